This is an optimization exercise on Yosys and OpenROAD, whose aim is small area, a short achievable clock period and few clock cycles, not a production implementation. RTL that was checked went through simulation tests only; none was proved equivalent to the original. Order is by start time. A run may have started before the one above it ended, and the first run may already hold edits. Some runs may be left out. An edit can pass the tests and still lose a function that they never use. The RTL of run 2 was laid out without a check of its function. Power and IR drop assume default switching activity.

--- design/flow/design.v ---
module pscb_encoder (
    input  wire        clk,
    input  wire        rst,
    input  wire        in_valid,
    output wire        in_ready,
    input  wire [15:0] in_data,
    input  wire        in_last,
    output wire        out_valid,
    input  wire        out_ready,
    output wire [7:0]  out_data,
    output wire        out_last
);
    localparam NMAX      = 64;
    localparam MAX_FLOOR = 64;
    localparam WINDOW    = 3;
    localparam DOM_PCT   = 10;
    localparam ST_IN    = 3'd0;
    localparam ST_SCAN  = 3'd1;
    localparam ST_FLOOR = 3'd2;
    localparam ST_P2    = 3'd3;
    localparam ST_WID   = 3'd4;
    localparam ST_EMIT  = 3'd5;
    localparam ST_LEN   = 3'd6;
    localparam PH_TAG  = 5'd0;
    localparam PH_RAW  = 5'd1;
    localparam PH_A    = 5'd2;
    localparam PH_W    = 5'd3;
    localparam PH_SB   = 5'd4;
    localparam PH_SIG  = 5'd5;
    localparam PH_PAD1 = 5'd6;
    localparam PH_O    = 5'd7;
    localparam PH_OW   = 5'd8;
    localparam PH_OB   = 5'd9;
    localparam PH_OUTL = 5'd10;
    localparam PH_PAD2 = 5'd11;
    localparam PH_N    = 5'd12;
    localparam PH_FL   = 5'd13;
    localparam PH_S    = 5'd14;
    localparam PH_SEGS = 5'd15;
    localparam PH_SEGL = 5'd16;
    localparam PH_DONE = 5'd17;
    reg [2:0]  st;
    reg [15:0] mem  [0:NMAX-1];
    reg [6:0]  hist [0:MAX_FLOOR-1];
    reg [6:0]  cnt;           
    reg [6:0]  n;             
    reg [5:0]  scan_v;
    reg [5:0]  best;
    reg [6:0]  bestc;
    reg        fnone;         
    reg [5:0]  fval;          
    reg [6:0]  idx;
    reg [15:0] prev;
    reg        open;
    reg [6:0]  act_cnt;       
    reg [5:0]  seg_cnt;       
    reg [6:0]  wh [1:17];     
    reg [4:0]  wi;
    reg [6:0]  cum;
    reg [4:0]  w;
    reg [10:0] best_cost;
    reg [6:0]  w_cum;         
    reg [4:0]  ph;
    reg [6:0]  eidx;
    reg [15:0] eprev;
    reg        eopen;
    reg [6:0]  run;
    reg [39:0] acc;
    reg [5:0]  acc_n;
    reg [9:0]  bcnt;
    integer k;
    function is_active;
        input [15:0] x;
        input        none;
        input [5:0]  fl;
        begin
            if (none)
                is_active = 1'b1;
            else
                is_active = ({1'b0, x} + WINDOW < {11'd0, fl}) ||
                            ({1'b0, x} > {11'd0, fl} + WINDOW);
        end
    endfunction
    function [16:0] zigzag;
        input [15:0] x;
        input [15:0] p;
        reg   [16:0] d;
        begin
            d = {1'b0, x} - {1'b0, p};
            if (d[16])
                zigzag = ~{d[15:0], 1'b0};      
            else
                zigzag = {d[15:0], 1'b0};       
        end
    endfunction
    function [4:0] bits_needed;
        input [15:0] x;
        input [15:0] p;
        reg   [16:0] d;
        reg   [15:0] mag;
        integer      b;
        begin
            d = {1'b0, x} - {1'b0, p};
            mag = d[16] ? (~d[15:0] + 16'd1) : d[15:0];
            bits_needed = 5'd1;
            for (b = 0; b < 16; b = b + 1)
                if (mag[b]) bits_needed = b[4:0] + 5'd2;
        end
    endfunction
    wire [10:0] sig_bits = act_cnt * w;
    wire [7:0]  sb       = (sig_bits + 11'd7) >> 3;
    wire [6:0]  out_cnt  = act_cnt - w_cum;
    wire [10:0] out_bits = out_cnt * 5'd17;
    wire [7:0]  ob       = (out_bits + 11'd7) >> 3;
    wire [9:0]  frame_len = 10'd28 + sb + ob + {seg_cnt, 3'b000};
    reg         raw;          
    reg  [9:0]  last_idx;     
    reg  [7:0]  sb_r;
    reg  [7:0]  ob_r;
    wire [15:0] marker = (16'd1 << w) - 16'd1;
    wire [15:0] bound  = marker - 16'd1;
    wire [15:0] ex     = (eidx < n) ? mem[eidx[5:0]] : 16'd0;
    wire        eact   = (eidx < n) && is_active(ex, fnone, fval);
    wire [16:0] ez     = zigzag(ex, eprev);
    wire        eout   = ez > {1'b0, bound};
    reg  [31:0] item_val;
    reg  [5:0]  item_bits;
    always @(*) begin
        item_val  = 32'd0;
        item_bits = 6'd0;
        case (ph)
            PH_TAG:  begin item_val = raw ? 32'd0 : 32'hFFFFFFFF; item_bits = 6'd32; end
            PH_RAW:  begin item_val = {16'd0, ex}; item_bits = 6'd16; end
            PH_A:    begin item_val = {25'd0, act_cnt}; item_bits = 6'd32; end
            PH_W:    begin item_val = {27'd0, w}; item_bits = 6'd8; end
            PH_SB:   begin item_val = {24'd0, sb_r}; item_bits = 6'd32; end
            PH_SIG:  if (eact) begin
                         item_val  = eout ? {16'd0, marker} : {15'd0, ez};
                         item_bits = {1'b0, w};
                     end
            PH_O:    begin item_val = {25'd0, out_cnt}; item_bits = 6'd32; end
            PH_OW:   begin item_val = 32'd17; item_bits = 6'd8; end
            PH_OB:   begin item_val = {24'd0, ob_r}; item_bits = 6'd32; end
            PH_OUTL: if (eact && eout) begin
                         item_val  = {15'd0, ez};
                         item_bits = 6'd17;
                     end
            PH_N:    begin item_val = {25'd0, n}; item_bits = 6'd32; end
            PH_FL:   begin item_val = fnone ? 32'h0000FFFF : {26'd0, fval}; item_bits = 6'd16; end
            PH_S:    begin item_val = {26'd0, seg_cnt}; item_bits = 6'd32; end
            PH_SEGS: if (eact && !eopen) begin
                         item_val  = {25'd0, eidx};
                         item_bits = 6'd32;
                     end
            PH_SEGL: if (!eact && run != 7'd0) begin
                         item_val  = {25'd0, run};
                         item_bits = 6'd32;
                     end
            default: ;
        endcase
    end
    assign in_ready  = (st == ST_IN);
    assign out_valid = (st == ST_EMIT) && (acc_n >= 6'd8);
    assign out_data  = acc[7:0];
    assign out_last  = (bcnt == last_idx);
    wire [15:0] px   = mem[idx[5:0]];
    wire        pact = is_active(px, fnone, fval);
    wire [4:0]  pbn  = bits_needed(px, prev);
    wire [6:0]  cum_n  = cum + wh[wi];
    wire [10:0] cost_n = wi * cum_n + 5'd17 * (act_cnt - cum_n);
    always @(posedge clk) begin
        if (rst || (st == ST_EMIT && out_valid && out_ready && out_last)) begin
            st        <= ST_IN;
            cnt       <= 7'd0;
            n         <= 7'd0;
            scan_v    <= 6'd0;
            best      <= 6'd0;
            bestc     <= 7'd0;
            fnone     <= 1'b1;
            fval      <= 6'd0;
            idx       <= 7'd0;
            prev      <= 16'd0;
            open      <= 1'b0;
            act_cnt   <= 7'd0;
            seg_cnt   <= 6'd0;
            wi        <= 5'd1;
            cum       <= 7'd0;
            w         <= 5'd1;
            best_cost <= 11'd0;
            w_cum     <= 7'd0;
            ph        <= PH_TAG;
            eidx      <= 7'd0;
            eprev     <= 16'd0;
            eopen     <= 1'b0;
            run       <= 7'd0;
            acc       <= 40'd0;
            acc_n     <= 6'd0;
            bcnt      <= 10'd0;
            raw       <= 1'b0;
            last_idx  <= 10'd0;
            sb_r      <= 8'd0;
            ob_r      <= 8'd0;
            for (k = 0; k < MAX_FLOOR; k = k + 1) hist[k] <= 7'd0;
            for (k = 1; k <= 17; k = k + 1) wh[k] <= 7'd0;
        end else begin
            case (st)
                ST_IN: if (in_valid) begin
                    mem[cnt[5:0]] <= in_data;
                    if (in_data < MAX_FLOOR)
                        hist[in_data[5:0]] <= hist[in_data[5:0]] + 7'd1;
                    if (in_last || cnt == NMAX - 1) begin
                        n  <= cnt + 7'd1;
                        st <= ST_SCAN;
                    end else begin
                        cnt <= cnt + 7'd1;
                    end
                end
                ST_SCAN: begin
                    if (hist[scan_v] > bestc) begin
                        best  <= scan_v;
                        bestc <= hist[scan_v];
                    end
                    scan_v <= scan_v + 6'd1;
                    if (scan_v == MAX_FLOOR - 1)
                        st <= ST_FLOOR;
                end
                ST_FLOOR: begin
                    if (bestc * 7'd100 > DOM_PCT * n) begin
                        fnone <= 1'b0;
                        fval  <= best;
                    end else begin
                        fnone <= 1'b1;
                        fval  <= 6'd0;
                    end
                    st <= ST_P2;
                end
                ST_P2: begin
                    if (pact) begin
                        wh[pbn] <= wh[pbn] + 7'd1;
                        act_cnt <= act_cnt + 7'd1;
                        prev    <= px;
                        if (!open) seg_cnt <= seg_cnt + 6'd1;
                    end
                    open <= pact;
                    idx  <= idx + 7'd1;
                    if (idx == n - 7'd1)
                        st <= ST_WID;
                end
                ST_WID: begin
                    cum <= cum_n;
                    if (wi == 5'd1 || cost_n < best_cost) begin
                        w         <= wi;
                        best_cost <= cost_n;
                        w_cum     <= cum_n;
                    end
                    wi <= wi + 5'd1;
                    if (wi == 5'd16)
                        st <= ST_LEN;
                end
                ST_LEN: begin
                    sb_r <= sb;
                    ob_r <= ob;
                    if (frame_len > {2'b00, n, 1'b0}) begin
                        raw      <= 1'b1;
                        last_idx <= 10'd3 + {2'b00, n, 1'b0};
                    end else begin
                        raw      <= 1'b0;
                        last_idx <= 10'd3 + frame_len;
                    end
                    st <= ST_EMIT;
                end
                ST_EMIT: begin
                    if (acc_n >= 6'd8) begin
                        if (out_ready) begin
                            acc   <= acc >> 8;
                            acc_n <= acc_n - 6'd8;
                            bcnt  <= bcnt + 10'd1;
                        end
                    end else begin
                        acc   <= acc | ({8'd0, item_val} << acc_n);
                        acc_n <= acc_n + item_bits;
                        case (ph)
                            PH_TAG:  ph <= raw ? PH_RAW : PH_A;
                            PH_RAW:  begin
                                eidx <= eidx + 7'd1;
                                if (eidx == n - 7'd1) ph <= PH_DONE;
                            end
                            PH_A:    ph <= PH_W;
                            PH_W:    ph <= PH_SB;
                            PH_SB:   ph <= PH_SIG;
                            PH_SIG:  begin
                                if (eact) eprev <= ex;
                                eidx <= eidx + 7'd1;
                                if (eidx == n - 7'd1) begin
                                    ph    <= PH_PAD1;
                                    eidx  <= 7'd0;
                                    eprev <= 16'd0;
                                end
                            end
                            PH_PAD1: begin
                                if (acc_n != 6'd0) acc_n <= 6'd8;
                                ph <= PH_O;
                            end
                            PH_O:    ph <= PH_OW;
                            PH_OW:   ph <= PH_OB;
                            PH_OB:   ph <= PH_OUTL;
                            PH_OUTL: begin
                                if (eact) eprev <= ex;
                                eidx <= eidx + 7'd1;
                                if (eidx == n - 7'd1) begin
                                    ph   <= PH_PAD2;
                                    eidx <= 7'd0;
                                end
                            end
                            PH_PAD2: begin
                                if (acc_n != 6'd0) acc_n <= 6'd8;
                                ph <= PH_N;
                            end
                            PH_N:    ph <= PH_FL;
                            PH_FL:   ph <= PH_S;
                            PH_S:    ph <= PH_SEGS;
                            PH_SEGS: begin
                                eopen <= eact;
                                eidx  <= eidx + 7'd1;
                                if (eidx == n - 7'd1) begin
                                    ph   <= PH_SEGL;
                                    eidx <= 7'd0;
                                end
                            end
                            PH_SEGL: begin
                                run  <= eact ? run + 7'd1 : 7'd0;
                                eidx <= eidx + 7'd1;
                                if (eidx == n) ph <= PH_DONE;
                            end
                            default: ;
                        endcase
                    end
                end
                default: st <= ST_IN;
            endcase
        end
    end
endmodule
--- design/flow/constraint.sdc ---
create_clock -name core_clock -period 12.0 [get_ports {clk}]
set_input_delay 2.4000 -clock core_clock [delete_from_list [all_inputs] [get_ports {clk}]]
set_output_delay 2.4000 -clock core_clock [all_outputs]
set_load 0.01 [all_outputs]
--- design/flow/run.sh ---
#!/bin/bash
# synth_recipe.tcl (not shown) runs the flow's synth.tcl, then flattens the netlist and writes it again
# the make line also repeats each setting of config.mk as NAME=value (left out here)
make -C /OpenROAD-flow-scripts/flow DESIGN_CONFIG=/design/flow/config.mk WORK_HOME=/design/flow/orfs CLKGATE_MAP_FILE= SYNTH_SCRIPT=/design/flow/synth_recipe.tcl finish
--- design/flow/config.mk ---
export PLATFORM = sky130hd
export DESIGN_NAME = pscb_encoder
export DESIGN_NICKNAME = pscb_encoder
export VERILOG_FILES = /design/flow/design.v
export SDC_FILE = /design/flow/constraint.sdc
export NUM_CORES = 4
export LEC_CHECK = 0
export CAP_MARGIN = 20
export CORE_MARGIN = 2
export CORE_UTILIZATION = 40
export PLACE_DENSITY = 0.6
export SLEW_MARGIN = 20
==> notes.md, run 1 <==
run status timing/DRC/antenna clean; initial drt markers 9,139; gr ovfl total 0; VDD IR max 0.000154 V; Die Y 515 um; Cell Pwr Density 139 nW/um2; compound-gate portion of the synthesized area 0.0781; register area share after synthesis 0.537; clock sinks 1,953; Hold Crit Depth 2; area delta synth->final 10.9%; worst hold slack 0.453 ns; Core ar. 260,000 um2; crit path max fanout 38; most used cell, CP mux4_2; Hold Crit Class flip-flop to flip-flop; Reg clk slew, reported paths 0.06 ns; non-filler cells, final 11,353; Post-synth EDFFs 1,696; leakage 38.5 nW; Final Cycle Share 0.861; clock latency on the worst-skew pair 0.88 ns; xor/xnor cell area share of the yosys netlist 0.0207; antenna violations before repair 19; Final HPWL DP 220 mm; Pwr Total 16.1 mW; Post-synth ARST share 0; GP Congestion 0.967; main combinational cell family by area after synthesis multiplexers; Max stage delay on crit path 0.85 ns; mux contribution to synthesized area 0.189; Synth Cell Area 104,000 um2; maxcap violations 0; Critical Path AT 10.88 ns; CTS root buf clkbuf_16; post-CTS sizing 0; Fmax achieved 96.8 MHz; placed cell count 10,973; Post-Syn Instances 7,725; Slew @ Worst Pin 1.21 ns; Hold Path Origin prev[10]$_SDFFE_PP0P_; Routed WL per cell 29.5 um; CTS max path bufs 3; distinct cell type count after synthesis 117; IO Port Bufs 31; Setup violations, final 0; Ys Warns 1; pin count of the biggest net entering global routing 76; slowest cell on the critical path dfxtp_4; global-route wire length before repair 490 mm; drt first pass iters 6; WL final 335 mm; Clock Skews 0.0335 ns; drt drc 0; DR vias 71,550; final hold violation count 0; kind of critical path flip-flop to flip-flop; Total GRT Usage 0.250; RSZ-0062 raised after global routing false; TritonCTS clock tree done; filler cell count 22,990; DP Worst Slack 1.57 ns; crit end category flip-flop; Initial Util 0.402; setup ws final 1.67 ns; nets 8,144; total setup buffers inserted after CTS 0; minimum clock period 10.33 ns; post-route ant nets 0; drt via density 6.30; Worst setup SP type flip-flop; H-tree levels 4; Die Area 265,000 um2; # rows 187; fraction of the mapped netlist area in simple logic gates 0.0961; Ports 32; Adder-Cell Fraction of Synth Area 0.0455; Num CTS Buffers 205; ys flop type edfxtp_1; count of hold-fix buffers inserted at cts 0; vias in the first global route 70,567; Max-slew headroom 0.188; Avg Cell Area, Syn 13.5 um2; DIE WIDTH 515 um; register bit total from synthesis 1,953; crit path cell chain buf_4, mux4_2, mux4_2, mux4_2, fa_1, a211oi_2, o21bai_1, a21oi_1, xor2_1, nand4_2, o31ai_1, xor2_1, o21ba_2, a21o_1, nand2_2, a221oi_1, a2111oi_0, and3_1, ha_1, and4_1, nand4_2, xnor2_4, inv_2; Slew Limit Fails 0; setup TNS 0 ns; Worst R2R Path Depth 23; worst endpoint required time 12.56 ns; share of cells above drive strength 1 0.195
-- critical path: cells and delay by family (launching register included) --
family / cells / cell delay, ns
XOR/XNOR: 3 / 1.49
buffers and inverters: 2 / 0.95
AO/OA/AOI/OAI: 8 / 2.22
AND/OR/NAND/NOR: 5 / 1.86
multiplexers: 3 / 1.74
flip-flops: 1 / 0.85
adder cells (fa/ha/maj): 2 / 0.83
-- kinds of logic (layout without fill, tap and decap cells) --
group | Yosys count | after routing
AOI/OAI and AO/OA | 1191 | 1191
xor gates and xnor gates | 240 | 240
muxes | 1011 | 1011
other | 1 | 110
buffers and inverters | 812 | 929
and+or+nand+nor | 2172 | 2172
DFF | 1953 | 1953
adders and majority gates | 345 | 345
-- path summary, 6_finish.rpt --
check                          endpoint  slack (ns)
setup reg to reg    wh[26][6]$_DFFE_PP_        1.67
hold reg to reg   prev[10]$_SDFFE_PP0P_        0.45
hold / removal    prev[10]$_SDFFE_PP0P_        0.45
setup / recovery    wh[26][6]$_DFFE_PP_        1.67
-- metal layers --
layer  GRT usage  wire, um
met1       0.338    131000
met2       0.394    154000
met3      0.0516     35500
met4      0.0994     15100
met5           0        94
-- layout make-up --
class | instances | area [um2] | area share
timing repair buffer | 277 | 2200 | 0.0190
clock inverter | 110 | 1040 | 0.00895
antenna | 5 | 12.5 | 0.000108
inverter | 277 | 1040 | 0.00897
multi-input combinational | 5064 | 45700 | 0.394
clock buffer | 265 | 5600 | 0.0483
sequential | 1953 | 56100 | 0.484
tap | 3402 | 4260 | 0.0367
-- synthesized netlist by cell type, types with 80 or more instances --
library cell  count  area [um2]
nand2_1         530        1990
mux2i_1         206        2060
ha_1            286        3580
nand4_1         115         719
a21oi_1         283        1420
and3_1           99         619
edfxtp_1       1696       50900
nor2_1          915        3430
nor3_1           93         465
nand3_1         102         510
o21ai_0         121         606
inv_1           271        1020
xnor2_1         154        1350
dfxtp_1         257        5140
clkbuf_1        333        1250
mux4_2          769       17300
xor2_1           80         701
a22oi_1         362        2720
-- through the flow --
step / utilization / cell area, um2
2_1_floorplan: - / 105000
6_report: 0.446 / 116000
5_1_grt: 0.446 / 116000
3_3_place_gp: 0.421 / 109000
3_5_place_dp: 0.421 / 109000
4_1_cts: 0.446 / 116000
-- registers in the layout (all words and copies together) (netlist names), 8 cells and up, named ones only --
signal / cells
mem: 1024
hist: 448
wh: 224
acc: 40
eprev: 16
prev: 16
best_cost: 11
bcnt: 10
last_idx: 10
ob_r: 8
sb_r: 8
-- layout by cell type (no fill, tap or decap), types with 42 or more instances in the layout --
master and instances:
edfxtp_1 1696, nor2_1 856, mux4_2 769, nand2_1 529
a22oi_1 362, ha_1 285, a21oi_1 282, inv_1 271
dfxtp_1 243, buf_4 241, clkbuf_16 216, mux2i_1 206
xnor2_1 151, o21ai_0 121, nand4_1 115, conb_1 105
nand3_1 102, and3_1 98, nor3_1 87, xor2_1 78
nor2_2 63, fa_1 59, nor2b_1 49, and2_1 49
a21o_1 48, clkbuf_1 45, nand2b_1 44, clkinv_1 44
a211oi_1 42
-- where the power goes --
part / internal, mW / switching, mW / leakage [nW]
Clock: 3.61 / 2.75 / 3.21
Sequential: 7.62 / 0.107 / 18.2
Combinational: 0.729 / 1.31 / 17.1
Testbench counts, summed over its fixed seeds: cycles 71,333.
==> inputs of run 2 (changes only) <==
==> design/flow/design.v (replaced) <==
module pscb_encoder (
    input  wire        clk,
    input  wire        rst,
    input  wire        in_valid,
    output wire        in_ready,
    input  wire [15:0] in_data,
    input  wire        in_last,
    output wire        out_valid,
    input  wire        out_ready,
    output wire [7:0]  out_data,
    output wire        out_last
);
    localparam CAP = 40;
    localparam P_IDLE = 5'd0;
    localparam P_TAG  = 5'd1;
    localparam P_RAW  = 5'd2;
    localparam P_A    = 5'd3;
    localparam P_W    = 5'd4;
    localparam P_SB   = 5'd5;
    localparam P_SIG  = 5'd6;
    localparam P_O    = 5'd7;
    localparam P_17   = 5'd8;
    localparam P_OB   = 5'd9;
    localparam P_OUT  = 5'd10;
    localparam P_N    = 5'd11;
    localparam P_FL   = 5'd12;
    localparam P_S    = 5'd13;
    localparam P_SEGS = 5'd14;
    localparam P_SEGL = 5'd15;
    localparam P_FIN  = 5'd16;
    localparam P_OUTB = 5'd17;
    localparam K_OBF  = 4'd0;     
    localparam K_A    = 4'd1;
    localparam K_W    = 4'd2;
    localparam K_SB   = 4'd3;
    localparam K_SIG  = 4'd4;
    localparam K_PAD  = 4'd5;
    localparam K_O    = 4'd6;
    localparam K_17   = 4'd7;
    localparam K_OB   = 4'd8;
    localparam K_OUT  = 4'd9;
    localparam K_N    = 4'd10;
    localparam K_FL   = 4'd11;
    localparam K_S    = 4'd12;
    localparam K_SEG  = 4'd13;
    localparam K_RAW  = 4'd14;
    localparam K_SEGL = 4'd15;
    integer k, p;
    reg [64*17-1:0] ring;
    reg        wr;            
    reg [15:0] ir;
    reg        ir_small;
    reg [5:0]  ir_idx;
    reg [5:0]  pos0;          
    wire clr = wr && (ir_idx == 6'd0);
    integer q;
    always @(posedge clk) begin
        ring[64*17-1 -: 17] <= wr ? {ir_small, ir} : ring[16:0];
        for (q = 0; q < 63; q = q + 1) begin
            ring[17*q +: 16] <= ring[17*(q+1) +: 16];
            ring[17*q + 16]  <= ring[17*(q+1) + 16] && !clr;
        end
    end
    always @(posedge clk)
        pos0 <= (wr && ir_idx == 6'd0) ? 6'd63 : pos0 - 6'd1;
    function [3:0] ffs8;      
        input [7:0] v;
        begin
            casez (v)
                8'b???????1: ffs8 = 4'b1000;
                8'b??????10: ffs8 = 4'b1001;
                8'b?????100: ffs8 = 4'b1010;
                8'b????1000: ffs8 = 4'b1011;
                8'b???10000: ffs8 = 4'b1100;
                8'b??100000: ffs8 = 4'b1101;
                8'b?1000000: ffs8 = 4'b1110;
                8'b10000000: ffs8 = 4'b1111;
                default:     ffs8 = 4'b0000;
            endcase
        end
    endfunction
    function [16:0] zz;       
        input [16:0] d;
        begin
            zz = {d[15:0] ^ {16{d[16]}}, d[16]};
        end
    endfunction
    function [15:0] therm;
        input [16:0] d;
        reg   [16:0] z;
        integer      i;
        begin
            z = zz(d);
            for (i = 1; i <= 16; i = i + 1)
                therm[i-1] = ((z >> i) == 17'd0) &&
                             ((z & ((17'd1 << i) - 17'd1)) != ((17'd1 << i) - 17'd1));
        end
    endfunction
    function [2:0] pop4;
        input [3:0] v;
        reg   [1:0] a, b;
        begin
            a = {1'b0, v[0]} + {1'b0, v[1]};
            b = {1'b0, v[2]} + {1'b0, v[3]};
            pop4 = {1'b0, a} + {1'b0, b};
        end
    endfunction
    reg        in_rdy;
    reg        ring_busy;     
    reg        indone;        
    reg [6:0]  icnt;
    reg [5:0]  g;             
    reg [6:0]  nin;           
    reg [1:0]  fcnt;
    assign in_ready = in_rdy;
    wire xfer  = in_valid & in_rdy & ~rst;
    wire xlast = in_last | (icnt == 7'd63);
    reg [3:0]  gs_r [0:7];
    reg [5:0]  fv_r, fv_r2;
    reg        fs_r, fs_r2;
    reg        fz_r, fz_r2;   
    reg [5:0]  pc_r;
    reg        bval;          
    reg [5:0]  bestp;         
    reg [5:0]  best;
    reg [62:0] match;
    always @(*)
        for (p = 1; p < 64; p = p + 1)
            match[p-1] = ring[17*p+16] && (ring[17*p +: 6] == ir[5:0]);
    reg [3:0] gs [0:7];
    always @(*)
        for (p = 0; p < 8; p = p + 1) begin
            if (p < 7)
                gs[p] = {1'b0, pop4(match[8*p +: 4])} + {1'b0, pop4(match[8*p+4 +: 4])};
            else
                gs[p] = {1'b0, pop4(match[56 +: 4])} + {1'b0, pop4({1'b0, match[62:60]})};
        end
    reg [5:0] pc;
    always @(*)
        pc = (({2'b00, gs_r[0]} + {2'b00, gs_r[1]}) + ({2'b00, gs_r[2]} + {2'b00, gs_r[3]})) +
             (({2'b00, gs_r[4]} + {2'b00, gs_r[5]}) + ({2'b00, gs_r[6]} + {2'b00, gs_r[7]}));
    wire [6:0] bestc = bval ? {1'b0, bestp} + 7'd1 : 7'd0;
    reg        an_on;
    reg [4:0]  at;
    reg        an_ready;
    reg        fnone;
    reg [5:0]  fval;
    reg [6:0]  flo, fhi;
    reg [6:0]  n_cur;
    reg [3:0]  xv;            
    reg        l1on;          
    reg        fixon;         
    reg [15:0] pv [0:3];
    reg [3:0]  hp;
    reg [15:0] fa [0:3];
    reg [3:0]  pa;
    reg [15:0] sr [0:3];
    reg [3:0]  dv;
    reg [16:0] dd [0:3];
    reg [15:0] th [0:3];
    reg [6:0]  C [1:16];
    reg [6:0]  Acnt;
    reg [5:0]  Scnt;
    reg [1:0]  wi;
    reg        con;           
    reg        awld;          
    reg [6:0]  cm_r [0:3];
    reg [4:0]  mm_r [0:3];
    reg [3:0]  gw_r [0:3];
    reg [10:0] gp [0:3];
    reg [3:0]  gw [0:3];
    reg [10:0] bestg;
    reg [4:0]  w;
    reg [7:0]  sb;
    reg [6:0]  O;
    reg [7:0]  ob;
    reg        raw;
    reg [7:0]  lidx_c;
    reg [15:0] marker;
    wire [63:0] act = {sr[3], sr[2], sr[1], sr[0]};
    reg  [15:0] xa [0:3];
    always @(*) begin
        xa[0] = ring[17*61 +: 16];
        xa[1] = ring[17*13 +: 16];
        xa[2] = ring[17*29 +: 16];
        xa[3] = ring[17*45 +: 16];
    end
    reg  [3:0]  lact;
    reg  [15:0] pred [1:3];
    always @(*) begin
        for (k = 0; k < 4; k = k + 1)
            lact[k] = xv[k] && (fnone || (xa[k][15:7] != 9'd0) ||
                                ({1'b0, xa[k][6:0]} < flo) || ({1'b0, xa[k][6:0]} > fhi));
        pred[1] = pv[0];
        pred[2] = hp[1] ? pv[1] : pv[0];
        pred[3] = hp[2] ? pv[2] : (hp[1] ? pv[1] : pv[0]);
    end
    reg  [6:0]  cm [0:3];
    reg  [4:0]  mm [0:3];
    reg  [11:0] prod [0:3];
    reg  [3:0]  gwn [0:3];
    always @(*) begin
        for (k = 0; k < 4; k = k + 1) begin
            cm[k]  = C[{wi, 2'b00} + k + 1];
            mm[k]  = 5'd16 - {1'b0, wi, 2'b00} - k[4:0];
            gwn[k] = {wi, 2'b00} + k[3:0];
        end
        if (awld) begin
            cm[0] = Acnt;
            mm[0] = w;
        end
        for (k = 0; k < 4; k = k + 1)
            prod[k] = cm_r[k] * mm_r[k];
    end
    always @(posedge clk) begin
        for (k = 0; k < 4; k = k + 1) begin
            cm_r[k] <= cm[k];
            mm_r[k] <= mm[k];
            gw_r[k] <= gwn[k];
            gp[k]   <= prod[k][10:0];
            gw[k]   <= gw_r[k];
            th[k]   <= dv[k] ? therm(dd[k]) : 16'd0;
        end
        dd[0] <= {1'b0, xa[0]} - {1'b0, pv[0]};
        for (k = 1; k < 4; k = k + 1)
            dd[k] <= fixon ? {1'b0, fa[k]} - {1'b0, pred[k]} : {1'b0, xa[k]} - {1'b0, pv[k]};
        for (k = 1; k <= 16; k = k + 1)
            C[k] <= start_an ? 7'd0 :
                    C[k] + {4'd0, pop4({th[3][k-1], th[2][k-1], th[1][k-1], th[0][k-1]})};
    end
    reg [10:0] cv [0:4];
    reg [4:0]  cx [0:4];
    reg        lg [0:4][0:4];     
    reg [10:0] cg;
    reg [4:0]  cw;
    reg        win;
    integer    i2, j2;
    always @(*) begin
        cv[0] = bestg; cx[0] = w;
        for (k = 0; k < 4; k = k + 1) begin
            cv[k+1] = gp[k];
            cx[k+1] = {1'b0, gw[k]} + 5'd1;
        end
        for (i2 = 0; i2 < 5; i2 = i2 + 1)
            for (j2 = 0; j2 < 5; j2 = j2 + 1)
                lg[j2][i2] = (j2 > i2) && (cv[j2] > cv[i2]);
        cg = cv[0];
        cw = cx[0];
        for (i2 = 0; i2 < 5; i2 = i2 + 1) begin
            win = 1'b1;
            for (j2 = 0; j2 < 5; j2 = j2 + 1) begin
                if (j2 < i2 && !lg[i2][j2]) win = 1'b0;
                if (j2 > i2 && lg[j2][i2])  win = 1'b0;
            end
            if (win) begin
                cg = cv[i2];
                cw = cx[i2];
            end
        end
    end
    wire [63:0] st = act & ~{act[62:0], 1'b0};
    wire [63:0] en = act & ~{1'b0, act[63:1]};
    reg [4:0]  ph;
    reg [5:0]  cur;           
    reg        cfirst;        
    reg        incl;          
    reg        sub;
    reg        vs_st;         
    reg        vs_en;         
    reg        vs_lim;        
    reg [5:0]  segs_r;
    reg        ofirst;        
    reg        r1_v;
    reg [3:0]  r1_k;
    reg [5:0]  r1_x;
    reg [5:0]  r1_s;
    reg        r1_pr;
    reg        r2_v;
    reg [3:0]  r2_k;
    reg [6:0]  r2_x;
    reg        r2_pr;
    reg [15:0] r2_d;
    reg        r4_v;
    reg [3:0]  r4_k;
    reg [6:0]  r4_x;
    reg        r4_pr;
    reg [16:0] r4_z;
    reg        r3_v;
    reg        r3_pad;
    reg [31:0] r3_val;
    reg [5:0]  r3_nb;
    reg [15:0] prev;
    reg        sig_any;
    reg [5:0]  pidx;
    reg        ofound;
    reg [5:0]  ostart;
    reg        oprime;
    reg [5:0]  olast;
    reg [6:0]  rd_cnt;        
    wire [6:0] rthr = {1'b0, n_cur[6:1]} + {6'd0, n_cur[0]} + 7'd3;
    reg [16:0] obuf [0:2];    
    reg [1:0]  ocnt;
    wire       useob = (O <= 7'd3);
    reg [CAP-1:0] acc;
    reg [5:0]  cnt;
    reg        ov;
    reg        ol;
    reg [7:0]  bcnt;
    reg [7:0]  lidx;
    reg        out_busy;
    assign out_valid = ov;
    assign out_data  = acc[7:0];
    assign out_last  = ol;
    wire take = ov & out_ready & ~rst;
    wire fits = r3_pad || ({1'b0, cnt} + {1'b0, r3_nb} <= CAP);
    wire adv  = !r3_v || fits;
    reg  [63:0] lmask;
    always @(*)
        for (p = 0; p < 64; p = p + 1)
            lmask[p] = !vs_lim || (p[5:0] <= olast);
    wire [63:0] vbase = (vs_en ? en : (vs_st ? st : act)) & lmask;
    reg  [7:0]  gany;
    reg  [2:0]  gfb [0:7];
    reg  [3:0]  t4;
    reg  [7:0]  lom;
    reg  [7:0]  him;
    always @(*) begin
        for (p = 0; p < 8; p = p + 1) begin
            gany[p] = |vbase[8*p +: 8];
            t4      = ffs8(vbase[8*p +: 8]);
            gfb[p]  = t4[2:0];
            lom[p]  = cfirst || (p[2:0] > cur[2:0]) || (incl && p[2:0] == cur[2:0]);
            him[p]  = (p[2:0] > cur[5:3]);
        end
    end
    wire [7:0]  sgb = vbase[8*cur[5:3] +: 8] & lom;
    wire [3:0]  fsg = ffs8(sgb);
    wire [3:0]  fgr = ffs8(gany & him);
    wire        nf  = fsg[3] | fgr[3];
    wire [5:0]  nx  = fsg[3] ? {cur[5:3], fsg[2:0]} : {fgr[2:0], gfb[fgr[2:0]]};
    wire [15:0] rw [0:63];
    genvar gq;
    generate
        for (gq = 0; gq < 64; gq = gq + 1) begin : g_rw
            assign rw[gq] = ring[17*gq +: 16];
        end
    endgenerate
    wire [5:0]  rpos = pos0 + r1_x;
    wire [15:0] rdat = rw[rpos];
    wire [16:0] d2 = {1'b0, r2_d} - {1'b0, prev};
    wire        out4 = r4_z[16] || ((r4_z[15:0] & ~marker) != 16'd0) ||
                       ((r4_z[15:0] & marker) == marker);
    reg  [31:0] ival;
    reg  [5:0]  inb;
    reg         ipad;
    reg         iv;
    always @(*) begin
        ival = 32'd0;
        inb  = 6'd32;
        ipad = 1'b0;
        iv   = r4_v;
        case (r4_k)
            K_OBF:  begin ival = {15'd0, obuf[r4_x[1:0]]}; inb = 6'd17; end
            K_A:    ival = {25'd0, Acnt};
            K_W:    begin ival = {27'd0, w}; inb = 6'd8; end
            K_SB:   ival = {24'd0, sb};
            K_SIG:  begin ival = out4 ? {16'd0, marker} : {15'd0, r4_z}; inb = {1'b0, w}; end
            K_PAD:  ipad = 1'b1;
            K_O:    ival = {25'd0, O};
            K_17:   begin ival = 32'd17; inb = 6'd8; end
            K_OB:   ival = {24'd0, ob};
            K_OUT:  begin ival = {15'd0, r4_z}; inb = 6'd17; iv = r4_v && out4 && !r4_pr; end
            K_N:    ival = {25'd0, n_cur};
            K_FL:   begin ival = fnone ? 32'h0000FFFF : {26'd0, fval}; inb = 6'd16; end
            K_S:    ival = {26'd0, Scnt};
            K_SEG:  ival = {25'd0, r4_x};
            K_SEGL: ival = {25'd0, r4_x};
            K_RAW:  begin ival = {16'd0, r4_z[15:0]}; inb = 6'd16; end
            default: iv = 1'b0;
        endcase
    end
    reg        wv;
    reg [3:0]  wk;
    reg        wpr;
    reg [4:0]  ph_n;
    reg [5:0]  cur_n;
    reg        cfirst_n;
    reg        incl_n;
    reg        sub_n;
    reg        ofirst_n;
    always @(*) begin
        wv = 1'b1; wk = K_OBF; wpr = 1'b0;
        ph_n = ph; cur_n = nx; cfirst_n = cfirst; sub_n = sub; ofirst_n = ofirst; incl_n = 1'b0;
        case (ph)
            P_RAW:  begin
                        wk = K_RAW;
                        cur_n = cur + 6'd1;
                        if ({1'b0, cur} == n_cur - 7'd1) ph_n = P_FIN;
                    end
            P_A:    begin wk = K_A;  ph_n = P_W; end
            P_W:    begin wk = K_W;  ph_n = P_SB; end
            P_SB:   begin wk = K_SB; ph_n = P_SIG; cfirst_n = 1'b1; cur_n = 6'd0; end
            P_SIG:  if (nf) begin
                        wk = K_SIG; cfirst_n = 1'b0;
                    end else begin
                        wk = K_PAD; ph_n = P_O;
                    end
            P_O:    begin wk = K_O;  ph_n = P_17; end
            P_17:   begin wk = K_17; ph_n = P_OB; end
            P_OB:   begin
                        wk = K_OB; ofirst_n = 1'b1;
                        if (useob) begin
                            ph_n = P_OUTB; cur_n = 6'd0;
                        end else begin
                            ph_n = P_OUT; cur_n = ostart; cfirst_n = 1'b0;
                        end
                    end
            P_OUTB: if ({1'b0, cur} < O) begin
                        wk = K_OBF; cur_n = cur + 6'd1;
                    end else begin
                        wk = K_PAD; ph_n = P_N;
                    end
            P_OUT:  if (ofound && (nf || ofirst)) begin
                        wk = K_OUT; wpr = ofirst && oprime; ofirst_n = 1'b0;
                        if (ofirst) cur_n = cur;
                    end else begin
                        wk = K_PAD; ph_n = P_N;
                    end
            P_N:    begin wk = K_N;  ph_n = P_FL; end
            P_FL:   begin wk = K_FL; ph_n = P_S; end
            P_S:    begin wk = K_S;  ph_n = P_SEGS; cfirst_n = 1'b1; cur_n = 6'd0; end
            P_SEGS: if (nf) begin
                        wk = K_SEG; cfirst_n = 1'b0;
                    end else begin
                        wv = 1'b0; ph_n = P_SEGL; cfirst_n = 1'b1; sub_n = 1'b0; cur_n = 6'd0;
                    end
            P_SEGL: if (!sub) begin
                        wv = 1'b0;
                        if (nf) begin
                            sub_n = 1'b1; cfirst_n = 1'b0; incl_n = 1'b1;
                        end else
                            ph_n = P_FIN;
                    end else begin
                        wk = K_SEGL; sub_n = 1'b0; cfirst_n = 1'b0;
                    end
            default: begin wv = 1'b0; end
        endcase
    end
    wire [5:0] wx = (ph == P_RAW || ph == P_OUTB) ? cur : (ph == P_OUT && ofirst) ? cur : nx;
    wire r1_read = r1_v && (r1_k == K_SIG || r1_k == K_OUT || r1_k == K_RAW);
    wire post_read = (useob && (ph == P_O || ph == P_17 || ph == P_OB || ph == P_OUTB)) || (ph == P_N) || (ph == P_FL) || (ph == P_S) || (ph == P_SEGS) ||
                     (ph == P_SEGL) || (ph == P_FIN) || (ph == P_IDLE);
    wire       rel  = ring_busy && !indone && !an_on && !an_ready && post_read && !r1_read;
    wire       rb_n = (xfer && xlast) ? 1'b1 : (rel ? 1'b0 : ring_busy);
    wire [6:0] ic_n = (xfer && xlast) ? 7'd0 : (xfer ? icnt + 7'd1 : icnt);
    wire [5:0] g_n  = (xfer && icnt == 7'd0) ? 6'd0 : g + 6'd1 - {5'd0, xfer};
    wire rbq    = rel ? 1'b0 : ring_busy;
    wire shr    = rbq && raw && (ph == P_RAW || ph == P_FIN) && !indone && !an_on && !an_ready;
    wire [6:0] ic1 = icnt + 7'd1;
    wire rdy_x  = !xlast && (icnt == 7'd0 || g == 6'd0) &&
                  (!rbq || (shr && (ic1 >= n_cur || rd_cnt > ic1)));
    wire rdy_nx = (!rbq && (icnt == 7'd0 || g == 6'd63)) ||
                  (shr && ((icnt == 7'd0) ? (pos0 == 6'd2 && rd_cnt >= rthr) :
                                            (g == 6'd63 && (icnt >= n_cur || rd_cnt > icnt))));
    wire start_an = indone && (fcnt == 2'd3) && (pos0 == 6'd62) && !an_on &&
                    !an_ready && (ph == P_IDLE);
    wire start_em = an_ready && !out_busy && (ph == P_IDLE);
    wire [CAP-1:0] comb  = acc | ({{(CAP-32){1'b0}}, r3_val} << cnt);
    wire           app   = r3_v && !r3_pad && fits;
    wire [5:0]     cnt_a = app ? cnt + r3_nb :
                           (r3_v && r3_pad) ? ((cnt + 6'd7) & 6'b111000) : cnt;
    wire [5:0]     cnt_n = cnt_a - (take ? 6'd8 : 6'd0);
    wire           eq0   = (bcnt == lidx);
    wire           eq1   = (bcnt + 8'd1 == lidx);
    wire [7:0]     bcnt_n = (take && ol) ? 8'd0 : bcnt + (take ? 8'd1 : 8'd0);
    always @(posedge clk) begin
        if (rst) begin
            in_rdy    <= 1'b1;
            ring_busy <= 1'b0;
            indone    <= 1'b0;
            icnt      <= 7'd0;
            g         <= 6'd0;
            wr        <= 1'b0;
            fcnt      <= 2'd0;
            fs_r      <= 1'b0;
            fs_r2     <= 1'b0;
        end else begin
            wr <= xfer;
            if (xfer) begin
                ir       <= in_data;
                ir_small <= (in_data[15:6] == 10'd0);
                ir_idx   <= icnt[5:0];
            end
            if (xfer && icnt == 7'd0) begin
                best <= 6'd0;
                bval <= 1'b0;
            end else if (fs_r2 && (!bval || pc_r > bestp || (pc_r == bestp && fv_r2 < best))) begin
                best  <= fv_r2;
                bestp <= fz_r2 ? 6'd0 : pc_r;
                bval  <= 1'b1;
            end
            pc_r  <= pc;
            fv_r2 <= fv_r;
            fs_r2 <= fs_r;
            fz_r  <= (ir_idx == 6'd0);
            fz_r2 <= fz_r;
            for (p = 0; p < 8; p = p + 1) gs_r[p] <= gs[p];
            fv_r <= ir[5:0];
            fs_r <= wr && ir_small;
            if (fcnt != 2'd3) fcnt <= fcnt + 2'd1;
            if (xfer && xlast) begin
                nin    <= icnt + 7'd1;
                indone <= 1'b1;
                fcnt   <= 2'd0;
            end
            icnt <= ic_n;
            g    <= g_n;
            if (start_an)
                indone <= 1'b0;
            ring_busy <= rb_n;
            in_rdy    <= xfer ? rdy_x : rdy_nx;
        end
        if (rst) begin
            an_on    <= 1'b0;
            an_ready <= 1'b0;
            at       <= 5'd0;
            l1on     <= 1'b0;
            fixon    <= 1'b0;
            con      <= 1'b0;
            awld     <= 1'b0;
            dv       <= 4'd0;
        end else if (start_an) begin
            an_on <= 1'b1;
            at    <= 5'd1;
            l1on  <= 1'b1;
            fval  <= best;
            fnone <= !({bestc, 3'b000} + {3'b000, bestc} > {3'b000, nin});
            flo   <= (best < 6'd3) ? 7'd0 : {1'b0, best} - 7'd3;
            fhi   <= {1'b0, best} + 7'd3;
            n_cur <= nin;
            for (k = 0; k < 4; k = k + 1) begin
                xv[k] <= ({k[2:0], 4'd0} < nin);
                pv[k] <= 16'd0;
            end
            dv    <= 4'd0;
            hp    <= 4'd0;
            pa    <= 4'd0;
            Acnt  <= 7'd0;
            Scnt  <= 6'd0;
            bestg <= 11'd0;
            w     <= 5'd1;
        end else if (an_on) begin
            at    <= at + 5'd1;
            l1on  <= (at <= 5'd15);
            fixon <= (at == 5'd16);
            con   <= (at >= 5'd21) && (at <= 5'd24);
            awld  <= (at == 5'd25);
            wi    <= (at == 5'd19) ? 2'd0 : wi + 2'd1;
            if (at <= 5'd15)
                for (k = 0; k < 4; k = k + 1)
                    xv[k] <= ({k[2:0], 4'd0} + {2'b00, at[3:0]} < n_cur);
            dv <= 4'd0;
            if (l1on) begin
                for (k = 0; k < 4; k = k + 1) begin
                    sr[k] <= {lact[k], sr[k][15:1]};
                    pa[k] <= lact[k];
                    if (lact[k]) begin
                        pv[k] <= xa[k];
                        hp[k] <= 1'b1;
                        if (k == 0 || hp[k]) dv[k] <= 1'b1;
                        else                 fa[k] <= xa[k];
                    end
                end
                Acnt <= Acnt + {4'd0, pop4(lact)};
                Scnt <= Scnt + {3'd0, pop4(lact & ~pa)};
            end
            if (fixon) begin
                for (k = 1; k < 4; k = k + 1)
                    dv[k] <= hp[k];
                Scnt <= Scnt - {4'd0, pop4({1'b0, sr[2][15] & sr[3][0], sr[1][15] & sr[2][0],
                                            sr[0][15] & sr[1][0]})};
            end
            if (con) begin
                bestg <= cg;
                w     <= cw;
            end
            if (awld)
                O <= Acnt - C[w];
            if (at == 5'd27)
                ob <= ({O, 4'd0} + {4'd0, O} + 11'd7) >> 3;
            if (at == 5'd28) begin
                sb     <= (gp[0] + 11'd7) >> 3;
                marker <= (16'd1 << w) - 16'd1;
            end
            if (at == 5'd29) begin
                raw    <= ({2'b00, 8'd28} + sb + ob + {1'b0, Scnt, 3'b000}) > {2'b00, n_cur, 1'b0};
                lidx_c <= (({2'b00, 8'd28} + sb + ob + {1'b0, Scnt, 3'b000}) > {2'b00, n_cur, 1'b0}) ?
                          ({n_cur, 1'b0} + 8'd3) : (8'd31 + sb + ob + {Scnt, 3'b000});
                an_on    <= 1'b0;
                an_ready <= 1'b1;
            end
        end else if (start_em) begin
            an_ready <= 1'b0;
        end
        if (rst) begin
            ph    <= P_IDLE;
            r1_v  <= 1'b0;
            r2_v  <= 1'b0;
            r4_v  <= 1'b0;
            r3_v  <= 1'b0;
            acc   <= {CAP{1'b0}};
            cnt   <= 6'd0;
            ov    <= 1'b0;
            ol    <= 1'b0;
            bcnt  <= 8'd0;
            out_busy <= 1'b0;
        end else begin
            if (start_em) begin
                ph       <= raw ? P_RAW : P_A;
                cur      <= 6'd0;
                out_busy <= 1'b1;
                lidx     <= lidx_c;
                vs_st    <= 1'b0;
                vs_en    <= 1'b0;
                vs_lim   <= 1'b0;
            end else if (adv && ph != P_IDLE) begin
                ph     <= (ph == P_FIN) ? P_IDLE : ph_n;
                cur    <= cur_n;
                cfirst <= cfirst_n;
                incl   <= incl_n;
                sub    <= sub_n;
                ofirst <= ofirst_n;
                vs_st  <= (ph_n == P_SEGS) || (ph_n == P_SEGL && !sub_n);
                vs_en  <= (ph_n == P_SEGL && sub_n);
                vs_lim <= (ph_n == P_OUT);
                if (ph == P_SEGL && !sub && nf) segs_r <= nx;
            end
            if (adv) begin
                r1_v  <= wv && (ph != P_IDLE) && !start_em;
                r1_k  <= wk;
                r1_x  <= wx;
                r1_s  <= segs_r;
                r1_pr <= wpr;
                r2_v  <= r1_v;
                r2_k  <= r1_k;
                r2_x  <= (r1_k == K_SEGL) ? {1'b0, r1_x - r1_s} + 7'd1 : {1'b0, r1_x};
                r2_pr <= r1_pr;
                r2_d  <= rdat;
                r4_v  <= r2_v;
                r4_k  <= r2_k;
                r4_x  <= r2_x;
                r4_pr <= r2_pr;
                r4_z  <= (r2_k == K_RAW) ? {1'b0, r2_d} : zz(d2);
                if (r2_v) begin
                    if (r2_k == K_O) prev <= 16'd0;
                    if (r2_k == K_SIG || r2_k == K_OUT) prev <= r2_d;
                end
                if (r4_v) begin
                    if (r4_k == K_SIG) begin
                        sig_any <= 1'b1;
                        pidx    <= r4_x[5:0];
                        if (out4) begin
                            if (ocnt != 2'd3) begin
                                obuf[ocnt] <= r4_z;
                                ocnt       <= ocnt + 2'd1;
                            end
                            if (!ofound) begin
                                ofound <= 1'b1;
                                ostart <= sig_any ? pidx : r4_x[5:0];
                                oprime <= sig_any;
                            end
                            olast <= r4_x[5:0];
                        end
                    end
                end
                r3_v   <= iv;
                r3_pad <= ipad;
                r3_val <= ival;
                r3_nb  <= inb;
            end
            if (start_em) begin
                r3_v    <= 1'b1;
                r3_pad  <= 1'b0;
                r3_val  <= raw ? 32'd0 : 32'hFFFFFFFF;
                r3_nb   <= 6'd32;
                prev    <= 16'd0;
                sig_any <= 1'b0;
                ofound  <= 1'b0;
                ocnt    <= 2'd0;
            end
            if (start_em)
                rd_cnt <= 7'd0;
            else if (adv && r1_v && r1_k == K_RAW)
                rd_cnt <= rd_cnt + 7'd1;
            if (app)
                acc <= take ? (comb >> 8) : comb;
            else
                acc <= take ? (acc >> 8) : acc;
            cnt  <= cnt_n;
            bcnt <= bcnt_n;
            ov   <= take ? (cnt_a >= 6'd16) : (cnt_a >= 6'd8);
            ol   <= take ? (!ol && cnt_a >= 6'd16 && eq1) : (cnt_a >= 6'd8 && eq0 && !start_em);
            if (take && ol) out_busy <= 1'b0;
        end
    end
endmodule
==> design/flow/flow/run.sh (new file) <==
#!/bin/bash
set -euo pipefail
bash standard.sh SETUP_SLACK_MARGIN=7.5 finish > standard.log 2>&1
==> design/flow/standard.sh (new file) <==
#!/bin/bash
# synth_recipe.tcl (not shown) runs the flow's synth.tcl, then flattens the netlist and writes it again
# the make line also repeats each setting of config.mk as NAME=value (left out here)
make -C /OpenROAD-flow-scripts/flow DESIGN_CONFIG=/design/flow/config.mk WORK_HOME=/design/flow/orfs CLKGATE_MAP_FILE= SYNTH_SCRIPT=/design/flow/synth_recipe.tcl "${@:-finish}"
--- a/design/flow/config.mk
+++ b/design/flow/config.mk
@@ -7,6 +7,7 @@
 export LEC_CHECK = 0
 export CAP_MARGIN = 20
 export CORE_MARGIN = 2
-export CORE_UTILIZATION = 40
-export PLACE_DENSITY = 0.6
+export CORE_UTILIZATION = 50
+export PLACE_DENSITY = 0.65
+export SETUP_SLACK_MARGIN = 5
 export SLEW_MARGIN = 20
removed: design/flow/run.sh
==> run 2 against run 1 <==
Clock skew grew 0.033 ns; flip-flop and latch count increased by 182; worst hold slack got worse by 0.13 ns; count of clock-buffer cells in the layout increased by 32; highest routed layer unchanged; utilization grew 12 points; final cell count increased by 10%; still clean; first-iteration DRC count decreased by 4.7%; setup slack improved by 5.9 ns; synthesized area down 4.4%.
==> notes.md, run 2 <==
max reg flops 1,088 (was 1,024); Setup violations, final 0 (unchanged); Ys Warns 31 (was 1); setup TNS 0 ns (unchanged); gr ovfl total 0 (unchanged); crit path max fanout 65 (was 38); Final HPWL DP 261 mm (was 220 mm); worst hold slack 0.325 ns (was 0.453 ns); Worst setup SP type flip-flop (unchanged); leakage 45.3 nW (was 38.5 nW); count of hold-fix buffers inserted at cts 0 (unchanged); H-tree levels 4 (unchanged); Fmax achieved 225 MHz (was 96.8 MHz); Num CTS Buffers 215 (was 205); Die Y 451 um (was 515 um); crit end category flip-flop (unchanged); filler cell count 16,956 (was 22,990); Ports 32 (unchanged); Final Cycle Share 0.371 (was 0.861); Avg Cell Area, Syn 10.5 um2 (was 13.5 um2); non-filler cells, final 12,484 (was 11,353); worst endpoint required time 12.64 ns (was 12.56 ns); Hold Path Origin ring[824]$_DFF_P_ (was prev[10]$_SDFFE_PP0P_); Synth top cells by count 1,524 x dfxtp_1, 644 x nor2_1, 611 x edfxtp_1, 592 x inv_1, 582 x ha_1 (was 1,696 x edfxtp_1, 915 x nor2_1, 769 x mux4_2, 530 x nand2_1, 362 x a22oi_1); Clock Skews 0.0661 ns (was 0.0335 ns); post-route ant nets 0 (unchanged); Max-slew headroom 0.264 (was 0.188); Post-Syn Instances 9,523 (was 7,725); distinct cell type count after synthesis 107 (was 117); Initial Util 0.502 (was 0.402); Post-synth EDFFs 611 (was 1,696); drt drc 0 (unchanged); area delta synth->final 12.3% (was 10.9%); commonest non-fill, non-tap cell in the layout dfxtp_1 (was edfxtp_1); setup ws final 7.55 ns (was 1.67 ns); Post-synth ARST share 0 (unchanged); Routed WL per cell 28.4 um (was 29.5 um); clock sinks 2,135 (was 1,953); Synth Cell Area 99,900 um2 (was 104,000 um2); placed cell count 12,033 (was 10,973); Cell Pwr Density 159 nW/um2 (was 139 nW/um2); dominant cells by area after synthesis dfxtp_1 31%, edfxtp_1 18%, ha_1 7.3% (was edfxtp_1 49%, mux4_2 17%, dfxtp_1 4.9%); run status timing/DRC/antenna clean (unchanged); drt via density 6.19 (was 6.30); global-route wire length before repair 511 mm (was 490 mm); CTS root buf clkbuf_16 (unchanged); DP Worst Slack 6.33 ns (was 1.57 ns); Critical Path AT 5.09 ns (was 10.88 ns); antenna violations before repair 16 (was 19); final hold violation count 0 (unchanged); register area share after synthesis 0.489 (was 0.537); nets 10,404 (was 8,144); DR vias 77,318 (was 71,550); minimum clock period 4.45 ns (was 10.33 ns); Finished Cell Area 112,000 um2 (was 116,000 um2); Yosys top cell area share 0.305 (was 0.487); drt first pass iters 10 (was 6); multi-input logic area 47,900 um2 (was 45,700 um2); utilization after layout 0.564 (was 0.446); Reg clk slew, reported paths 0.06 ns (about the same); Pwr Total 17.8 mW (was 16.1 mW); Total GRT Usage 0.340 (was 0.250); register bit total from synthesis 2,135 (was 1,953); area leader, netlist dfxtp_1 (was edfxtp_1); worst setup path start ir[3]$_DFFE_PP_; Slew @ Worst Pin 1.09 ns (was 1.21 ns); Storage cell area 48,900 um2 (was 56,100 um2); kind of critical path flip-flop to flip-flop (unchanged); share of cells above drive strength 1 0.0879 (was 0.195); Slew Limit Fails 0 (unchanged); TritonCTS clock tree done (unchanged); DIE WIDTH 451 um (was 515 um); FF-to-FF setup slack 7.55 ns (was 1.67 ns); clock latency on the worst-skew pair 0.90 ns (was 0.88 ns); IO Port Bufs 31 (unchanged); initial drt markers 8,705 (was 9,139); Reg-to-Reg Start ir[3]$_DFFE_PP_; GP Congestion 1.07 (was 0.967); Hold Crit Class flip-flop to flip-flop (unchanged); most common cell in the netlist dfxtp_1 (was edfxtp_1); most frequent cells in the layout 1,517 x dfxtp_1, 616 x nor2_1, 611 x edfxtp_1, 585 x inv_1, 579 x ha_1 (was 1,696 x edfxtp_1, 856 x nor2_1, 769 x mux4_2, 529 x nand2_1, 362 x a22oi_1); pin count of the biggest net entering global routing 94 (was 76); maxcap violations 0 (unchanged); Core ar. 199,000 um2 (was 260,000 um2); CTS max path bufs 3 (unchanged); ys flop type dfxtp_1 (was edfxtp_1); vias in the first global route 74,453 (was 70,567); Die Area 203,000 um2 (was 265,000 um2); WL final 354 mm (was 335 mm); VDD IR max 0.000143 V (was 0.000154 V); RSZ-0062 raised after global routing true (was false); # rows 164 (was 187); Post-Place Cell Area 104,000 um2 (was 109,000 um2)
==> run 2: cell type report <==
type | count | share of cell area
antenna | 10 | 0.000223
clock inverter | 112 | 0.0134
tap | 2656 | 0.0296
clock buffer | 297 | 0.0552
multi-input combinational | 6424 | 0.427
sequential | 2135 | 0.436
timing repair buffer | 248 | 0.0186
timing repair inverter | 3 | 0.000134
inverter | 599 | 0.0202
==> run 2: logic make-up after synthesis <==
group | Yosys count | synth area share
AO/OA/AOI/OAI | 2082 | 0.146
XOR/XNOR | 729 | 0.0639
adder cells (fa/ha/maj) | 758 | 0.108
buffers and inverters | 976 | 0.0373
flip-flops | 2135 | 0.489
multiplexers | 196 | 0.0223
other | 1 | 0.0000375
AND/OR/NAND/NOR | 2646 | 0.133
==> run 2: what timing repair did <==
action                     4_1_cts  5_1_grt
resized for setup               37       58
setup buffers                    8       19
gates cloned                     1        2
hold endpoints to repair         0        0
pin swaps                        2        5
setup endpoints to repair      239      209
==> run 2: worst max-delay path: stages (launching register included) <==
cell and delay, ns:
edfxtp_1 0.41, clkbuf_16 0.30, xnor2_1 0.31, nand4_1 0.12, nor4_1 0.41, fa_1 0.63, inv_1 0.18, fa_1 0.43
inv_1 0.10, fa_1 0.40, ha_1 0.24, fa_1 0.38, xor2_1 0.15
==> run 2: path summary, 6_finish.rpt <==
check / endpoint / cells after the start
max: gs_r[5][2]$_DFFE_PN_ / 12
min: ring[807]$_DFF_P_ / 0
min reg2reg: ring[807]$_DFF_P_ / 0
max reg2reg: gs_r[5][2]$_DFFE_PN_ / 12
==> run 2: power breakdown <==
group	switching (mW)	internal (mW)	total [mW]
clock	3.04	4.16	7.20
combinational	1.50	0.820	2.32
sequential	0.504	7.77	8.28
total	5.05	12.8	17.8
==> run 2: routing by layer <==
metal  track usage  wire length (um)
met2         0.532            158000
met4         0.168             20200
met3        0.0724             32000
met5             0                74
met1         0.446            144000
==> inputs of run 3 (changes only) <==
--- a/design/flow/design.v
+++ b/design/flow/design.v
@@ -111,14 +111,15 @@
     reg [6:0]  icnt;
     reg [5:0]  g;             
     reg [6:0]  nin;           
-    reg [1:0]  fcnt;
+    reg [2:0]  fcnt;
     assign in_ready = in_rdy;
     wire xfer  = in_valid & in_rdy & ~rst;
     wire xlast = in_last | (icnt == 7'd63);
-    reg [3:0]  gs_r [0:7];
-    reg [5:0]  fv_r, fv_r2;
-    reg        fs_r, fs_r2;
-    reg        fz_r, fz_r2;   
+    reg [2:0]  gs_r [0:15];
+    reg [5:0]  fv_r, fv_r2, fv_r3;
+    reg        fs_r, fs_r2, fs_r3;
+    reg        fz_r, fz_r2, fz_r3;   
+    reg [4:0]  q4_r [0:3];
     reg [5:0]  pc_r;
     reg        bval;          
     reg [5:0]  bestp;         
@@ -127,18 +128,18 @@
     always @(*)
         for (p = 1; p < 64; p = p + 1)
             match[p-1] = ring[17*p+16] && (ring[17*p +: 6] == ir[5:0]);
-    reg [3:0] gs [0:7];
+    reg [2:0] gs [0:15];
+    wire [63:0] matchp = {1'b0, match};
     always @(*)
-        for (p = 0; p < 8; p = p + 1) begin
-            if (p < 7)
-                gs[p] = {1'b0, pop4(match[8*p +: 4])} + {1'b0, pop4(match[8*p+4 +: 4])};
-            else
-                gs[p] = {1'b0, pop4(match[56 +: 4])} + {1'b0, pop4({1'b0, match[62:60]})};
-        end
+        for (p = 0; p < 16; p = p + 1)
+            gs[p] = pop4(matchp[4*p +: 4]);
+    reg [4:0] q4 [0:3];
     reg [5:0] pc;
-    always @(*)
-        pc = (({2'b00, gs_r[0]} + {2'b00, gs_r[1]}) + ({2'b00, gs_r[2]} + {2'b00, gs_r[3]})) +
-             (({2'b00, gs_r[4]} + {2'b00, gs_r[5]}) + ({2'b00, gs_r[6]} + {2'b00, gs_r[7]}));
+    always @(*) begin
+        for (p = 0; p < 4; p = p + 1)
+            q4[p] = ({2'b00, gs_r[4*p]} + {2'b00, gs_r[4*p+1]}) + ({2'b00, gs_r[4*p+2]} + {2'b00, gs_r[4*p+3]});
+        pc = ({1'b0, q4_r[0]} + {1'b0, q4_r[1]}) + ({1'b0, q4_r[2]} + {1'b0, q4_r[3]});
+    end
     wire [6:0] bestc = bval ? {1'b0, bestp} + 7'd1 : 7'd0;
     reg        an_on;
     reg [4:0]  at;
@@ -155,8 +156,8 @@
     reg [15:0] fa [0:3];
     reg [3:0]  pa;
     reg [15:0] sr [0:3];
-    reg [3:0]  dv;
-    reg [16:0] dd [0:3];
+    reg  [3:0]  dvn;          
+    reg  [16:0] ldd [0:3];    
     reg [15:0] th [0:3];
     reg [6:0]  C [1:16];
     reg [6:0]  Acnt;
@@ -165,10 +166,10 @@
     reg        con;           
     reg        awld;          
     reg [6:0]  cm_r [0:3];
+    reg [1:0]  wi_r, wi_r2;   
+    reg        aw_r;
     reg [4:0]  mm_r [0:3];
-    reg [3:0]  gw_r [0:3];
     reg [10:0] gp [0:3];
-    reg [3:0]  gw [0:3];
     reg [10:0] bestg;
     reg [4:0]  w;
     reg [7:0]  sb;
@@ -177,13 +178,16 @@
     reg        raw;
     reg [7:0]  lidx_c;
     reg [15:0] marker;
+    reg [9:0]  lbase;         
+    wire [7:0] ob_c = ({O, 4'd0} + {4'd0, O} + 11'd7) >> 3;
+    wire [7:0] sb_c = (gp[0] + 11'd7) >> 3;
     wire [63:0] act = {sr[3], sr[2], sr[1], sr[0]};
     reg  [15:0] xa [0:3];
     always @(*) begin
-        xa[0] = ring[17*61 +: 16];
-        xa[1] = ring[17*13 +: 16];
-        xa[2] = ring[17*29 +: 16];
-        xa[3] = ring[17*45 +: 16];
+        xa[0] = ring[17*60 +: 16];
+        xa[1] = ring[17*12 +: 16];
+        xa[2] = ring[17*28 +: 16];
+        xa[3] = ring[17*44 +: 16];
     end
     reg  [3:0]  lact;
     reg  [15:0] pred [1:3];
@@ -195,15 +199,21 @@
         pred[2] = hp[1] ? pv[1] : pv[0];
         pred[3] = hp[2] ? pv[2] : (hp[1] ? pv[1] : pv[0]);
     end
+    always @(*) begin
+        ldd[0] = {1'b0, xa[0]} - {1'b0, pv[0]};
+        dvn[0] = l1on && lact[0];
+        for (k = 1; k < 4; k = k + 1) begin
+            ldd[k] = fixon ? {1'b0, fa[k]} - {1'b0, pred[k]} : {1'b0, xa[k]} - {1'b0, pv[k]};
+            dvn[k] = (l1on && lact[k] && hp[k]) || (fixon && hp[k]);
+        end
+    end
     reg  [6:0]  cm [0:3];
     reg  [4:0]  mm [0:3];
     reg  [11:0] prod [0:3];
-    reg  [3:0]  gwn [0:3];
     always @(*) begin
         for (k = 0; k < 4; k = k + 1) begin
             cm[k]  = C[{wi, 2'b00} + k + 1];
             mm[k]  = 5'd16 - {1'b0, wi, 2'b00} - k[4:0];
-            gwn[k] = {wi, 2'b00} + k[3:0];
         end
         if (awld) begin
             cm[0] = Acnt;
@@ -213,17 +223,15 @@
             prod[k] = cm_r[k] * mm_r[k];
     end
     always @(posedge clk) begin
+        wi_r  <= wi;
+        wi_r2 <= wi_r;
+        aw_r  <= awld;
         for (k = 0; k < 4; k = k + 1) begin
             cm_r[k] <= cm[k];
             mm_r[k] <= mm[k];
-            gw_r[k] <= gwn[k];
             gp[k]   <= prod[k][10:0];
-            gw[k]   <= gw_r[k];
-            th[k]   <= dv[k] ? therm(dd[k]) : 16'd0;
+            th[k]   <= dvn[k] ? therm(ldd[k]) : 16'd0;
         end
-        dd[0] <= {1'b0, xa[0]} - {1'b0, pv[0]};
-        for (k = 1; k < 4; k = k + 1)
-            dd[k] <= fixon ? {1'b0, fa[k]} - {1'b0, pred[k]} : {1'b0, xa[k]} - {1'b0, pv[k]};
         for (k = 1; k <= 16; k = k + 1)
             C[k] <= start_an ? 7'd0 :
                     C[k] + {4'd0, pop4({th[3][k-1], th[2][k-1], th[1][k-1], th[0][k-1]})};
@@ -239,7 +247,7 @@
         cv[0] = bestg; cx[0] = w;
         for (k = 0; k < 4; k = k + 1) begin
             cv[k+1] = gp[k];
-            cx[k+1] = {1'b0, gw[k]} + 5'd1;
+            cx[k+1] = {1'b0, wi_r2, 2'b00} + k[4:0] + 5'd1;
         end
         for (i2 = 0; i2 < 5; i2 = i2 + 1)
             for (j2 = 0; j2 < 5; j2 = j2 + 1)
@@ -287,7 +295,7 @@
     reg [16:0] r4_z;
     reg        r3_v;
     reg        r3_pad;
-    reg [31:0] r3_val;
+    reg [16:0] r3_val;        
     reg [5:0]  r3_nb;
     reg [15:0] prev;
     reg        sig_any;
@@ -350,32 +358,32 @@
     wire [16:0] d2 = {1'b0, r2_d} - {1'b0, prev};
     wire        out4 = r4_z[16] || ((r4_z[15:0] & ~marker) != 16'd0) ||
                        ((r4_z[15:0] & marker) == marker);
-    reg  [31:0] ival;
+    reg  [16:0] ival;
     reg  [5:0]  inb;
     reg         ipad;
     reg         iv;
     always @(*) begin
-        ival = 32'd0;
+        ival = 17'd0;
         inb  = 6'd32;
         ipad = 1'b0;
         iv   = r4_v;
         case (r4_k)
-            K_OBF:  begin ival = {15'd0, obuf[r4_x[1:0]]}; inb = 6'd17; end
-            K_A:    ival = {25'd0, Acnt};
-            K_W:    begin ival = {27'd0, w}; inb = 6'd8; end
-            K_SB:   ival = {24'd0, sb};
-            K_SIG:  begin ival = out4 ? {16'd0, marker} : {15'd0, r4_z}; inb = {1'b0, w}; end
+            K_OBF:  begin ival = obuf[r4_x[1:0]]; inb = 6'd17; end
+            K_A:    ival = {10'd0, Acnt};
+            K_W:    begin ival = {12'd0, w}; inb = 6'd8; end
+            K_SB:   ival = {9'd0, sb};
+            K_SIG:  begin ival = out4 ? {1'b0, marker} : r4_z; inb = {1'b0, w}; end
             K_PAD:  ipad = 1'b1;
-            K_O:    ival = {25'd0, O};
-            K_17:   begin ival = 32'd17; inb = 6'd8; end
-            K_OB:   ival = {24'd0, ob};
-            K_OUT:  begin ival = {15'd0, r4_z}; inb = 6'd17; iv = r4_v && out4 && !r4_pr; end
-            K_N:    ival = {25'd0, n_cur};
-            K_FL:   begin ival = fnone ? 32'h0000FFFF : {26'd0, fval}; inb = 6'd16; end
-            K_S:    ival = {26'd0, Scnt};
-            K_SEG:  ival = {25'd0, r4_x};
-            K_SEGL: ival = {25'd0, r4_x};
-            K_RAW:  begin ival = {16'd0, r4_z[15:0]}; inb = 6'd16; end
+            K_O:    ival = {10'd0, O};
+            K_17:   begin ival = 17'd17; inb = 6'd8; end
+            K_OB:   ival = {9'd0, ob};
+            K_OUT:  begin ival = r4_z; inb = 6'd17; iv = r4_v && out4 && !r4_pr; end
+            K_N:    ival = {10'd0, n_cur};
+            K_FL:   begin ival = fnone ? 17'h0FFFF : {11'd0, fval}; inb = 6'd16; end
+            K_S:    ival = {11'd0, Scnt};
+            K_SEG:  ival = {10'd0, r4_x};
+            K_SEGL: ival = {10'd0, r4_x};
+            K_RAW:  begin ival = {1'b0, r4_z[15:0]}; inb = 6'd16; end
             default: iv = 1'b0;
         endcase
     end
@@ -462,17 +470,19 @@
     wire rdy_nx = (!rbq && (icnt == 7'd0 || g == 6'd63)) ||
                   (shr && ((icnt == 7'd0) ? (pos0 == 6'd2 && rd_cnt >= rthr) :
                                             (g == 6'd63 && (icnt >= n_cur || rd_cnt > icnt))));
-    wire start_an = indone && (fcnt == 2'd3) && (pos0 == 6'd62) && !an_on &&
+    wire start_an = indone && (fcnt == 3'd4) && (pos0 == 6'd61) && !an_on &&
                     !an_ready && (ph == P_IDLE);
     wire start_em = an_ready && !out_busy && (ph == P_IDLE);
-    wire [CAP-1:0] comb  = acc | ({{(CAP-32){1'b0}}, r3_val} << cnt);
+    wire [CAP-1:0] comb  = acc | ({{(CAP-17){1'b0}}, r3_val} << cnt);
     wire           app   = r3_v && !r3_pad && fits;
     wire [5:0]     cnt_a = app ? cnt + r3_nb :
                            (r3_v && r3_pad) ? ((cnt + 6'd7) & 6'b111000) : cnt;
-    wire [5:0]     cnt_n = cnt_a - (take ? 6'd8 : 6'd0);
+    wire [5:0]     cnt_a8 = cnt_a - 6'd8;
+    wire [5:0]     cnt_n = take ? cnt_a8 : cnt_a;
     wire           eq0   = (bcnt == lidx);
     wire           eq1   = (bcnt + 8'd1 == lidx);
-    wire [7:0]     bcnt_n = (take && ol) ? 8'd0 : bcnt + (take ? 8'd1 : 8'd0);
+    wire [7:0]     bcnt_1 = ol ? 8'd0 : bcnt + 8'd1;
+    wire [7:0]     bcnt_n = take ? bcnt_1 : bcnt;
     always @(posedge clk) begin
         if (rst) begin
             in_rdy    <= 1'b1;
@@ -481,9 +491,10 @@
             icnt      <= 7'd0;
             g         <= 6'd0;
             wr        <= 1'b0;
-            fcnt      <= 2'd0;
+            fcnt      <= 3'd0;
             fs_r      <= 1'b0;
             fs_r2     <= 1'b0;
+            fs_r3     <= 1'b0;
         end else begin
             wr <= xfer;
             if (xfer) begin
@@ -494,24 +505,28 @@
             if (xfer && icnt == 7'd0) begin
                 best <= 6'd0;
                 bval <= 1'b0;
-            end else if (fs_r2 && (!bval || pc_r > bestp || (pc_r == bestp && fv_r2 < best))) begin
-                best  <= fv_r2;
-                bestp <= fz_r2 ? 6'd0 : pc_r;
+            end else if (fs_r3 && (!bval || pc_r > bestp || (pc_r == bestp && fv_r3 < best))) begin
+                best  <= fv_r3;
+                bestp <= fz_r3 ? 6'd0 : pc_r;
                 bval  <= 1'b1;
             end
             pc_r  <= pc;
+            for (p = 0; p < 4; p = p + 1) q4_r[p] <= q4[p];
+            fv_r3 <= fv_r2;
+            fs_r3 <= fs_r2;
+            fz_r3 <= fz_r2;
             fv_r2 <= fv_r;
             fs_r2 <= fs_r;
             fz_r  <= (ir_idx == 6'd0);
             fz_r2 <= fz_r;
-            for (p = 0; p < 8; p = p + 1) gs_r[p] <= gs[p];
+            for (p = 0; p < 16; p = p + 1) gs_r[p] <= gs[p];
             fv_r <= ir[5:0];
             fs_r <= wr && ir_small;
-            if (fcnt != 2'd3) fcnt <= fcnt + 2'd1;
+            if (fcnt != 3'd4) fcnt <= fcnt + 3'd1;
             if (xfer && xlast) begin
                 nin    <= icnt + 7'd1;
                 indone <= 1'b1;
-                fcnt   <= 2'd0;
+                fcnt   <= 3'd0;
             end
             icnt <= ic_n;
             g    <= g_n;
@@ -528,13 +543,12 @@
             fixon    <= 1'b0;
             con      <= 1'b0;
             awld     <= 1'b0;
-            dv       <= 4'd0;
         end else if (start_an) begin
             an_on <= 1'b1;
             at    <= 5'd1;
             l1on  <= 1'b1;
             fval  <= best;
-            fnone <= !({bestc, 3'b000} + {3'b000, bestc} > {3'b000, nin});
+            fnone <= !({bestc, 3'b000} + {2'b00, bestc, 1'b0} > {3'b000, nin});
             flo   <= (best < 6'd3) ? 7'd0 : {1'b0, best} - 7'd3;
             fhi   <= {1'b0, best} + 7'd3;
             n_cur <= nin;
@@ -542,7 +556,6 @@
                 xv[k] <= ({k[2:0], 4'd0} < nin);
                 pv[k] <= 16'd0;
             end
-            dv    <= 4'd0;
             hp    <= 4'd0;
             pa    <= 4'd0;
             Acnt  <= 7'd0;
@@ -553,13 +566,12 @@
             at    <= at + 5'd1;
             l1on  <= (at <= 5'd15);
             fixon <= (at == 5'd16);
-            con   <= (at >= 5'd21) && (at <= 5'd24);
-            awld  <= (at == 5'd25);
-            wi    <= (at == 5'd19) ? 2'd0 : wi + 2'd1;
+            con   <= (at >= 5'd20) && (at <= 5'd23);
+            awld  <= (at == 5'd24);
+            wi    <= (at == 5'd18) ? 2'd0 : wi + 2'd1;
             if (at <= 5'd15)
                 for (k = 0; k < 4; k = k + 1)
                     xv[k] <= ({k[2:0], 4'd0} + {2'b00, at[3:0]} < n_cur);
-            dv <= 4'd0;
             if (l1on) begin
                 for (k = 0; k < 4; k = k + 1) begin
                     sr[k] <= {lact[k], sr[k][15:1]};
@@ -567,16 +579,13 @@
                     if (lact[k]) begin
                         pv[k] <= xa[k];
                         hp[k] <= 1'b1;
-                        if (k == 0 || hp[k]) dv[k] <= 1'b1;
-                        else                 fa[k] <= xa[k];
+                        if (k != 0 && !hp[k]) fa[k] <= xa[k];
                     end
                 end
                 Acnt <= Acnt + {4'd0, pop4(lact)};
                 Scnt <= Scnt + {3'd0, pop4(lact & ~pa)};
             end
             if (fixon) begin
-                for (k = 1; k < 4; k = k + 1)
-                    dv[k] <= hp[k];
                 Scnt <= Scnt - {4'd0, pop4({1'b0, sr[2][15] & sr[3][0], sr[1][15] & sr[2][0],
                                             sr[0][15] & sr[1][0]})};
             end
@@ -586,16 +595,16 @@
             end
             if (awld)
                 O <= Acnt - C[w];
-            if (at == 5'd27)
-                ob <= ({O, 4'd0} + {4'd0, O} + 11'd7) >> 3;
-            if (at == 5'd28) begin
-                sb     <= (gp[0] + 11'd7) >> 3;
-                marker <= (16'd1 << w) - 16'd1;
+            if (at == 5'd26) begin
+                ob    <= ob_c;
+                lbase <= 10'd28 + {2'b00, ob_c} + {1'b0, Scnt, 3'b000};
             end
-            if (at == 5'd29) begin
-                raw    <= ({2'b00, 8'd28} + sb + ob + {1'b0, Scnt, 3'b000}) > {2'b00, n_cur, 1'b0};
-                lidx_c <= (({2'b00, 8'd28} + sb + ob + {1'b0, Scnt, 3'b000}) > {2'b00, n_cur, 1'b0}) ?
-                          ({n_cur, 1'b0} + 8'd3) : (8'd31 + sb + ob + {Scnt, 3'b000});
+            if (at == 5'd27) begin
+                sb     <= sb_c;
+                marker <= (16'd1 << w) - 16'd1;
+                raw    <= (lbase + {2'b00, sb_c}) > {2'b00, n_cur, 1'b0};
+                lidx_c <= ((lbase + {2'b00, sb_c}) > {2'b00, n_cur, 1'b0}) ?
+                          ({n_cur, 1'b0} + 8'd3) : (lbase[7:0] + sb_c + 8'd3);
                 an_on    <= 1'b0;
                 an_ready <= 1'b1;
             end
@@ -679,10 +688,6 @@
                 r3_nb  <= inb;
             end
             if (start_em) begin
-                r3_v    <= 1'b1;
-                r3_pad  <= 1'b0;
-                r3_val  <= raw ? 32'd0 : 32'hFFFFFFFF;
-                r3_nb   <= 6'd32;
                 prev    <= 16'd0;
                 sig_any <= 1'b0;
                 ofound  <= 1'b0;
@@ -700,6 +705,11 @@
             bcnt <= bcnt_n;
             ov   <= take ? (cnt_a >= 6'd16) : (cnt_a >= 6'd8);
             ol   <= take ? (!ol && cnt_a >= 6'd16 && eq1) : (cnt_a >= 6'd8 && eq0 && !start_em);
+            if (start_em) begin
+                acc <= raw ? {CAP{1'b0}} : {{(CAP-32){1'b0}}, 32'hFFFFFFFF};
+                cnt <= 6'd32;
+                ov  <= 1'b1;
+            end
             if (take && ol) out_busy <= 1'b0;
         end
     end
==> design/flow/flow/run.sh (replaced) <==
#!/bin/bash
set -euo pipefail
bash standard.sh SETUP_SLACK_MARGIN=8 finish > standard.log 2>&1
==> run 3 against run 2 <==
Die area is 1.3% higher; routed wire length increased by 6.1%; setup slack improved by 0.13 ns; flip-flop and latch count decreased by 20; count of clock-buffer cells in the layout decreased by 15; power increased by 4.8%; utilization is 2.7 points higher; sequential power barely moved; clock skew is 0.015 ns lower; fmax is 3.0% higher; non-clock buffer count up 282; critical path type unchanged; largest cell class is now multi-input combinational cells.
==> notes.md, run 3 <==
leakage 47.4 nW (was 45.3 nW); Ys Warns 30 (was 31); Yosys top cell area share 0.288 (was 0.305); count of hold-fix buffers inserted at cts 0 (unchanged); max reg flops 1,088 (unchanged); CTS root buf clkbuf_16 (unchanged); Final HPWL DP 267 mm (was 261 mm); drt via density 6.37 (was 6.19); ys flop type dfxtp_1 (unchanged); drt drc 0 (unchanged); gr ovfl total 0 (unchanged); CTS max path bufs 3 (unchanged); met2 WL 164 mm (was 158 mm); endpoint of the worst hold path ring[216]$_DFF_P_ (was ring[807]$_DFF_P_); DIE WIDTH 454 um (was 451 um); share of cells above drive strength 1 0.156 (was 0.0879); setup TNS 0 ns (unchanged); multi-input logic area 51,900 um2 (was 47,900 um2); worst endpoint required time 12.62 ns (was 12.64 ns); most used cell, CP fa_2 (was fa_1); filler cell count 16,462 (was 16,956); switch share 0.299 (was 0.284); Post-synth EDFFs 661 (was 611); Ports 32 (unchanged); area delta synth->final 17.8% (was 12.3%); commonest non-fill, non-tap cell in the layout dfxtp_1 (unchanged); VDD IR max 0.000175 V (was 0.000143 V); Core ar. 202,000 um2 (was 199,000 um2); Reg clk slew, reported paths 0.07 ns (was 0.06 ns); slowest cell on the critical path dfxtp_1 (was fa_1); Top Layer Used met5 (unchanged); Max stage delay on crit path 0.62 ns (was 0.63 ns); Synth top cells by count 1,454 x dfxtp_1, 661 x edfxtp_1, 628 x nor2_1, 609 x ha_1, 555 x inv_1 (was 1,524 x dfxtp_1, 644 x nor2_1, 611 x edfxtp_1, 592 x inv_1, 582 x ha_1); utilization after layout 0.591 (was 0.564); register area share after synthesis 0.484 (was 0.489); Die Y 454 um (was 451 um); non-filler cells, final 12,807 (was 12,484); M1 WL 147 mm (was 144 mm); distinct cell type count after synthesis 112 (was 107); Setup violations, final 0 (unchanged); Int Power 13.1 mW (was 12.8 mW); Synth Cell Area 101,000 um2 (was 99,900 um2); Logic pwr share 0.166 (was 0.130); post-route ant nets 0 (unchanged); Num CTS Buffers 214 (was 215); nets 10,734 (was 10,404); RSZ-0062 raised after global routing true (unchanged); area leader, netlist dfxtp_1 (unchanged); reg2reg end Acnt[6]$_SDFFCE_PP0P_ (was gs_r[5][2]$_DFFE_PN_); kind of critical path flip-flop to flip-flop (unchanged); Post-synth ARST share 0 (unchanged); clock share of power 0.389 (was 0.405); initial drt markers 10,933 (was 8,705); Worst R2R Path Depth 13 (was 12); FF-to-FF setup slack 7.68 ns (was 7.55 ns); Total GRT Usage 0.352 (was 0.340); Routed WL per cell 29.3 um (was 28.4 um); Slew @ Worst Pin 1.21 ns (was 1.09 ns); most common cell in the netlist dfxtp_1 (unchanged); crit end category flip-flop (unchanged); crit path cell chain nor4_4, o2111ai_1, a2111oi_4, nand2b_4, clkinvlp_4, fa_1, inv_2, fa_2, fa_2, nor2_2, nand3_1, xor2_1, nor2_1 (was clkbuf_16, xnor2_1, nand4_1, nor4_1, fa_1, inv_1, fa_1, inv_1, fa_1, ha_1, fa_1, xor2_1); Avg Cell Area, Syn 10.6 um2 (was 10.5 um2); H-tree levels 4 (unchanged); GP Congestion 1.11 (was 1.07); minimum clock period 4.32 ns (was 4.45 ns); Post-Syn Instances 9,566 (was 9,523); antenna violations before repair 24 (was 16); Sw Pwr 5.57 mW (was 5.05 mW); drt first pass iters 9 (was 10); pin count of the biggest net entering global routing 98 (was 94); run status timing/DRC/antenna clean (unchanged); Seq pwr share 0.445 (was 0.465); clock latency on the worst-skew pair 0.90 ns (about the same); setup ws final 7.68 ns (was 7.55 ns); TritonCTS clock tree done (unchanged); Storage cell area 49,000 um2 (was 48,900 um2); Slew Limit Fails 0 (unchanged); register bit total from synthesis 2,115 (was 2,135); final hold violation count 0 (unchanged); Hold Crit Depth 0 (unchanged); Pwr Total 18.7 mW (was 17.8 mW); Final Cycle Share 0.360 (was 0.371); vias in the first global route 78,125 (was 74,453); Die Area 206,000 um2 (was 203,000 um2); Clock Skews 0.0508 ns (was 0.0661 ns); most frequent cells in the layout 1,428 x dfxtp_1, 661 x edfxtp_1, 576 x ha_1, 558 x nor2_1, 530 x inv_1 (was 1,517 x dfxtp_1, 616 x nor2_1, 611 x edfxtp_1, 585 x inv_1, 579 x ha_1); Reg-to-Reg Start ring[487]$_DFF_P_ (was ir[3]$_DFFE_PP_); clock sinks 2,115 (was 2,135); Max-slew headroom 0.187 (was 0.264); Initial Util 0.502 (about the same); # rows 165 (was 164); Hold Path Origin ring[233]$_DFF_P_ (was ring[824]$_DFF_P_); DP Worst Slack 6.30 ns (was 6.33 ns); Hold Crit Class flip-flop to flip-flop (unchanged); placed cell count 12,065 (was 12,033); crit path max fanout 7 (was 65); DR vias 81,612 (was 77,318); IO Port Bufs 31 (unchanged); dominant cells by area after synthesis dfxtp_1 29%, edfxtp_1 20%, ha_1 7.5% (was dfxtp_1 31%, edfxtp_1 18%, ha_1 7.3%); WL final 376 mm (was 354 mm); Cell Pwr Density 156 nW/um2 (was 159 nW/um2); Fmax achieved 231 MHz (was 225 MHz); global-route wire length before repair 534 mm (was 511 mm); met3 WL post-DR 40.2 mm (was 32.0 mm); Critical Path AT 4.94 ns (was 5.09 ns); maxcap violations 0 (unchanged); Worst setup SP type flip-flop (unchanged)
run 3: final cells by class:
class / count / area share
Tap cell: 2672 / 0.0280
Clock inverter: 124 / 0.0139
Inverter: 565 / 0.0184
Timing Repair inverter: 2 / 0.000136
Antenna cell: 12 / 0.000252
Multi-Input combinational cell: 6505 / 0.435
Clock buffer: 282 / 0.0510
Timing Repair Buffer: 530 / 0.0417
Sequential cell: 2115 / 0.411
run 3: worst max-delay path: cells and delay by family, from the launching register on:
family                     cells  cell delay, ns
AOI/OAI and AO/OA              2            0.71
xor gates and xnor gates       1            0.19
adders and majority gates      3            1.25
buffers and inverters          2            0.15
DFF                            1            0.62
and+or+nand+nor                5            1.08
run 3: power groups by stage:
| stage | Clock, mW | Combinational [mW] | Sequential [mW] |
|---|---|---|---|
| finish | 7.25 | 3.10 | 8.31 |
| CTS | 7.29 | 2.85 | 8.28 |
| floorplan | 0 | 1.71 | 8.12 |
| detailed placement | 0 | 2.57 | 8.43 |
| global placement | 0 | 2.51 | 8.43 |
| global route | 7.58 | 3.27 | 8.31 |
run 3: kinds of logic after synthesis:
family                   count (synthesis)  share of synthesized area
buffers and inverters                  962                     0.0367
AND/OR/NAND/NOR                       2529                      0.126
other                                    1                  0.0000371
XOR/XNOR                               755                     0.0654
flip-flops                            2115                      0.484
multiplexers                           235                     0.0263
adder cells (fa/ha/maj)                781                      0.109
AO/OA/AOI/OAI                         2188                      0.152
run 3: routing by layer:
layer  global-route usage  vias up
met5                    0        -
met4                0.198       10
met3               0.0933     1300
met2                0.536     4936
met1                0.453    39727
li1                     -    35639
run 3: worst max path at each step:
| stage | from | end | cells past startpoint | slack, ns |
|---|---|---|---|---|
| after floorplan | rst | obuf[1][0]$_DFFE_PP_ | 5 | 6.68 |
| after detailed placement | hp[1]$_SDFFCE_PP0P_ | th[2][0]$_SDFF_PN0_ | 17 | 6.30 |
| final | ring[487]$_DFF_P_ | Acnt[6]$_SDFFCE_PP0P_ | 13 | 7.68 |
| after global routing | ring[1021]$_DFF_P_ | Scnt[4]$_SDFFCE_PP0P_ | 20 | 7.57 |
| after global placement | hp[1]$_SDFFCE_PP0P_ | th[3][15]$_SDFF_PN0_ | 17 | 6.39 |
| after CTS | fhi[1]$_DFFE_PP_ | Acnt[6]$_SDFFCE_PP0P_ | 19 | 7.74 |
run 3: metrics by stage:
stage | hold slack [ns] | instance area [um2]
6_report | 0.329 | 119000
5_1_grt | 0.333 | 119000
4_1_cts | 0.333 | 117000
3_5_place_dp | 0.319 | 105000
3_3_place_gp | 0.315 | 105000
2_1_floorplan | 0.310 | 102000
run 3: what timing repair did:
action | 4_1_cts | 5_1_grt
endpoints found under the setup margin | 539 | 345
gates cloned | 16 | 5
setup buffers | 197 | 105
resized for setup | 446 | 336
pin swaps | 119 | 157
Testbench counts for the RTL of run 3, summed over its fixed seeds: cycles 23,279.
==> inputs of run 4 (changes only) <==
--- a/design/flow/design.v
+++ b/design/flow/design.v
@@ -161,6 +161,7 @@
     reg [15:0] th [0:3];
     reg [6:0]  C [1:16];
     reg [6:0]  Acnt;
+    reg [3:0]  lac_r, lst_r;   
     reg [5:0]  Scnt;
     reg [1:0]  wi;
     reg        con;           
@@ -560,6 +561,8 @@
             pa    <= 4'd0;
             Acnt  <= 7'd0;
             Scnt  <= 6'd0;
+            lac_r <= 4'd0;
+            lst_r <= 4'd0;
             bestg <= 11'd0;
             w     <= 5'd1;
         end else if (an_on) begin
@@ -582,13 +585,15 @@
                         if (k != 0 && !hp[k]) fa[k] <= xa[k];
                     end
                 end
-                Acnt <= Acnt + {4'd0, pop4(lact)};
-                Scnt <= Scnt + {3'd0, pop4(lact & ~pa)};
-            end
-            if (fixon) begin
-                Scnt <= Scnt - {4'd0, pop4({1'b0, sr[2][15] & sr[3][0], sr[1][15] & sr[2][0],
-                                            sr[0][15] & sr[1][0]})};
             end
+            lac_r <= l1on ? lact : 4'd0;
+            lst_r <= l1on ? (lact & ~pa) : 4'd0;
+            Acnt  <= Acnt + {4'd0, pop4(lac_r)};
+            if (fixon)
+                Scnt <= Scnt + {3'd0, pop4(lst_r)} -
+                        {4'd0, pop4({1'b0, sr[2][15] & sr[3][0], sr[1][15] & sr[2][0], sr[0][15] & sr[1][0]})};
+            else
+                Scnt <= Scnt + {3'd0, pop4(lst_r)};
             if (con) begin
                 bestg <= cg;
                 w     <= cw;
==> design/flow/flow/run.sh (replaced) <==
#!/bin/bash
set -euo pipefail
bash standard.sh SETUP_SLACK_MARGIN=7.6 finish > standard.log 2>&1
==> run 4 against run 3 <==
Global-route usage shrank 1.0 points; sequential power is 4.9% higher; flip-flop and latch count is 8 higher; non-clock buffer count shrank 234; die area up 0.78%; count of clock-buffer cells in the layout up 16; critical path depth grew 3; via count decreased by 1.7%; largest power group unchanged; highest routed layer unchanged.
==> notes.md, run 4 <==
run status timing/DRC/antenna clean (unchanged); Core ar. 203,000 um2 (was 202,000 um2); Total GRT Usage 0.342 (was 0.352); commonest non-fill, non-tap cell in the layout dfxtp_1 (unchanged); Ys Warns 30 (unchanged); Fmax achieved 222 MHz (was 231 MHz); Storage cell area 49,200 um2 (was 49,000 um2); kind of critical path flip-flop to flip-flop (unchanged); share of cells above drive strength 1 0.104 (was 0.156); Max-slew headroom 0.131 (was 0.187); worst endpoint required time 12.59 ns (was 12.62 ns); antenna violations before repair 17 (was 24); vias in the first global route 77,339 (was 78,125); Clock Skews 0.0753 ns (was 0.0508 ns); Setup violations, final 0 (unchanged); Synth Cell Area 102,000 um2 (was 101,000 um2); Final Cycle Share 0.375 (was 0.360); Final HPWL DP 266 mm (was 267 mm); setup ws final 7.50 ns (was 7.68 ns); maxcap violations 0 (unchanged); CTS max path bufs 3 (unchanged); Sw Pwr 6.29 mW (was 5.57 mW); clock sinks 2,123 (was 2,115); Die Area 208,000 um2 (was 206,000 um2); clock latency on the worst-skew pair 0.91 ns (was 0.90 ns); Post-synth EDFFs 669 (was 661); nets 10,603 (was 10,734); Seq pwr share 0.438 (was 0.445); Slew @ Worst Pin 1.30 ns (was 1.21 ns); ys flop type dfxtp_1 (unchanged); Reg clk slew, reported paths 0.07 ns (about the same); DP Worst Slack 5.78 ns (was 6.30 ns); Ports 32 (unchanged); Slew Limit Fails 0 (unchanged); CTS root buf clkbuf_16 (unchanged); post-route ant nets 0 (unchanged); register area share after synthesis 0.482 (was 0.484); Synth top cells by count 1,454 x dfxtp_1, 669 x edfxtp_1, 620 x ha_1, 606 x nor2_1, 571 x inv_1 (was 1,454 x dfxtp_1, 661 x edfxtp_1, 628 x nor2_1, 609 x ha_1, 555 x inv_1); Post-synth ARST share 0 (unchanged); leakage 46.2 nW (was 47.4 nW); Cell Pwr Density 173 nW/um2 (was 156 nW/um2); Worst setup SP type flip-flop (unchanged); Num CTS Buffers 215 (was 214); most common cell in the netlist dfxtp_1 (unchanged); distinct cell type count after synthesis 113 (was 112); DR vias 80,184 (was 81,612); Initial Util 0.503 (was 0.502); drt first pass iters 10 (was 9); most frequent cells in the layout 1,444 x dfxtp_1, 669 x edfxtp_1, 611 x ha_1, 567 x nor2_1, 564 x inv_1 (was 1,428 x dfxtp_1, 661 x edfxtp_1, 576 x ha_1, 558 x nor2_1, 530 x inv_1); dominant cells by area after synthesis dfxtp_1 29%, edfxtp_1 20%, ha_1 7.6% (was dfxtp_1 29%, edfxtp_1 20%, ha_1 7.5%); H-tree levels 4 (unchanged); GP Congestion 1.02 (was 1.11); filler cell count 17,019 (was 16,462); global-route wire length before repair 527 mm (was 534 mm); drt via density 6.33 (was 6.37); area delta synth->final 13.2% (was 17.8%); multi-input logic area 50,500 um2 (was 51,900 um2); pin count of the biggest net entering global routing 108 (was 98); minimum clock period 4.50 ns (was 4.32 ns); crit path max fanout 10 (was 7); Routed WL per cell 29.0 um (was 29.3 um); final hold violation count 0 (unchanged); Critical Path AT 5.09 ns (was 4.94 ns); DIE WIDTH 456 um (was 454 um); Hold Crit Class flip-flop to flip-flop (unchanged); clock share of power 0.358 (was 0.389); crit end category flip-flop (unchanged); Int Power 13.6 mW (was 13.1 mW); max reg flops 1,088 (unchanged); initial drt markers 9,262 (was 10,933); IO Port Bufs 31 (unchanged); Yosys top cell area share 0.285 (was 0.288); Post-Syn Instances 9,678 (was 9,566); WL final 368 mm (was 376 mm); switch share 0.316 (was 0.299); drt drc 0 (unchanged); area leader, netlist dfxtp_1 (unchanged); TritonCTS clock tree done (unchanged); gr ovfl total 0 (unchanged); Logic pwr share 0.204 (was 0.166); # rows 165 (unchanged); VDD IR max 0.000172 V (was 0.000175 V); count of hold-fix buffers inserted at cts 0 (unchanged); setup TNS 0 ns (unchanged); Avg Cell Area, Syn 10.5 um2 (was 10.6 um2); register bit total from synthesis 2,123 (was 2,115); Die Y 456 um (was 454 um); RSZ-0062 raised after global routing true (unchanged)
[run 4: cell count changes in the layout (fill, tap and decap cells not counted), moves of 41 or more]
cell	change
a221oi_1	-41
buf_6	-45
a22o_1	-47
and2_1	-71
a22oi_1	+110
buf_4	-158
nor2b_1	+91
[run 4: path summary, 6_finish.rpt]
check | start | endpoint | slack (ns) | depth (start not counted)
worst max-delay path | r1_x[0]$_DFFE_PP_ | r2_d[12]$_DFFE_PP_ | 7.50 | 16
worst min-delay path | ring[178]$_DFF_P_ | ring[161]$_DFF_P_ | 0.33 | 0
worst max register to register | r1_x[0]$_DFFE_PP_ | r2_d[12]$_DFFE_PP_ | 7.50 | 16
worst min register to register | ring[178]$_DFF_P_ | ring[161]$_DFF_P_ | 0.33 | 0
[run 4: per-stage QoR]
step / util / area (um2) / std cells / hold slack [ns] / power [mW]
detailed placement: 0.523 / 106000 / 12190 / 0.312 / 12.5
finish: 0.570 / 115000 / 12658 / 0.326 / 19.9
global route: 0.570 / 115000 / 12655 / 0.322 / 20.6
global placement: 0.523 / 106000 / 12190 / 0.311 / 12.4
CTS: 0.564 / 114000 / 12616 / 0.318 / 19.7
floorplan: - / 102000 / 9690 / 0.310 / 10.9
[run 4: cell type report]
type                    count  area share
multi-input cells        6575       0.437
flip-flops and latches   2123       0.426
clock buffers             298      0.0533
well taps                2672      0.0290
repair buffers            296      0.0226
inverters                 579      0.0191
clock inverters           110      0.0124
diodes                      4   0.0000867
repair inverters            1   0.0000650
[run 4: power by group through the flow]
stage	logic, mW	registers [mW]	clock network, mW
2_1_floorplan	2.46	8.45	0
5_1_grt	4.37	8.75	7.45
4_1_cts	3.80	8.68	7.18
3_3_place_gp	3.60	8.82	0
3_5_place_dp	3.70	8.83	0
6_report	4.07	8.72	7.13
[run 4: routing by layer]
layer / vias up / GRT usage / share of wire
li1: 35451 / - / -
met2: 4222 / 0.529 / 0.44
met3: 1130 / 0.0698 / 0.091
met1: 39365 / 0.448 / 0.40
met4: 16 / 0.190 / 0.064
met5: - / 0 / 0.00031
[run 4: kinds of logic after synthesis]
| family | count (synthesis) | synth area share |
|---|---|---|
| AO/OA/AOI/OAI | 2209 | 0.154 |
| XOR/XNOR | 750 | 0.0644 |
| adder cells (fa/ha/maj) | 792 | 0.110 |
| buffers and inverters | 995 | 0.0381 |
| flip-flops | 2123 | 0.482 |
| multiplexers | 193 | 0.0209 |
| other | 1 | 0.0000368 |
| AND/OR/NAND/NOR | 2615 | 0.131 |
[run 4: timing repair]
action | CTS | global route
pin swaps | 12 | 37
endpoints found under the setup margin | 330 | 181
gates cloned | 3 | 6
resized for setup | 122 | 161
setup buffers | 15 | 32
[run 4: worst max-delay path: stages, from the launching register on]
cell and delay, ns:
edfxtp_1 0.51, ha_2 0.26, fa_2 0.39, a21oi_1 0.15
nor2_1 0.09, nor2_4 0.20, buf_12 0.14, xnor2_4 0.11
buf_12 0.18, nor4_1 0.35, and2_2 0.45, buf_4 0.37
a22o_1 0.20, a221oi_1 0.05, nand3_1 0.11, nor4_1 0.06
a31oi_1 0.57
Testbench counts for the RTL of run 4, summed over its fixed seeds: cycles 23,279.
==> inputs of run 5 (changes only) <==
--- a/design/flow/config.mk
+++ b/design/flow/config.mk
@@ -7,7 +7,7 @@
 export LEC_CHECK = 0
 export CAP_MARGIN = 20
 export CORE_MARGIN = 2
-export CORE_UTILIZATION = 50
-export PLACE_DENSITY = 0.65
+export CORE_UTILIZATION = 58
+export PLACE_DENSITY = 0.72
 export SETUP_SLACK_MARGIN = 5
 export SLEW_MARGIN = 20
==> run 5 against run 4 <==
Still clean; combinational power fell by 3%; flip-flop and latch count did not move; power fell by 0.83%; cell area fell by 0.39%; final cell count fell by 2.6%; fmax rose by 2.4%; critical path depth fell by 4; via count rose by 0.26%; first-iteration DRC count rose by 16%; global-route usage rose by 5.1 points; sequential share of layout area rose by 0.17 points; critical endpoint is now r1_x[2]$_DFFE_PP_; largest cell class unchanged; largest power group unchanged.
==> notes.md, run 5 <==
area leader, netlist dfxtp_1 (unchanged); drt first pass iters 10 (unchanged); Worst R2R Path Depth 12 (was 16); Critical Path AT 5.05 ns (was 5.09 ns); most common cell in the netlist dfxtp_1 (unchanged); Slew Limit Fails 0 (unchanged); register bit total from synthesis 2,123 (unchanged); # rows 153 (was 165); ys flop type dfxtp_1 (unchanged); CTS max path bufs 3 (unchanged); Ports 32 (unchanged); max reg flops 1,088 (unchanged); IO Port Bufs 31 (unchanged); pin count of the biggest net entering global routing 113 (was 108); Routed WL per cell 29.3 um (was 29.0 um); Fmax achieved 228 MHz (was 222 MHz); Hold Crit Depth 0 (unchanged); drt drc 0 (unchanged); reg2reg end r1_x[2]$_DFFE_PP_ (was r2_d[12]$_DFFE_PP_); share of cells above drive strength 1 0.107 (was 0.104); Post-synth EDFFs 669 (unchanged); global-route wire length before repair 522 mm (was 527 mm); Reg-to-Reg Start olast[2]$_DFFE_PP_ (was r1_x[0]$_DFFE_PP_); post-route ant nets 0 (unchanged); VDD IR max 0.000149 V (was 0.000172 V); Core ar. 174,000 um2 (was 203,000 um2); gr ovfl total 0 (unchanged); Pwr Total 19.8 mW (was 19.9 mW); crit path max fanout 30 (was 10); Seq pwr share 0.442 (was 0.438); Die Area 179,000 um2 (was 208,000 um2); maxcap violations 0 (unchanged); vias in the first global route 77,967 (was 77,339); Avg Cell Area, Syn 10.5 um2 (unchanged); antenna violations before repair 17 (unchanged); run status timing/DRC/antenna clean (unchanged); Final Cycle Share 0.366 (was 0.375); non-filler cells, final 12,332 (was 12,658); worst endpoint required time 12.65 ns (was 12.59 ns); clock sinks 2,123 (unchanged); Num CTS Buffers 214 (was 215); kind of critical path flip-flop to flip-flop (unchanged); crit end category flip-flop (unchanged); Total GRT Usage 0.393 (was 0.342); minimum clock period 4.39 ns (was 4.50 ns); TritonCTS clock tree done (unchanged); clock share of power 0.358 (about the same); Initial Util 0.585 (was 0.503); Setup violations, final 0 (unchanged); nets 10,615 (was 10,603); Final HPWL DP 261 mm (was 266 mm); DR vias 80,390 (was 80,184); leakage 46.3 nW (was 46.2 nW); Storage cell area 49,200 um2 (about the same); Hold Path Origin wi_r[0]$_DFF_P_ (was ring[178]$_DFF_P_); Ys Warns 30 (unchanged); placed cell count 11,828 (was 12,190); most frequent cells in the layout 1,442 x dfxtp_1, 669 x edfxtp_1, 613 x ha_1, 575 x nor2_1, 564 x inv_1 (was 1,444 x dfxtp_1, 669 x edfxtp_1, 611 x ha_1, 567 x nor2_1, 564 x inv_1); Clock Skews 0.0674 ns (was 0.0753 ns); Post-Syn Instances 9,678 (unchanged); Sw Pwr 6.22 mW (was 6.29 mW); Int Power 13.5 mW (was 13.6 mW); GP Congestion 1.07 (was 1.02); count of hold-fix buffers inserted at cts 0 (unchanged); Slew @ Worst Pin 1.24 ns (was 1.30 ns); Worst setup SP type flip-flop (unchanged); area delta synth->final 12.8% (was 13.2%); Max-slew headroom 0.168 (was 0.131); setup TNS 0 ns (unchanged); H-tree levels 4 (unchanged); drt via density 6.52 (was 6.33); Synth Cell Area 102,000 um2 (unchanged); Reg clk slew, reported paths 0.06 ns (was 0.07 ns); clock latency on the worst-skew pair 0.90 ns (was 0.91 ns); dominant cells by area after synthesis dfxtp_1 29%, edfxtp_1 20%, ha_1 7.6% (unchanged); Synth top cells by count 1,454 x dfxtp_1, 669 x edfxtp_1, 620 x ha_1, 606 x nor2_1, 571 x inv_1 (unchanged); multi-input logic area 50,500 um2 (about the same); filler cell count 13,528 (was 17,019); final hold violation count 0 (unchanged); initial drt markers 10,751 (was 9,262); endpoint of the worst hold path wi_r2[0]$_DFF_P_ (was ring[161]$_DFF_P_); Yosys top cell area share 0.285 (unchanged); Logic pwr share 0.200 (was 0.204); Cell Pwr Density 172 nW/um2 (was 173 nW/um2); Die Y 423 um (was 456 um); CTS root buf clkbuf_16 (unchanged); WL final 361 mm (was 368 mm); Post-synth ARST share 0 (unchanged); FF-to-FF setup slack 7.61 ns (was 7.50 ns); commonest non-fill, non-tap cell in the layout dfxtp_1 (unchanged); DIE WIDTH 423 um (was 456 um); switch share 0.315 (was 0.316); register area share after synthesis 0.482 (unchanged); distinct cell type count after synthesis 113 (unchanged); RSZ-0062 raised after global routing true (unchanged); Hold Crit Class flip-flop to flip-flop (unchanged)
==> run 5: worst max-delay path by stage <==
stage	start	to	slack, ns	cells after the start
global route	hp[1]$_SDFFCE_PP0P_	th[3][14]$_SDFF_PN0_	7.50	20
detailed placement	hp[1]$_SDFFCE_PP0P_	th[3][14]$_SDFF_PN0_	5.95	19
finish	olast[2]$_DFFE_PP_	r1_x[2]$_DFFE_PP_	7.61	12
floorplan	rst	obuf[0][0]$_DFFE_PP_	6.65	5
global placement	hp[1]$_SDFFCE_PP0P_	th[3][14]$_SDFF_PN0_	6.07	19
CTS	hp[1]$_SDFFCE_PP0P_	th[3][14]$_SDFF_PN0_	7.38	17
==> run 5: what timing repair did <==
action	4_1_cts	5_1_grt
gates resized for setup	122	170
gates cloned	6	5
endpoints found under the setup margin	289	211
setup buffers	24	49
pin swaps	24	47
==> run 5: final cells by class <==
| type | instances | area share |
|---|---|---|
| clock buffers | 280 | 0.0528 |
| repair buffers | 309 | 0.0232 |
| clock inverters | 127 | 0.0124 |
| flip-flops and latches | 2123 | 0.428 |
| inverters | 579 | 0.0193 |
| diodes | 13 | 0.000283 |
| well taps | 2325 | 0.0253 |
| repair inverters | 1 | 0.0000653 |
| multi-input cells | 6575 | 0.439 |
==> run 5: logic make-up after synthesis <==
| family | Yosys count | synth area share |
|---|---|---|
| and+or+nand+nor | 2615 | 0.131 |
| AOI/OAI and AO/OA | 2209 | 0.154 |
| DFF | 2123 | 0.482 |
| buffers and inverters | 995 | 0.0381 |
| adders and majority gates | 792 | 0.110 |
| xor gates and xnor gates | 750 | 0.0644 |
| muxes | 193 | 0.0209 |
| other | 1 | 0.0000368 |
==> run 5: per-stage QoR <==
step | utilization | cell area [um2] | setup WS (ns) | hold WS [ns]
detailed placement | 0.605 | 105000 | 5.95 | 0.315
floorplan | - | 102000 | 6.65 | 0.310
finish | 0.660 | 115000 | 7.61 | 0.326
global placement | 0.605 | 105000 | 6.07 | 0.312
CTS | 0.653 | 114000 | 7.38 | 0.329
global route | 0.660 | 115000 | 7.50 | 0.345
==> run 5: routing by layer <==
metal  GRT usage  part of all wire  vias up
met5           0           0.00021        -
met4       0.243             0.074       10
met3      0.0824             0.099     1242
met2       0.606              0.44     4673
met1       0.507              0.39    38945
li1            -                 -    35520
==> run 5: critical path: stages, from the launching register on <==
cell	delay (ns)
edfxtp_1	0.32
buf_4	0.36
nand2_1	0.36
a21oi_1	0.51
o211a_1	0.38
nor3b_1	0.12
a21boi_0	0.44
o21ai_0	0.21
a21oi_2	0.34
mux2i_1	0.20
o32a_1	0.31
a31o_2	0.24
o21ai_1	0.32
==> run 5: power by group through the flow <==
stage	sequential (mW)	combinational, mW	clock [mW]
final	8.74	3.95	7.07
after global routing	8.77	4.24	7.38
after CTS	8.70	3.70	7.09
after detailed placement	8.85	3.61	0
after global placement	8.84	3.50	0
after floorplan	8.45	2.46	0

[what the ideal ports hide]
The flow's constraints put no driver on any port. The routed layouts listed below were extracted and timed again, unchanged, in two steps. Step 1, drivers: a clkbuf_16 drives clk and a buf_2 each remaining input, both assumed. Step 2 times the ports against the registers' clock, not the clock port: input delays grow and output delays shrink by t, the midpoint of the rising clock arrivals with the driver on. Three values: no drivers, after step 1, after step 2; two values: the first two.
| run | shift t [ns] | setup slack, ns | worst register clock-pin slew, ns |
|---|---|---|---|
| run 1 | 0.957 | 1.673 / 1.673 / 1.673 | 0.07 / 0.07 |
| run 2 | 0.958 | 7.547 / 7.547 / 6.789 | 0.07 / 0.07 |
| run 3 | 0.969 | 7.677 / 7.677 / 7.184 | 0.07 / 0.07 |
| run 4 | 0.972 | 7.498 / 7.498 / 6.955 | 0.07 / 0.07 |
| run 5 | 0.964 | 7.605 / 7.605 / 6.913 | 0.07 / 0.07 |
After both steps setup and hold are still met in every run listed. For run 2, which loses most, drivers alone change the setup slack by 0.000 ns; drivers and shift together by -0.758 ns.
